This design comes from an exercise in tuning for small area and a short achievable clock period on the open sky130 flow, not from production work. Where RTL was checked, it was by simulation tests only, not by an equivalence proof against the original. The runs stand in the order in which they began. Some may have run side by side, so a run need not build on the results above it, and the first need not be the original design. Not every run is shown, and edits may drop behaviour that the tests do not exercise. No functional check of the RTL was part of run 1.

==> design.v <==
module rqp_rq_lane (
    input  wire [7:0] s,
    input  wire [3:0] bits,
    input  wire [7:0] c,
    output wire [7:0] r
);
    wire [7:0]  m      = (8'd1 << bits) - 8'd1;
    wire [15:0] x      = s * m + {8'd0, c};
    wire [15:0] xm1    = x - 16'd1;
    wire [15:0] q      = (x + {8'd0, xm1[15:8]}) >> 8;
    assign r = (bits == 4'd8) ? s : q[7:0];
endmodule
module rqp_sprng (
    input  wire        clk,
    input  wire        rst,
    input  wire        load,       
    input  wire [7:0]  seed,
    input  wire        step,       
    output wire [63:0] draws       
);
    function [7:0] t753(input [7:0] x);
        reg [7:0] y;
        begin
            y = x ^ (x << 7);
            y = y ^ (y >> 5);
            y = y ^ (y << 3);
            t753 = y;
        end
    endfunction
    reg  [7:0] ps;
    wire [7:0] chain [0:8];
    assign chain[0] = ps;
    genvar g;
    generate
        for (g = 0; g < 8; g = g + 1) begin : step_chain
            assign chain[g+1] = t753(chain[g]);
            assign draws[8*g +: 8] = chain[g];
        end
    endgenerate
    always @(posedge clk) begin
        if (rst)
            ps <= 8'd128;
        else if (load)
            ps <= seed;
        else if (step)
            ps <= chain[8];
    end
endmodule
module rqp_cellq (
    input  wire         clk,
    input  wire         rst,         
    input  wire         seed_load,   
    input  wire [7:0]   seed,        
    input  wire         in_valid,
    input  wire [63:0]  in_cell,     
    input  wire [3:0]   in_bits,     
    input  wire         in_prob,     
    input  wire [31:0]  in_mult,
    output reg          out_valid,
    output reg  [63:0]  out_cell,    
    output reg  [127:0] out_r1u      
);
    reg         r_valid;
    reg [63:0]  r_cell;
    reg [3:0]   r_bits;
    reg         r_prob;
    reg [31:0]  r_mult;
    reg         r_seed_load;
    reg [7:0]   r_seed;
    always @(posedge clk) begin
        if (rst) begin
            r_valid     <= 1'b0;
            r_seed_load <= 1'b0;
        end else begin
            r_valid     <= in_valid;
            r_seed_load <= seed_load;
        end
        r_cell <= in_cell;
        r_bits <= in_bits;
        r_prob <= in_prob;
        r_mult <= in_mult;
        r_seed <= seed;
    end
    wire        draw = r_valid && r_prob && (r_bits != 4'd8);
    wire [63:0] draws;
    rqp_sprng u_prng (
        .clk   (clk),
        .rst   (rst),
        .load  (r_seed_load),
        .seed  (r_seed),
        .step  (draw),
        .draws (draws)
    );
    wire [63:0] q;
    genvar g;
    generate
        for (g = 0; g < 8; g = g + 1) begin : lane
            wire [7:0] c = r_prob ? draws[8*g +: 8] : 8'd128;
            rqp_rq_lane u_lane (
                .s    (r_cell[8*g +: 8]),
                .bits (r_bits),
                .c    (c),
                .r    (q[8*g +: 8])
            );
        end
    endgenerate
    wire [127:0] r1u;
    generate
        for (g = 0; g < 4; g = g + 1) begin : term
            wire [8:0] cs = {1'b0, q[16*g +: 8]} + {1'b0, q[16*g+8 +: 8]};
            assign r1u[32*g +: 32] = r_mult * {23'd0, cs};
        end
    endgenerate
    always @(posedge clk) begin
        if (rst)
            out_valid <= 1'b0;
        else
            out_valid <= r_valid;
        if (r_valid) begin
            out_cell <= q;
            out_r1u  <= r1u;
        end
    end
endmodule
==> run.sh <==
#!/bin/bash
# synth_recipe.tcl (not shown) runs the flow's synth.tcl, then flattens the netlist and writes it again
# the make line also repeats each setting of config.mk as NAME=value (left out here)
make -C /OpenROAD-flow-scripts/flow DESIGN_CONFIG=/design/flow/config.mk WORK_HOME=/design/flow/orfs CLKGATE_MAP_FILE= SYNTH_SCRIPT=/design/flow/synth_recipe.tcl finish
==> config.mk <==
export PLATFORM = sky130hd
export DESIGN_NAME = rqp_cellq
export DESIGN_NICKNAME = rqp_cellq
export VERILOG_FILES = /design/flow/design.v
export SDC_FILE = /design/flow/constraint.sdc
export NUM_CORES = 4
export LEC_CHECK = 0
export CAP_MARGIN = 20
export CORE_MARGIN = 2
export CORE_UTILIZATION = 40
export SLEW_MARGIN = 20
==> constraint.sdc <==
create_clock -name core_clock -period 16.0 [get_ports {clk}]
set_input_delay 3.2000 -clock core_clock [delete_from_list [all_inputs] [get_ports {clk}]]
set_output_delay 3.2000 -clock core_clock [all_outputs]
set_load 0.01 [all_outputs]
==> results_dict.tcl, run 1 <==
set metrics [dict create \
    outcome "complete, no violations" \
    hpwl_mm 127 \
    fin_tns_setup_ns 0 \
    final_area_um2 69200 \
    grt_pass1_vias 48200 \
    fp.dieArea_um2 157000 \
    worst_pin_slew_ns 1.09 \
    synth_edf_count 192 \
    clockRootBuffer "clkbuf_16" \
    hold_path.class "reg -> reg" \
    critPathArrivalTime_ns 15.59 \
    initial_core_util 0.402 \
    drtIter0Drc 2450 \
    syn_avg_cell_area_um2 9.03 \
    grt_max_degree 78 \
    grt_pass1_wl_mm 264 \
    antenna_found_initial 8 \
    ys_warn_count 2 \
    hold_ws_ns 0.468 \
    final_core_util 0.451 \
    avgViaCountPerCell 5.02 \
    firstDrtPassIters 7 \
    ant_nets 0 \
    num_rows 144 \
    fin_skew_ns 0.0293 \
    slew_violations 0 \
    start_kind "flip-flop" \
    vias 45600 \
    clkSlewWorstSetupHoldPaths_ns 0.06 \
    drive_gt1_frac 0.0450 \
    holdPathStages 1 \
    core-area_um2 154000 \
    maxCapViolCount 0 \
    synth_top_area_cell "fa_1" \
    synth_cell_types 87 \
    dpl_cell_area_um2 67400 \
    cts_hold_buffers 0 \
    synthArstFlopShare 0 \
    drc 0 \
    critical_path_class "reg -> reg" \
    fin_crit_ns 15.18 \
    clock-sinks 312 \
    crit_path_end_kind "flip-flop" \
    synth.area.top_cells "fa_1, ha_1, edfxtp_1" \
    nNetsFinal 8727 \
    regArea_um2 8190 \
    syn_inst 6824 \
    yosysSeqAreaShare 0.132 \
    tritoncts "done" \
    cp.required_ns 16.40 \
    multi_input_area_um2 47700 \
    dieWidth_um 397 \
    wl_per_cell_um 17.8 \
    syn_to_final_growth_pct 12.3 \
    netlist.area_leader.share 0.348 \
    fill_cells 15100 \
    clock_path_buffers 3 \
    maxSlewHeadroom 0.271 \
    setup_violations 0 \
    critPathCapture "out_r1u[89]" \
    ctsHtreeMaxLevel 2 \
    r2r_start "u_prng.ps[7]" \
    ys.flop_type "edfxtp_1" \
    final_hold_viol_count 0 \
    critical_path.most_common_cell "fa_1" \
    overflow 0 \
    path_max_fanout 17 \
    clkLatencyLatePin_ns 0.65 \
    die_y_um 397 \
    io_buffers 305 \
    reg2reg_depth 55 \
    post-route-period-util 0.949 \
    numCtsBuffers 43 \
    synth.ff_latch_count 312 \
    grtUsageTotal 0.212 \
    r2r_end "out_r1u[89]" \
    routed_wl_mm 162 \
    synth_nets 8546 \
    ios 306 \
    mappedNetlistArea_um2 61700 \
    gp_congestion 0.897 \
    cp-startpoint "u_prng.ps[7]" \
    ff2ff_setup_slack_ns 0.82 \
    critPathMaxStageDelay_ns 0.60 \
    cp_slowest_cell "fa_1" \
    fmax_ghz 0.0659 \
]
worst max-delay path: cells and delay by family (launching register included):
family / cells / cell delay [ns]
adder cells (fa/ha/maj): 12 / 5.34
buffers and inverters: 5 / 0.32
XOR/XNOR: 8 / 1.89
AND/OR/NAND/NOR: 10 / 2.58
AO/OA/AOI/OAI: 20 / 4.22
flip-flops: 1 / 0.57
repair_timing:
action                                 in CTS  in global routing
endpoints found under the hold margin       0                  0
setup buffers                               0                  4
gates resized for setup                     0                 39
setup endpoints to repair                   0                 40
sequential cells by signal (all words and copies together) (netlist names):
register	cells
r_valid	1
out_valid	1
r_seed_load	1
r_cell	64
r_bits	4
r_prob	1
out_r1u	128
r_mult	32
r_seed	8
u_prng.ps	8
out_cell	64
cells in the final DEF, fill, tap and decap left out, types with 18 or more instances in the layout:
cell type / Yosys / layout
inv_1: 1379 / 1379
ha_1: 537 / 536
nand2_1: 830 / 829
fa_1: 1072 / 1072
xnor2_1: 303 / 285
o21ai_1: 63 / 57
and2_1: 799 / 799
nor2_1: 153 / 153
o21bai_1: 42 / 42
buf_4: 0 / 117
a211oi_1: 24 / 24
edfxtp_1: 192 / 192
and3_1: 24 / 23
nand3_1: 46 / 45
o21ai_0: 87 / 86
o21a_1: 33 / 33
nor3_1: 52 / 52
dfxtp_2: 0 / 18
xor2_1: 130 / 116
nor2b_1: 50 / 50
or3_1: 18 / 18
nand2b_1: 92 / 91
dfxtp_1: 120 / 101
a21o_1: 78 / 78
clkdlybuf4s50_1: 0 / 305
a21oi_1: 196 / 192
clkbuf_16: 0 / 45
worst min-delay path by stage:
stage / start / endpoint / slack, ns
2_1_floorplan: r_seed[7] / u_prng.ps[7] / 0.42
3_3_place_gp: r_seed[2] / u_prng.ps[2] / 0.45
3_5_place_dp: r_seed[7] / u_prng.ps[7] / 0.45
4_1_cts: r_seed[7] / u_prng.ps[7] / 0.46
5_1_grt: r_seed[7] / u_prng.ps[7] / 0.47
6_report: r_seed[7] / u_prng.ps[7] / 0.47
layer usage:
layer,wire [um],track usage,share of wire,vias to the layer above
met2,76500,0.355,0.47,1157
met5,13,0,0.000080,-
met3,9460,0.0290,0.058,183
met1,71500,0.288,0.44,23200
li1,-,-,-,21100
met4,4460,0.0585,0.028,2
cell families (layout without fill, tap and decap cells):
logic type,after synthesis,count (layout),share of synthesized area
xor gates and xnor gates,437,437,0.0627
and+or+nand+nor,2142,2142,0.178
DFF,312,312,0.132
buffers and inverters,1671,1887,0.102
muxes,2,2,0.000365
AOI/OAI and AO/OA,651,651,0.0675
other,0,1,0
adders and majority gates,1609,1609,0.457
final cells by class:
type                       instances  area share
tap                             2044      0.0369
inverter                        1379      0.0748
sequential                       312       0.118
multi-input combinational       4841       0.689
antenna                            1   0.0000362
timing repair buffer             428      0.0586
clock buffer                      53      0.0177
clock inverter                    27     0.00456
metrics by stage:
| step | instances | setup WS, ns |
|---|---|---|
| final | 9085 | 0.816 |
| after global placement | 8999 | 0.206 |
| after global routing | 9084 | -0.000705 |
| after CTS | 9079 | 0.00823 |
| after floorplan | 6824 | 1.80 |
| after detailed placement | 8999 | 0.0165 |
cell usage after synthesis (7+ instances only):
| master | instances |
|---|---|
| xor2_1 | 130 |
| nor3b_1 | 7 |
| o211ai_1 | 10 |
| nor2b_1 | 50 |
| buf_1 | 21 |
| nor2_1 | 153 |
| a2111oi_0 | 7 |
| nor4_1 | 9 |
| fa_1 | 1072 |
| a21o_1 | 78 |
| inv_1 | 1379 |
| and3_1 | 24 |
| a31oi_1 | 13 |
| clkbuf_1 | 267 |
| ha_1 | 537 |
| nand2_1 | 830 |
| nor3_1 | 52 |
| o21ai_1 | 63 |
| o21a_1 | 33 |
| edfxtp_1 | 192 |
| o21ai_0 | 87 |
| xnor2_1 | 303 |
| nand2b_1 | 92 |
| o21bai_1 | 42 |
| and2_1 | 799 |
| or4_1 | 11 |
| a21oi_1 | 196 |
| a211oi_1 | 24 |
| dfxtp_1 | 120 |
| or2_2 | 11 |
| o31ai_1 | 11 |
| nand4_1 | 11 |
| nand3_1 | 46 |
| a211o_1 | 8 |
| or3_1 | 18 |
Power of run 1 is not shown: default switching activity piles up to over one toggle a cycle in this logic, so the estimate is an artifact.
==> run 2: changes to the inputs <==
--- a/design.v
+++ b/design.v
@@ -1,14 +1,18 @@
 module rqp_rq_lane (
     input  wire [7:0] s,
-    input  wire [3:0] bits,
-    input  wire [7:0] c,
+    input  wire [3:0] bits,    
+    input  wire [7:0] off,     
     output wire [7:0] r
 );
-    wire [7:0]  m      = (8'd1 << bits) - 8'd1;
-    wire [15:0] x      = s * m + {8'd0, c};
-    wire [15:0] xm1    = x - 16'd1;
-    wire [15:0] q      = (x + {8'd0, xm1[15:8]}) >> 8;
-    assign r = (bits == 4'd8) ? s : q[7:0];
+    wire [2:0]  sh   = bits[2:0];
+    wire [15:0] dbl  = {s, s} << sh;
+    wire [7:0]  rot  = dbl[15:8];
+    wire [7:0]  mask = ~(8'hFF << bits);
+    wire [9:0]  d    = {2'b00, rot} + {2'b00, off} - {2'b00, s};
+    wire        neg  = d[9];
+    wire        big  = !d[9] && (d[8:0] >= 9'd255);
+    wire [7:0]  adj  = rot + {{7{neg}}, neg | big};
+    assign r = adj & mask;
 endmodule
 module rqp_sprng (
     input  wire        clk,
@@ -95,30 +99,50 @@
     genvar g;
     generate
         for (g = 0; g < 8; g = g + 1) begin : lane
-            wire [7:0] c = r_prob ? draws[8*g +: 8] : 8'd128;
+            wire [7:0] off = r_prob ? draws[8*g +: 8] - 8'd1 : 8'd127;
             rqp_rq_lane u_lane (
                 .s    (r_cell[8*g +: 8]),
                 .bits (r_bits),
-                .c    (c),
+                .off  (off),
                 .r    (q[8*g +: 8])
             );
         end
     endgenerate
+    reg         m_valid;
+    reg [63:0]  m_q;
+    reg [31:0]  m_mult;
+    reg [31:0]  m_mult3;
+    always @(posedge clk) begin
+        if (rst)
+            m_valid <= 1'b0;
+        else
+            m_valid <= r_valid;
+        m_q     <= q;
+        m_mult  <= r_mult;
+        m_mult3 <= r_mult + {r_mult[30:0], 1'b0};
+    end
+    wire [31:0] m1 = m_mult;
+    wire [31:0] m2 = {m_mult[30:0], 1'b0};
+    wire [31:0] m3 = m_mult3;
     wire [127:0] r1u;
     generate
         for (g = 0; g < 4; g = g + 1) begin : term
-            wire [8:0] cs = {1'b0, q[16*g +: 8]} + {1'b0, q[16*g+8 +: 8]};
-            assign r1u[32*g +: 32] = r_mult * {23'd0, cs};
+            wire [8:0] cs = {1'b0, m_q[16*g +: 8]} + {1'b0, m_q[16*g+8 +: 8]};
+            wire [31:0] pp0 = (cs[1:0] == 2'd1 ? m1 : 32'd0) | (cs[1:0] == 2'd2 ? m2 : 32'd0) | (cs[1:0] == 2'd3 ? m3 : 32'd0);
+            wire [31:0] pp1 = (cs[3:2] == 2'd1 ? m1 : 32'd0) | (cs[3:2] == 2'd2 ? m2 : 32'd0) | (cs[3:2] == 2'd3 ? m3 : 32'd0);
+            wire [31:0] pp2 = (cs[5:4] == 2'd1 ? m1 : 32'd0) | (cs[5:4] == 2'd2 ? m2 : 32'd0) | (cs[5:4] == 2'd3 ? m3 : 32'd0);
+            wire [31:0] pp3 = (cs[7:6] == 2'd1 ? m1 : 32'd0) | (cs[7:6] == 2'd2 ? m2 : 32'd0) | (cs[7:6] == 2'd3 ? m3 : 32'd0);
+            wire [31:0] pp4 = cs[8] ? m1 : 32'd0;
+            assign r1u[32*g +: 32] = pp0 + {pp1[29:0], 2'b0} + {pp2[27:0], 4'b0}
+                                   + {pp3[25:0], 6'b0} + {pp4[23:0], 8'b0};
         end
     endgenerate
     always @(posedge clk) begin
         if (rst)
             out_valid <= 1'b0;
         else
-            out_valid <= r_valid;
-        if (r_valid) begin
-            out_cell <= q;
-            out_r1u  <= r1u;
-        end
+            out_valid <= m_valid;
+        out_cell <= m_q;
+        out_r1u  <= r1u;
     end
 endmodule
--- a/config.mk
+++ b/config.mk
@@ -5,6 +5,7 @@
 export SDC_FILE = /design/flow/constraint.sdc
 export NUM_CORES = 4
 export LEC_CHECK = 0
+export ABC_AREA = 1
 export CAP_MARGIN = 20
 export CORE_MARGIN = 2
 export CORE_UTILIZATION = 40
==> results_dict.tcl, run 2 <==
set metrics [dict create \
    post-route-period-util 0.478 \
    met2_usage 0.454 \
    numCtsBuffers 52 \
    avgViaCountPerCell 5.74 \
    clkLatencyLatePin_ns 0.68 \
    r2r_end "out_r1u[93]" \
    setup_violations 0 \
    fmax_ghz 0.131 \
    hpwl_mm 117 \
    yosysSeqAreaShare 0.209 \
    use_met3 0.0583 \
    synthXorXnorAreaFrac 0.0611 \
    grtUsageTotal 0.279 \
    fill_cells 10400 \
    num_rows 119 \
    antenna_found_initial 5 \
    synth_compound_area_frac 0.190 \
    io_buffers 305 \
    die_y_um 328 \
    final_area_um2 48300 \
    critPathMaxStageDelay_ns 0.72 \
    final_hold_viol_count 0 \
    fin_cells 6986 \
    dp_slack_ns 8.52 \
    fp.dieArea_um2 108000 \
    synth_comb_area_leader "adder cells" \
    cts_setup_buffers 0 \
    cts_hold_buffers 0 \
    use_met1 0.357 \
    gp_congestion 0.949 \
    drc 0 \
    synth_nets 6248 \
    grt_pass1_vias 38700 \
    netlist.area_leader.share 0.209 \
    ff2ff_setup_slack_ns 8.35 \
    ys.flop_type "dfxtp_1" \
    ys_warn_count 2 \
    critical_path.most_common_cell "nand2_1" \
    vias 40100 \
    reg2reg_depth 30 \
    synth_common_cells "nand2_1, inv_1, dfxtp_1" \
    wl_per_cell_um 22.0 \
    crit_path_end_kind "flip-flop" \
    outcome "complete, no violations" \
    core-area_um2 105000 \
    drtIter0Drc 3958 \
    synth_cell_types 53 \
    ctsResizeCount 0 \
    dieWidth_um 328 \
    firstDrtPassIters 6 \
    rsz0062_at_grt "false" \
    maxCapViolCount 0 \
    tritoncts "done" \
    clockRootBuffer "clkbuf_16" \
    maxSlewHeadroom 0.247 \
    fin_tns_setup_ns 0 \
    routed_wl_mm 154 \
    fin_skew_ns 0.0327 \
    grt_max_degree 70 \
    hold_path.class "reg -> reg" \
    ant_nets 0 \
    dp_cells 6888 \
    mappedNetlistArea_um2 42100 \
    synthArstFlopShare 0 \
    syn_to_final_growth_pct 14.8 \
    overflow 0 \
    fin_crit_ns 7.65 \
    cp.required_ns 16.57 \
    synth.ff_latch_count 440 \
    synth.most_common_cell "nand2_1" \
    slew_violations 0 \
    clock_path_buffers 3 \
    initial_core_util 0.402 \
    nNetsFinal 6392 \
    hold_end "out_cell[58]" \
    path_max_fanout 27 \
    cp_slowest_cell "clkinv_1" \
    dpl_cell_area_um2 46400 \
    regMostFlops "out_r1u" \
    syn_avg_cell_area_um2 7.78 \
    synth-simple-area-share 0.173 \
    synth_top_area_cell "dfxtp_1" \
    synthMuxAreaShare 0.00761 \
    syn_inst 5408 \
    clkSlewWorstSetupHoldPaths_ns 0.07 \
    largest_reg_flops 128 \
    critPathArrivalTime_ns 8.22 \
    mostFrequentLayoutCells "nand2_1, inv_1, dfxtp_1, o221ai_1, nor2_1" \
    final_common_cell "nand2_1" \
    synth.area.top_cells "dfxtp_1, fa_1, ha_1" \
    fin_ws_ns 8.35 \
    grt_pass1_wl_mm 233 \
    start_kind "flip-flop" \
    critical_path_class "reg -> reg" \
    post_synth_fa_ha_maj_area_fraction 0.275 \
    ctsHtreeMaxLevel 2 \
    top_usage_layer "met2" \
    synth_edf_count 0 \
    ios 306 \
    r2r_start "m_q[34]" \
    holdPathStages 0 \
    clock-sinks 440 \
    min_from "m_q[58]" \
    drive_gt1_frac 0.0504 \
    worst_pin_slew_ns 1.13 \
]
run 2: cell families after synthesis:
logic type | count (synthesis)
XOR/XNOR | 278
flip-flops | 440
multiplexers | 32
adder cells (fa/ha/maj) | 727
AND/OR/NAND/NOR | 1780
buffers and inverters | 936
AO/OA/AOI/OAI | 1215
run 2: stage by stage:
step | util | hold WS [ns]
global route | 0.461 | 0.358
floorplan | - | 0.334
detailed placement | 0.443 | 0.343
global placement | 0.443 | 0.336
finish | 0.461 | 0.352
CTS | 0.461 | 0.348
run 2: worst max-delay path, delay by kind of cell (launching register included):
kind                     cells  cell delay [ns]
XOR/XNOR                     1             0.14
AO/OA/AOI/OAI               12             3.13
flip-flops                   1             0.33
buffers and inverters        1             0.72
adder cells (fa/ha/maj)      5             2.11
AND/OR/NAND/NOR             11             1.08
run 2: cell type report:
| cell class | count | area [um^2] | area share |
|---|---|---|---|
| Sequential cell | 440 | 8810 | 0.182 |
| Tap cell | 1391 | 1740 | 0.0360 |
| Timing Repair Buffer | 399 | 3770 | 0.0779 |
| Inverter | 627 | 2360 | 0.0487 |
| Clock inverter | 32 | 440 | 0.00911 |
| Antenna cell | 1 | 2.50 | 0.0000518 |
| Clock buffer | 64 | 1430 | 0.0295 |
| Multi-Input combinational cell | 4032 | 29800 | 0.616 |
run 2: how the worst max path moves through the flow:
stage / start / end / slack, ns
6_report: m_q[34] / out_r1u[93] / 8.35
3_5_place_dp: m_q[34] / out_r1u[93] / 8.52
3_3_place_gp: m_q[34] / out_r1u[93] / 8.53
2_1_floorplan: u_prng.ps[3] / m_q[63] / 9.72
4_1_cts: m_q[34] / out_r1u[93] / 8.50
5_1_grt: u_prng.ps[5] / m_q[63] / 7.87
run 2: layer usage:
metal | part of all wire | vias up
met5 | 0.00013 | -
met3 | 0.092 | 453
li1 | - | 18600
met4 | 0.050 | 2
met1 | 0.41 | 18900
met2 | 0.45 | 2120
Power of run 2 is left out for the same reason.
==> run 3: changes to the inputs <==
==> design.v (replaced) <==
module rqp_rq_lane (
    input  wire [7:0] s,
    input  wire [3:0] bits,    
    input  wire [7:0] c,       
    output wire [7:0] r
);
    wire [2:0]  sh   = bits[2:0];
    wire [15:0] dbl  = {s, s} << sh;
    wire [7:0]  rot  = dbl[15:8];
    wire [7:0]  mask = ~(8'hFF << bits);
    wire [7:0]  hi   = rot & mask;
    wire [8:0]  sc   = {1'b0, s} - {1'b0, c};
    wire [7:0]  u    = sc[7:0];
    wire        cgt  = sc[8];      
    wire        neg  = !cgt && !(rot > u);
    wire        big  =  cgt && !(rot < u);
    wire [7:0]  ones, zeros;
    assign ones[0]  = 1'b1;
    assign zeros[0] = 1'b1;
    genvar i;
    generate
        for (i = 1; i < 8; i = i + 1) begin : pre
            assign ones[i]  = ones[i-1] & hi[i-1];
            assign zeros[i] = zeros[i-1] & !hi[i-1];
        end
    endgenerate
    assign r = hi ^ (({8{big}} & ones) | ({8{neg}} & zeros));
endmodule
module rqp_sprng (
    input  wire        clk,
    input  wire        rst,
    input  wire        load,       
    input  wire [7:0]  seed,
    input  wire        step,       
    output wire [63:0] draws       
);
    reg  [7:0] ps;
    wire [7:0] adv;                
    assign draws[0] = ps[0];
    assign draws[1] = ps[1];
    assign draws[2] = ps[2];
    assign draws[3] = ps[3];
    assign draws[4] = ps[4];
    assign draws[5] = ps[5];
    assign draws[6] = ps[6];
    assign draws[7] = ps[7];
    assign draws[8] = ps[0] ^ ps[5];
    assign draws[9] = ps[1] ^ ps[6];
    assign draws[10] = ps[0] ^ ps[2] ^ ps[7];
    assign draws[11] = ps[0] ^ ps[3] ^ ps[5];
    assign draws[12] = ps[1] ^ ps[4] ^ ps[6];
    assign draws[13] = ps[0] ^ ps[2] ^ ps[5] ^ ps[7];
    assign draws[14] = ps[3] ^ ps[6];
    assign draws[15] = ps[0] ^ ps[4] ^ ps[7];
    assign draws[16] = ps[2] ^ ps[7];
    assign draws[17] = ps[1] ^ ps[3];
    assign draws[18] = ps[0] ^ ps[2] ^ ps[4] ^ ps[5];
    assign draws[19] = ps[0] ^ ps[2] ^ ps[3] ^ ps[5] ^ ps[7];
    assign draws[20] = ps[3] ^ ps[4] ^ ps[6];
    assign draws[21] = ps[4] ^ ps[7];
    assign draws[22] = ps[0] ^ ps[5] ^ ps[6];
    assign draws[23] = ps[1] ^ ps[5] ^ ps[6] ^ ps[7];
    assign draws[24] = ps[2] ^ ps[4];
    assign draws[25] = ps[0] ^ ps[1] ^ ps[3] ^ ps[5] ^ ps[6];
    assign draws[26] = ps[0] ^ ps[1] ^ ps[4] ^ ps[6];
    assign draws[27] = ps[0] ^ ps[3] ^ ps[4] ^ ps[5] ^ ps[7];
    assign draws[28] = ps[0] ^ ps[1] ^ ps[4] ^ ps[5];
    assign draws[29] = ps[0] ^ ps[1] ^ ps[6] ^ ps[7];
    assign draws[30] = ps[2] ^ ps[3] ^ ps[6] ^ ps[7];
    assign draws[31] = ps[1] ^ ps[2] ^ ps[3] ^ ps[4] ^ ps[5];
    assign draws[32] = ps[0] ^ ps[1] ^ ps[2] ^ ps[4] ^ ps[6] ^ ps[7];
    assign draws[33] = ps[0] ^ ps[1] ^ ps[2] ^ ps[5] ^ ps[7];
    assign draws[34] = ps[0] ^ ps[3] ^ ps[4] ^ ps[5] ^ ps[6];
    assign draws[35] = ps[1] ^ ps[2] ^ ps[3] ^ ps[5] ^ ps[6];
    assign draws[36] = ps[2] ^ ps[4] ^ ps[7];
    assign draws[37] = ps[1] ^ ps[3] ^ ps[4] ^ ps[5] ^ ps[7];
    assign draws[38] = ps[0] ^ ps[2] ^ ps[4] ^ ps[5] ^ ps[6];
    assign draws[39] = ps[0] ^ ps[3] ^ ps[4];
    assign draws[40] = ps[0] ^ ps[2] ^ ps[3] ^ ps[5] ^ ps[6];
    assign draws[41] = ps[1] ^ ps[4] ^ ps[6] ^ ps[7];
    assign draws[42] = ps[0] ^ ps[1] ^ ps[2] ^ ps[4] ^ ps[5] ^ ps[7];
    assign draws[43] = ps[0] ^ ps[1];
    assign draws[44] = ps[1] ^ ps[2] ^ ps[6];
    assign draws[45] = ps[0] ^ ps[2] ^ ps[3];
    assign draws[46] = ps[0] ^ ps[1] ^ ps[3] ^ ps[4];
    assign draws[47] = ps[1] ^ ps[3] ^ ps[4] ^ ps[6];
    assign draws[48] = ps[5] ^ ps[6];
    assign draws[49] = ps[0] ^ ps[3] ^ ps[6] ^ ps[7];
    assign draws[50] = ps[7];
    assign draws[51] = ps[0] ^ ps[1] ^ ps[5] ^ ps[6];
    assign draws[52] = ps[0] ^ ps[1] ^ ps[2] ^ ps[3] ^ ps[7];
    assign draws[53] = ps[0] ^ ps[2] ^ ps[3] ^ ps[7];
    assign draws[54] = ps[3] ^ ps[4];
    assign draws[55] = ps[0] ^ ps[4] ^ ps[5] ^ ps[6];
    assign draws[56] = ps[0] ^ ps[2] ^ ps[3] ^ ps[5] ^ ps[6] ^ ps[7];
    assign draws[57] = ps[0] ^ ps[4] ^ ps[6] ^ ps[7];
    assign draws[58] = ps[0] ^ ps[4] ^ ps[7];
    assign draws[59] = ps[1] ^ ps[2] ^ ps[3] ^ ps[7];
    assign draws[60] = ps[1] ^ ps[2] ^ ps[3] ^ ps[4] ^ ps[6];
    assign draws[61] = ps[2] ^ ps[3] ^ ps[4];
    assign draws[62] = ps[0] ^ ps[1] ^ ps[3] ^ ps[4] ^ ps[5] ^ ps[6];
    assign draws[63] = ps[1] ^ ps[2] ^ ps[3] ^ ps[4] ^ ps[7];
    assign adv[0] = ps[0] ^ ps[4] ^ ps[5] ^ ps[6] ^ ps[7];
    assign adv[1] = ps[1] ^ ps[3] ^ ps[5] ^ ps[7];
    assign adv[2] = ps[1] ^ ps[5] ^ ps[6] ^ ps[7];
    assign adv[3] = ps[0] ^ ps[1] ^ ps[2] ^ ps[3] ^ ps[4] ^ ps[5] ^ ps[6];
    assign adv[4] = ps[2] ^ ps[4] ^ ps[5] ^ ps[6] ^ ps[7];
    assign adv[5] = ps[1] ^ ps[2] ^ ps[3] ^ ps[4] ^ ps[5] ^ ps[6] ^ ps[7];
    assign adv[6] = ps[0] ^ ps[2] ^ ps[4] ^ ps[5] ^ ps[6] ^ ps[7];
    assign adv[7] = ps[0] ^ ps[2] ^ ps[3] ^ ps[5];
    always @(posedge clk) begin
        if (rst)
            ps <= 8'd128;
        else if (load)
            ps <= seed;
        else if (step)
            ps <= adv;
    end
endmodule
module rqp_cellq (
    input  wire         clk,
    input  wire         rst,         
    input  wire         seed_load,   
    input  wire [7:0]   seed,        
    input  wire         in_valid,
    input  wire [63:0]  in_cell,     
    input  wire [3:0]   in_bits,     
    input  wire         in_prob,     
    input  wire [31:0]  in_mult,
    output reg          out_valid,
    output reg  [63:0]  out_cell,    
    output reg  [127:0] out_r1u      
);
    wire        draw = in_valid && in_prob && !in_bits[3];    
    wire [63:0] draws;
    rqp_sprng u_prng (
        .clk   (clk),
        .rst   (rst),
        .load  (seed_load),
        .seed  (seed),
        .step  (draw),
        .draws (draws)
    );
    reg         r_valid;
    reg [63:0]  r_cell;
    reg [63:0]  r_c;
    reg [3:0]   r_bits;
    reg [31:0]  r_mult;
    always @(posedge clk) begin
        if (rst)
            r_valid <= 1'b0;
        else
            r_valid <= in_valid;
        r_cell <= in_cell;
        r_bits <= in_bits;
        r_mult <= in_mult;
    end
    genvar g;
    generate
        for (g = 0; g < 8; g = g + 1) begin : rc
            wire [7:0] c = in_prob ? draws[8*g +: 8] : 8'd128;
            always @(posedge clk)
                r_c[8*g +: 8] <= c;
        end
    endgenerate
    wire [63:0] q;
    generate
        for (g = 0; g < 8; g = g + 1) begin : lane
            rqp_rq_lane u_lane (
                .s    (r_cell[8*g +: 8]),
                .bits (r_bits),
                .c    (r_c[8*g +: 8]),
                .r    (q[8*g +: 8])
            );
        end
    endgenerate
    reg         m_valid;
    reg [63:0]  m_q;
    reg [35:0]  m_cs;
    reg [31:0]  m_mult;
    reg [31:0]  m_mult3;
    always @(posedge clk) begin
        if (rst)
            m_valid <= 1'b0;
        else
            m_valid <= r_valid;
        m_q     <= q;
        m_mult  <= r_mult;
        m_mult3 <= r_mult + {r_mult[30:0], 1'b0};
    end
    generate
        for (g = 0; g < 4; g = g + 1) begin : pair
            always @(posedge clk)
                m_cs[9*g +: 9] <= {1'b0, q[16*g +: 8]} + {1'b0, q[16*g+8 +: 8]};
        end
    endgenerate
    wire [31:0] m1 = m_mult;
    wire [31:0] m2 = {m_mult[30:0], 1'b0};
    wire [31:0] m3 = m_mult3;
    wire [127:0] r1u;
    generate
        for (g = 0; g < 4; g = g + 1) begin : term
            wire [8:0] cs = m_cs[9*g +: 9];
            wire [31:0] pp0 = (cs[1:0] == 2'd1 ? m1 : 32'd0) | (cs[1:0] == 2'd2 ? m2 : 32'd0) | (cs[1:0] == 2'd3 ? m3 : 32'd0);
            wire [31:0] pp1 = (cs[3:2] == 2'd1 ? m1 : 32'd0) | (cs[3:2] == 2'd2 ? m2 : 32'd0) | (cs[3:2] == 2'd3 ? m3 : 32'd0);
            wire [31:0] pp2 = (cs[5:4] == 2'd1 ? m1 : 32'd0) | (cs[5:4] == 2'd2 ? m2 : 32'd0) | (cs[5:4] == 2'd3 ? m3 : 32'd0);
            wire [31:0] pp3 = (cs[7:6] == 2'd1 ? m1 : 32'd0) | (cs[7:6] == 2'd2 ? m2 : 32'd0) | (cs[7:6] == 2'd3 ? m3 : 32'd0);
            wire [31:0] pp4 = cs[8] ? m1 : 32'd0;
            assign r1u[32*g +: 32] = pp0 + {pp1[29:0], 2'b0} + {pp2[27:0], 4'b0}
                                   + {pp3[25:0], 6'b0} + {pp4[23:0], 8'b0};
        end
    endgenerate
    always @(posedge clk) begin
        if (rst)
            out_valid <= 1'b0;
        else
            out_valid <= m_valid;
        out_cell <= m_q;
        out_r1u  <= r1u;
    end
endmodule
==> results_dict.tcl, run 3 <==
set metrics [dict create \
    final_common_cell "nand2_1" \
    drive_gt1_frac 0.0324 \
    syn_inst 5862 \
    die_y_um 336 \
    ios 306 \
    start_kind "flip-flop" \
    netlist.area_leader.share 0.241 \
    multi_input_area_um2 28900 \
    nNetsFinal 6774 \
    clkLatencyLatePin_ns 0.67 \
    post_synth_fa_ha_maj_area_fraction 0.238 \
    mostFrequentLayoutCells "nand2_1, inv_1, dfxtp_1, a21oi_1, nand3_1" \
    path_max_fanout 18 \
    cp.required_ns 16.60 \
    fill_cells 11000 \
    grt_pass1_vias 40800 \
    core-area_um2 109000 \
    synth_nets 6622 \
    io_buffers 305 \
    clkSlewWorstSetupHoldPaths_ns 0.07 \
    slew_violations 0 \
    fin_skew_ns 0.0331 \
    gp_congestion 1.00 \
    routed_wl_mm 161 \
    regMostFlops "out_r1u" \
    initial_core_util 0.404 \
    drtIter0Drc 4841 \
    ys_warn_count 2 \
    numCtsBuffers 57 \
    clock-sinks 530 \
    reg2reg_depth 19 \
    synthMuxAreaShare 0 \
    maxSlewHeadroom 0.186 \
    overflow 0 \
    synthArstFlopShare 0 \
    vias 42300 \
    fp.dieArea_um2 113000 \
    synth.ff_latch_count 530 \
    hold_end "out_cell[13]" \
    grtUsageTotal 0.280 \
    mappedNetlistArea_um2 44100 \
    ys.flop_type "dfxtp_1" \
    worst_pin_slew_ns 1.22 \
    fmax_ghz 0.174 \
    synthXorXnorAreaFrac 0.0610 \
    synth-simple-area-share 0.190 \
    ant_nets 0 \
    tritoncts "done" \
    crit_path_end_kind "flip-flop" \
    critPathArrivalTime_ns 6.34 \
    synth_comb_area_leader "adder cells" \
    ff2ff_setup_slack_ns 10.26 \
    num_rows 121 \
    synth_cell_types 50 \
    fin_crit_ns 5.74 \
    critical_path_class "reg -> reg" \
    synth_common_cells "nand2_1, inv_1, dfxtp_1" \
    antenna_found_initial 6 \
    ctsHtreeMaxLevel 2 \
    r2r_end "out_r1u[63]" \
    drc 0 \
    synth.most_common_cell "nand2_1" \
    wl_per_cell_um 21.6 \
    yosysSeqAreaShare 0.241 \
    r2r_start "m_mult[3]" \
    synth.area.top_cells "dfxtp_1, fa_1, nand2_1" \
    fin_tns_setup_ns 0 \
    largest_reg_flops 128 \
    min_from "m_q[13]" \
    clockRootBuffer "clkbuf_16" \
    hold_path.class "reg -> reg" \
    holdPathStages 0 \
    firstDrtPassIters 10 \
    synth_top_area_cell "dfxtp_1" \
    rsz0062_at_grt "false" \
    clock_path_buffers 3 \
    synth_compound_area_frac 0.168 \
    maxCapViolCount 0 \
    dieWidth_um 336 \
    syn_avg_cell_area_um2 7.52 \
    outcome "complete, no violations" \
    hpwl_mm 121 \
    cts_hold_buffers 0 \
    grt_pass1_wl_mm 244 \
    final_hold_viol_count 0 \
    grt_max_degree 72 \
    post-route-period-util 0.359 \
    avgViaCountPerCell 5.66 \
    setup_violations 0 \
    cts_setup_buffers 0 \
    syn_to_final_growth_pct 13.8 \
    synth_edf_count 0 \
    ctsResizeCount 0 \
    regArea_um2 10600 \
]
-- run 3: cell families (layout without fill, tap and decap cells) --
group | after synthesis | count (layout)
flip-flops | 530 | 530
XOR/XNOR | 306 | 306
adder cells (fa/ha/maj) | 647 | 647
buffers and inverters | 1181 | 1368
other | 0 | 2
AND/OR/NAND/NOR | 2020 | 2020
AO/OA/AOI/OAI | 1178 | 1178
-- run 3: critical path, stage by stage (launching register included) --
cell and delay (ns):
dfxtp_1 1.12, clkinv_1 0.72, buf_4 0.41, o221ai_1 0.26, fa_1 0.45, inv_1 0.08
fa_1 0.40, inv_1 0.08, fa_1 0.40, ha_1 0.34, a21oi_1 0.16, nand2_1 0.11
nand2_1 0.07, nand3_1 0.19, a21oi_1 0.28, inv_1 0.11, nand2_1 0.07, o211ai_1 0.14
nand3b_1 0.20, nand2_1 0.08
-- run 3: worst max-delay path by stage --
stage                   start     endpoint  slack (ns)  cells after the start
finish              m_mult[3]  out_r1u[63]       10.26                     19
global route        r_bits[0]      m_cs[7]        9.87                     26
CTS                 m_mult[3]  out_r1u[63]       10.55                     19
detailed placement  m_mult[3]  out_r1u[63]       10.55                     19
global placement    m_mult[3]  out_r1u[63]       10.66                     19
floorplan            m_cs[22]  out_r1u[90]       11.57                     19
-- run 3: per-layer routing --
metal	vias to the layer above	GRT usage	routed length, um
met1	19500	0.364	65800
li1	19700	-	-
met4	4	0.124	8190
met5	-	0	34
met2	2521	0.433	69000
met3	512	0.0790	18500
-- run 3: final cells by class --
cell class              instances  share of cell area
multi-input cells            4151               0.577
flip-flops and latches        530               0.212
clock buffers                  70              0.0306
clock inverters                24             0.00664
repair buffers                371              0.0708
well taps                    1414              0.0353
diodes                          2           0.0000998
inverters                     903              0.0676
-- run 3: through the flow --
step / util / hold slack (ns) / cells / worst slack (ns) / area [um^2]
global route: 0.460 / 0.322 / 7463 / 9.87 / 50100
finish: 0.460 / 0.326 / 7465 / 10.26 / 50100
floorplan: - / 0.310 / 5862 / 11.57 / 44100
detailed placement: 0.443 / 0.312 / 7369 / 10.55 / 48300
global placement: 0.443 / 0.312 / 7369 / 10.66 / 48300
CTS: 0.460 / 0.323 / 7463 / 10.55 / 50100
Power of run 3 is left out for the same reason.
==> run 4: changes to the inputs <==
==> flow/run.sh (new file) <==
#!/bin/bash
# Layout flow: the standard ORFS flow (standard.sh), with timing repair
# aiming below the clock period and buf_2 cells as the port buffers.
# make's full output goes to flow_make.log in the work folder.
set -euo pipefail
export SETUP_SLACK_MARGIN=11
export BUFFER_PORTS_ARGS="-buffer_cell sky130_fd_sc_hd__buf_2"
bash standard.sh > flow_make.log 2>&1
==> standard.sh (new file) <==
#!/bin/bash
# synth_recipe.tcl (not shown) runs the flow's synth.tcl, then flattens the netlist and writes it again
# the make line also repeats each setting of config.mk as NAME=value (left out here)
make -C /OpenROAD-flow-scripts/flow DESIGN_CONFIG=/design/flow/config.mk WORK_HOME=/design/flow/orfs CLKGATE_MAP_FILE= SYNTH_SCRIPT=/design/flow/synth_recipe.tcl "${@:-finish}"
removed: run.sh
==> results_dict.tcl, run 4 <==
set metrics [dict create \
    grt_max_degree 68 \
    tritoncts "done" \
    fmax_ghz 0.200 \
    synth_cell_types 50 \
    yosysSeqAreaShare 0.241 \
    outcome "complete, no violations" \
    num_rows 121 \
    critical_path_class "reg -> reg" \
    final_core_util 0.456 \
    drc 0 \
    antenna_found_initial 5 \
    maxSlewHeadroom 0.246 \
    fin_crit_ns 5.01 \
    ant_nets 0 \
    io_buffers 305 \
    clkLatencyLatePin_ns 0.68 \
    final_area_um2 49700 \
    start_kind "flip-flop" \
    regMostFlops "out_r1u" \
    syn_avg_cell_area_um2 7.52 \
    gp_congestion 0.967 \
    drtIter0Drc 4907 \
    cts_hold_buffers 0 \
    netlist.area_leader.share 0.241 \
    wl_per_cell_um 22.0 \
    ys_warn_count 2 \
    fp.dieArea_um2 113000 \
    cp_num_buf_inv 3 \
    drive_gt1_frac 0.108 \
    die_y_um 336 \
    grtUsageTotal 0.285 \
    dieWidth_um 336 \
    avgViaCountPerCell 5.70 \
    slew_violations 0 \
    nNetsFinal 6851 \
    fin_skew_ns 0.0451 \
    dpl_cell_area_um2 46800 \
    final_common_cell "nand2_1" \
    ctsHtreeMaxLevel 2 \
    path_max_fanout 18 \
    ys.flop_type "dfxtp_1" \
    clock-sinks 530 \
    hold_path.class "reg -> reg" \
    grt_pass1_wl_mm 247 \
    synth_edf_count 0 \
    synth_common_cells "nand2_1, inv_1, dfxtp_1" \
    clock_path_buffers 3 \
    path_cells "buf_4 > clkinvlp_2 > o22ai_1 > a21oi_1 > fa_1 > fa_1 > fa_1 > inv_1 > ha_1 > a21oi_1 > o21ai_0 > a21oi_1 > nand3_1 > nand3_1 > nand2_1 > xor2_1" \
    synth_nets 6622 \
    clockRootBuffer "clkbuf_16" \
    mappedNetlistArea_um2 44100 \
    largest_reg_flops 128 \
    overflow 0 \
    grt_pass1_vias 40700 \
    synth_top_area_cell "dfxtp_1" \
    rsz0062_at_grt "true" \
    synth.area.top_cells "dfxtp_1, fa_1, nand2_1" \
    ios 306 \
    maxCapViolCount 0 \
    synth.ff_latch_count 530 \
    post-route-period-util 0.313 \
    syn_inst 5862 \
    hpwl_mm 122 \
    syn_to_final_growth_pct 12.8 \
    worst_pin_slew_ns 1.13 \
    initial_core_util 0.404 \
    clkSlewWorstSetupHoldPaths_ns 0.06 \
    critPathMaxStageDelay_ns 0.72 \
    path_delay_family "adder cells" \
    core-area_um2 109000 \
    crit_path_end_kind "flip-flop" \
    routed_wl_mm 166 \
    critPathArrivalTime_ns 5.56 \
    fin_tns_setup_ns 0 \
    cp.required_ns 16.55 \
    cp_slowest_cell "clkinvlp_2" \
    synthArstFlopShare 0 \
    numCtsBuffers 57 \
    mostFrequentLayoutCells "nand2_1, inv_1, dfxtp_1, a21oi_1, nand3_1" \
    firstDrtPassIters 12 \
    final_hold_viol_count 0 \
    synth.most_common_cell "nand2_1" \
    vias 43000 \
    setup_violations 0 \
]
## run 4: cell counts after synthesis
No cell type changed its count.
## run 4: cells by family (layout without fill, tap and decap cells)
| family | count (synthesis) | count (layout) | share of synthesized area |
|---|---|---|---|
| other cells | 0 | 1 | 0 |
| buf+inv | 1181 | 1457 | 0.103 |
| simple gates | 2020 | 2020 | 0.190 |
| fa+ha+maj | 647 | 647 | 0.238 |
| compound gates | 1178 | 1178 | 0.168 |
| xor+xnor | 306 | 306 | 0.0610 |
| flops | 530 | 530 | 0.241 |
## run 4: metrics by stage
stage	instances	worst slack (ns)	hold slack, ns
3_5_place_dp	7373	10.30	0.312
2_1_floorplan	5862	11.57	0.310
4_1_cts	7509	10.92	0.322
5_1_grt	7552	10.97	0.329
6_report	7553	10.99	0.319
3_3_place_gp	7373	10.37	0.310
## run 4: layout make-up
cell class                      count  area (um^2)
Timing Repair Buffer              441         2640
Tap cell                         1414         1770
Timing Repair inverter              7         50.0
Antenna cell                        1         2.50
Sequential cell                   530        10600
Fill cell                       11100        59300
Multi-Input combinational cell   4151        29200
Clock inverter                     27          308
Clock buffer                       79         1660
Inverter                          903         3510
## run 4: worst paths after layout
| path | startpoint | to | slack (ns) | depth (start not counted) |
|---|---|---|---|---|
| min | m_q[37] | out_cell[37] | 0.32 | 0 |
| min reg2reg | m_q[37] | out_cell[37] | 0.32 | 0 |
| max | m_mult[20] | out_r1u[28] | 10.99 | 16 |
| max reg2reg | m_mult[20] | out_r1u[28] | 10.99 | 16 |
## run 4: repair_timing
item                       4_1_cts  5_1_grt
cloned                           4        3
setup buffers                   26       40
setup endpoints to repair       79       80
pin swaps                        0        4
resized for setup               31       95
## run 4: worst register-to-register path, stage by stage, from the launching register on
cell and delay [ns]:
dfxtp_1 0.34, buf_4 0.36, clkinvlp_2 0.75, o22ai_1 0.31
a21oi_1 0.10, fa_1 0.58, fa_1 0.44, fa_1 0.57
inv_1 0.06, ha_1 0.36, a21oi_1 0.26, o21ai_0 0.18
a21oi_1 0.16, nand3_1 0.15, nand3_1 0.10, nand2_1 0.06
xor2_1 0.14
## run 4: per-layer routing
metal	track usage	vias up	wire length, um
met5	0.00596	-	109
met4	0.132	4	9260
met3	0.0776	601	18900
met2	0.440	2620	71100
met1	0.369	19900	66600
li1	-	19900	-
Power of run 4 is left out for the same reason.
==> run 5: changes to the inputs <==
==> flow/run.sh (replaced) <==
#!/bin/bash
# Layout flow: the standard ORFS flow (standard.sh), with timing repair
# aiming below the clock period and buf_2 cells as the port buffers.
# make's full output goes to flow_make.log in the work folder.
set -euo pipefail
export SETUP_SLACK_MARGIN=11.4
export BUFFER_PORTS_ARGS="-buffer_cell sky130_fd_sc_hd__buf_2"
bash standard.sh > flow_make.log 2>&1
--- a/config.mk
+++ b/config.mk
@@ -9,4 +9,7 @@
 export CAP_MARGIN = 20
 export CORE_MARGIN = 2
 export CORE_UTILIZATION = 40
+export CTS_BUF_LIST = sky130_fd_sc_hd__clkbuf_8
+export CTS_CLUSTER_DIAMETER = 60
+export CTS_CLUSTER_SIZE = 20
 export SLEW_MARGIN = 20
==> results_dict.tcl, run 5 <==
set metrics [dict create \
    ant_nets 0 \
    critPathArrivalTime_ns 5.19 \
    synth_edf_count 0 \
    nNetsFinal 6962 \
    fill_cells 11000 \
    setup_violations 0 \
    cts_hold_buffers 0 \
    slew_violations 0 \
    synth_nets 6622 \
    synth.most_common_cell "nand2_1" \
    fin_skew_ns 0.0557 \
    mappedNetlistArea_um2 44100 \
    core-area_um2 109000 \
    synth_cell_types 50 \
    synth_top_area_cell "dfxtp_1" \
    ios 306 \
    numCtsBuffers 49 \
    maxCapViolCount 0 \
    critical_path_class "reg -> reg" \
    fin_crit_ns 4.55 \
    clock-sinks 530 \
    grtUsageTotal 0.285 \
    rsz0062_at_grt "true" \
    ctsHtreeMaxLevel 2 \
    grt_pass1_wl_mm 247 \
    vias 43900 \
    cp_num_buf_inv 6 \
    grt_max_degree 68 \
    tritoncts "done" \
    ys_warn_count 2 \
    drc 0 \
    routed_wl_mm 169 \
    clkSlewWorstSetupHoldPaths_ns 0.11 \
    gp_congestion 0.967 \
    drtIter0Drc 5022 \
    path_delay_family "adder cells" \
    path_cells "inv_1 > nor2_2 > buf_6 > inv_1 > o221ai_1 > fa_1 > fa_1 > inv_1 > fa_1 > inv_1 > ha_1 > nand2_1 > nor3_1 > nand2_1 > inv_1 > nand4_1 > o211ai_1 > nand3b_1 > nand2_1" \
    antenna_found_initial 8 \
    post-route-period-util 0.284 \
    start_kind "flip-flop" \
    ys.flop_type "dfxtp_1" \
    final_hold_viol_count 0 \
    clockRootBuffer "clkbuf_8" \
    initial_core_util 0.404 \
    avgViaCountPerCell 5.73 \
    drive_gt1_frac 0.165 \
    dieWidth_um 336 \
    firstDrtPassIters 10 \
    wl_per_cell_um 22.1 \
    syn_avg_cell_area_um2 7.52 \
    die_y_um 336 \
    syn_to_final_growth_pct 16.9 \
    final_common_cell "nand2_1" \
    overflow 0 \
    clock_path_buffers 3 \
    fp.dieArea_um2 113000 \
    largest_reg_flops 128 \
    regMostFlops "out_r1u" \
    syn_inst 5862 \
    io_buffers 305 \
    crit_path_end_kind "flip-flop" \
    netlist.area_leader.share 0.241 \
    synth_common_cells "nand2_1, inv_1, dfxtp_1" \
    synth.area.top_cells "dfxtp_1, fa_1, nand2_1" \
    outcome "complete, no violations" \
    synthArstFlopShare 0 \
    cp.required_ns 16.65 \
    path_max_fanout 21 \
    maxSlewHeadroom 0.272 \
    mostFrequentLayoutCells "nand2_1, inv_1, dfxtp_1, a21oi_1, nand3_1" \
    synth.ff_latch_count 530 \
    worst_pin_slew_ns 1.09 \
    clkLatencyLatePin_ns 0.77 \
    fmax_ghz 0.220 \
    critical_path.most_common_cell "inv_1" \
    yosysSeqAreaShare 0.241 \
    num_rows 121 \
    hold_path.class "reg -> reg" \
    fin_tns_setup_ns 0 \
    critPathMaxStageDelay_ns 0.52 \
    grt_pass1_vias 40900 \
    hpwl_mm 122 \
    cp_slowest_cell "fa_1" \
]
[run 5: path summary, 6_finish.rpt]
| path | start | to | slack, ns | depth (start not counted) |
|---|---|---|---|---|
| setup / recovery | m_cs[5] | out_r1u[31] | 11.45 | 19 |
| hold reg to reg | m_q[38] | out_cell[38] | 0.33 | 0 |
| hold / removal | m_q[38] | out_cell[38] | 0.33 | 0 |
| setup reg to reg | m_cs[5] | out_r1u[31] | 11.45 | 19 |
[run 5: worst reg2reg max path, cell delays in order, from the launching register on]
cell and delay (ns):
dfxtp_1 0.46, inv_1 0.08, nor2_2 0.10, buf_6 0.22
inv_1 0.21, o221ai_1 0.29, fa_1 0.46, fa_1 0.49
inv_1 0.05, fa_1 0.52, inv_1 0.06, ha_1 0.41
nand2_1 0.14, nor3_1 0.26, nand2_1 0.13, inv_1 0.07
nand4_1 0.09, o211ai_1 0.19, nand3b_1 0.16, nand2_1 0.05
[run 5: repair_timing]
action                     4_1_cts  5_1_grt
resized for setup              127      372
setup endpoints to repair      111       84
pin swaps                        2      100
cloned                           7        9
setup buffers                   56      120
[run 5: final cells by class]
cell class | count | area (um^2) | share of cell area
clock buffers | 51 | 702 | 0.0136
diodes | 3 | 7.51 | 0.000146
well taps | 1414 | 1770 | 0.0344
flip-flops and latches | 530 | 10700 | 0.208
repair buffers | 558 | 3950 | 0.0768
repair inverters | 9 | 67.6 | 0.00131
multi-input cells | 4151 | 30200 | 0.586
inverters | 903 | 3650 | 0.0710
clock inverters | 39 | 495 | 0.00962
[run 5: metal layers]
metal	wire (um)	share of wire	vias to the layer above	track usage
met2	72200	0.43	2688	0.442
met5	72	0.00042	-	0
li1	-	-	20100	-
met1	66700	0.39	20400	0.368
met4	10300	0.061	4	0.129
met3	20100	0.12	651	0.0795
[run 5: cells by family (layout without fill, tap and decap cells)]
kind of cell | Yosys count | count (layout) | synth area share
flip-flops | 530 | 530 | 0.241
buffers and inverters | 1181 | 1560 | 0.103
AO/OA/AOI/OAI | 1178 | 1178 | 0.168
adder cells (fa/ha/maj) | 647 | 647 | 0.238
other | 0 | 3 | 0
XOR/XNOR | 306 | 306 | 0.0610
AND/OR/NAND/NOR | 2020 | 2020 | 0.190
[run 5: per-stage QoR]
step / util / worst slack, ns / hold slack (ns) / cell area, um^2 / cells
global placement: 0.429 / 10.37 / 0.310 / 46800 / 7373
floorplan: - / 11.57 / 0.310 / 44100 / 5862
detailed placement: 0.429 / 10.30 / 0.312 / 46800 / 7373
global route: 0.472 / 11.31 / 0.336 / 51500 / 7656
finish: 0.472 / 11.45 / 0.334 / 51500 / 7658
CTS: 0.448 / 11.40 / 0.336 / 48900 / 7526
Power of run 5 is left out for the same reason.
==> run 6: changes to the inputs <==
--- a/design.v
+++ b/design.v
@@ -174,6 +174,8 @@
             );
         end
     endgenerate
+    wire [31:0] mult3;
+    rqp_add #(.W(32)) u_m3 (.a(r_mult), .b({r_mult[30:0], 1'b0}), .ci(1'b0), .s(mult3), .co());
     reg         m_valid;
     reg [63:0]  m_q;
     reg [35:0]  m_cs;
@@ -186,7 +188,7 @@
             m_valid <= r_valid;
         m_q     <= q;
         m_mult  <= r_mult;
-        m_mult3 <= r_mult + {r_mult[30:0], 1'b0};
+        m_mult3 <= mult3;
     end
     generate
         for (g = 0; g < 4; g = g + 1) begin : pair
@@ -219,3 +221,46 @@
         out_r1u  <= r1u;
     end
 endmodule
+module rqp_add #(parameter W = 32) (
+    input  wire [W-1:0] a,
+    input  wire [W-1:0] b,
+    input  wire         ci,
+    output wire [W-1:0] s,
+    output wire         co
+);
+    localparam L = (W <= 2) ? 1 : (W <= 4) ? 2 : (W <= 8) ? 3 : (W <= 16) ? 4 : (W <= 32) ? 5 : 6;
+    wire [W-1:0] p0 = a ^ b;
+    wire [W-1:0] g0 = a & b;
+    wire [W-1:0] gg [0:2*L];
+    wire [W-1:0] pp [0:2*L];
+    assign gg[0] = {g0[W-1:1], g0[0] | (p0[0] & ci)};
+    assign pp[0] = p0;
+    genvar k, i;
+    generate
+        for (k = 0; k < L; k = k + 1) begin : up
+            for (i = 0; i < W; i = i + 1) begin : b
+                if (((i + 1) % (2 << k)) == 0) begin : c
+                    assign gg[k+1][i] = gg[k][i] | (pp[k][i] & gg[k][i - (1 << k)]);
+                    assign pp[k+1][i] = pp[k][i] & pp[k][i - (1 << k)];
+                end else begin : n
+                    assign gg[k+1][i] = gg[k][i];
+                    assign pp[k+1][i] = pp[k][i];
+                end
+            end
+        end
+        for (k = L - 2; k >= 0; k = k - 1) begin : dn
+            for (i = 0; i < W; i = i + 1) begin : b
+                if (((i + 1) % (2 << k)) == (1 << k) && i >= (2 << k)) begin : c
+                    assign gg[2*L-1-k][i] = gg[2*L-2-k][i] | (pp[2*L-2-k][i] & gg[2*L-2-k][i - (1 << k)]);
+                    assign pp[2*L-1-k][i] = pp[2*L-2-k][i] & pp[2*L-2-k][i - (1 << k)];
+                end else begin : n
+                    assign gg[2*L-1-k][i] = gg[2*L-2-k][i];
+                    assign pp[2*L-1-k][i] = pp[2*L-2-k][i];
+                end
+            end
+        end
+    endgenerate
+    wire [W-1:0] cg = gg[2*L-1];
+    assign s  = p0 ^ {cg[W-2:0], ci};
+    assign co = cg[W-1];
+endmodule
==> results_dict.tcl, run 6 <==
set metrics [dict create \
    final_common_cell "nand2_1" \
    final_hold_viol_count 0 \
    synth.area.top_cells "dfxtp_1, fa_1, nand2_1" \
    firstDrtPassIters 7 \
    synth.ff_latch_count 530 \
    r2r_start "m_mult3[17]" \
    num_rows 121 \
    dieWidth_um 335 \
    hold_end "out_cell[19]" \
    outcome "complete, no violations" \
    core-area_um2 109000 \
    synth_cell_types 53 \
    final_area_um2 51400 \
    antenna_found_initial 9 \
    die_y_um 335 \
    io_buffers 305 \
    post_synth_fa_ha_maj_area_fraction 0.245 \
    grt_pass1_vias 41400 \
    mappedNetlistArea_um2 43800 \
    synth_edf_count 0 \
    largest_reg_flops 128 \
    rsz0062_at_grt "true" \
    clkSlewWorstSetupHoldPaths_ns 0.11 \
    fp.dieArea_um2 112000 \
    ys_warn_count 3 \
    hold_path.class "reg -> reg" \
    grt_max_degree 73 \
    post-route-period-util 0.284 \
    synthArstFlopShare 0 \
    clkLatencyLatePin_ns 0.80 \
    dpl_cell_area_um2 46500 \
    mostFrequentLayoutCells "nand2_1, inv_1, dfxtp_1, a21oi_1, fa_1" \
    min_from "m_q[19]" \
    critical_path_class "reg -> out" \
    reg2reg_depth 15 \
    slew_violations 0 \
    fmax_ghz 0.220 \
    cp.required_ns 12.80 \
    synth_compound_area_frac 0.164 \
    synth_comb_area_leader "adder cells" \
    setup_violations 0 \
    routed_wl_mm 171 \
    synthXorXnorAreaFrac 0.0581 \
    overflow 0 \
    clock-sinks 530 \
    fin_skew_ns 0.0431 \
    clock_path_buffers 3 \
    ys.flop_type "dfxtp_1" \
    drc 0 \
    crit_path_end_kind "output pin" \
    syn_avg_cell_area_um2 7.62 \
    fin_crit_ns 4.54 \
    ff2ff_setup_slack_ns 11.51 \
    worst_pin_slew_ns 1.02 \
    gp_congestion 0.953 \
    yosysSeqAreaShare 0.242 \
    fill_cells 10800 \
    numCtsBuffers 57 \
    grt_pass1_wl_mm 250 \
    drive_gt1_frac 0.172 \
    drtIter0Drc 5342 \
    critPathArrivalTime_ns 1.34 \
    ios 306 \
    vias 43200 \
    synth_nets 6529 \
    r2r_end "out_r1u[24]" \
    synthMuxAreaShare 0.000228 \
    syn_to_final_growth_pct 17.3 \
    initial_core_util 0.403 \
    synth.most_common_cell "nand2_1" \
    cp_slowest_cell "dfxtp_2" \
    start_kind "flip-flop" \
    critPathMaxStageDelay_ns 0.41 \
    syn_inst 5756 \
    fin_tns_setup_ns 0 \
    wl_per_cell_um 22.7 \
    synth_common_cells "nand2_1, inv_1, dfxtp_1" \
    path_cells "buf_2" \
    grtUsageTotal 0.291 \
    maxCapViolCount 0 \
    avgViaCountPerCell 5.72 \
    hpwl_mm 120 \
    cp_num_buf_inv 1 \
    nNetsFinal 6856 \
    regMostFlops "out_r1u" \
    netlist.area_leader.share 0.242 \
    path_max_fanout 1 \
    maxSlewHeadroom 0.315 \
    path_delay_family "flip-flops" \
    ctsHtreeMaxLevel 2 \
    synth_top_area_cell "dfxtp_1" \
    synth-simple-area-share 0.185 \
    clockRootBuffer "clkbuf_8" \
    holdPathStages 0 \
    ant_nets 0 \
    tritoncts "done" \
]
==> run 6: cell count changes in the layout (fill, tap and decap cells not counted), moves of 12 or more <==
cell	previous run	this run
nor2_1	233	215
nand2_1	1251	1237
o21ai_1	24	45
nand3_1	346	311
fa_1	304	320
nor3_1	34	22
buf_4	193	181
o21ai_0	118	92
o22ai_1	172	159
a21oi_1	410	354
o221ai_1	237	256
==> run 6: cells by family after synthesis <==
family | Yosys count
AOI/OAI and AO/OA | 1128
muxes | 1
buffers and inverters | 1192
xor gates and xnor gates | 290
DFF | 530
and+or+nand+nor | 1955
adders and majority gates | 660
==> run 6: how the worst max path moves through the flow <==
stage | start | to | slack [ns] | cells after the start
after floorplan | m_cs[22] | out_r1u[90] | 11.68 | 20
after global placement | m_mult[9] | out_r1u[26] | 10.10 | 16
after detailed placement | m_mult[9] | out_r1u[26] | 9.94 | 16
after CTS | m_mult3[11] | out_r1u[26] | 11.38 | 16
after global routing | r_cell[40] | m_cs[25] | 11.15 | 32
final | out_r1u[97] | out_r1u[97] | 11.46 | 1
==> run 6: cell type report <==
cell class,count,area (um^2),area share
timing repair inverter,5,37.5,0.000730
tap,1414,1770,0.0344
inverter,907,3700,0.0719
clock buffer,58,798,0.0155
clock inverter,48,679,0.0132
sequential,530,10700,0.208
multi-input combinational,4036,29800,0.580
antenna,3,7.51,0.000146
timing repair buffer,546,3890,0.0757
==> run 6: through the flow <==
stage | utilization | hold slack [ns] | std cells | worst slack [ns]
finish | 0.473 | 0.314 | 7547 | 11.46
global route | 0.473 | 0.308 | 7546 | 11.15
CTS | 0.451 | 0.318 | 7440 | 11.38
detailed placement | 0.427 | 0.312 | 7257 | 9.94
global placement | 0.427 | 0.310 | 7257 | 10.10
floorplan | - | 0.310 | 5756 | 11.68
==> run 6: per-layer routing <==
layer	up-vias	GRT usage	share of wire
met5	-	0.00174	0.00041
met1	20000	0.367	0.39
met2	2819	0.459	0.44
met4	6	0.133	0.054
li1	19600	-	-
met3	723	0.0833	0.12
==> run 6: what timing repair did <==
action | CTS | global route
cloned | 6 | 8
pin swaps | 7 | 88
hold buffers | 0 | 0
resized for setup | 154 | 355
setup buffers | 71 | 96
setup endpoints to repair | 120 | 80
Power of run 6 is left out for the same reason.
==> run 7: changes to the inputs <==
--- a/design.v
+++ b/design.v
@@ -1,7 +1,7 @@
 module rqp_rq_lane (
     input  wire [7:0] s,
     input  wire [3:0] bits,    
-    input  wire [7:0] c,       
+    input  wire [7:0] cn,      
     output wire [7:0] r
 );
     wire [2:0]  sh   = bits[2:0];
@@ -9,7 +9,7 @@
     wire [7:0]  rot  = dbl[15:8];
     wire [7:0]  mask = ~(8'hFF << bits);
     wire [7:0]  hi   = rot & mask;
-    wire [8:0]  sc   = {1'b0, s} - {1'b0, c};
+    wire [8:0]  sc   = {1'b0, s} + {1'b1, cn} + 9'd1;    
     wire [7:0]  u    = sc[7:0];
     wire        cgt  = sc[8];      
     wire        neg  = !cgt && !(rot > u);
@@ -143,7 +143,7 @@
     );
     reg         r_valid;
     reg [63:0]  r_cell;
-    reg [63:0]  r_c;
+    reg [63:0]  r_cn;        
     reg [3:0]   r_bits;
     reg [31:0]  r_mult;
     always @(posedge clk) begin
@@ -160,7 +160,7 @@
         for (g = 0; g < 8; g = g + 1) begin : rc
             wire [7:0] c = in_prob ? draws[8*g +: 8] : 8'd128;
             always @(posedge clk)
-                r_c[8*g +: 8] <= c;
+                r_cn[8*g +: 8] <= ~c;
         end
     endgenerate
     wire [63:0] q;
@@ -169,7 +169,7 @@
             rqp_rq_lane u_lane (
                 .s    (r_cell[8*g +: 8]),
                 .bits (r_bits),
-                .c    (r_c[8*g +: 8]),
+                .cn   (r_cn[8*g +: 8]),
                 .r    (q[8*g +: 8])
             );
         end
@@ -196,20 +196,15 @@
                 m_cs[9*g +: 9] <= {1'b0, q[16*g +: 8]} + {1'b0, q[16*g+8 +: 8]};
         end
     endgenerate
-    wire [31:0] m1 = m_mult;
-    wire [31:0] m2 = {m_mult[30:0], 1'b0};
-    wire [31:0] m3 = m_mult3;
     wire [127:0] r1u;
     generate
         for (g = 0; g < 4; g = g + 1) begin : term
-            wire [8:0] cs = m_cs[9*g +: 9];
-            wire [31:0] pp0 = (cs[1:0] == 2'd1 ? m1 : 32'd0) | (cs[1:0] == 2'd2 ? m2 : 32'd0) | (cs[1:0] == 2'd3 ? m3 : 32'd0);
-            wire [31:0] pp1 = (cs[3:2] == 2'd1 ? m1 : 32'd0) | (cs[3:2] == 2'd2 ? m2 : 32'd0) | (cs[3:2] == 2'd3 ? m3 : 32'd0);
-            wire [31:0] pp2 = (cs[5:4] == 2'd1 ? m1 : 32'd0) | (cs[5:4] == 2'd2 ? m2 : 32'd0) | (cs[5:4] == 2'd3 ? m3 : 32'd0);
-            wire [31:0] pp3 = (cs[7:6] == 2'd1 ? m1 : 32'd0) | (cs[7:6] == 2'd2 ? m2 : 32'd0) | (cs[7:6] == 2'd3 ? m3 : 32'd0);
-            wire [31:0] pp4 = cs[8] ? m1 : 32'd0;
-            assign r1u[32*g +: 32] = pp0 + {pp1[29:0], 2'b0} + {pp2[27:0], 4'b0}
-                                   + {pp3[25:0], 6'b0} + {pp4[23:0], 8'b0};
+            rqp_r1u_term u_term (
+                .cs (m_cs[9*g +: 9]),
+                .m1 (m_mult),
+                .m3 (m_mult3),
+                .y  (r1u[32*g +: 32])
+            );
         end
     endgenerate
     always @(posedge clk) begin
@@ -264,3 +259,318 @@
     assign s  = p0 ^ {cg[W-2:0], ci};
     assign co = cg[W-1];
 endmodule
+module rqp_r1u_term (
+    input  wire [8:0]  cs,
+    input  wire [31:0] m1,
+    input  wire [31:0] m3,
+    output wire [31:0] y
+);
+    wire [3:0] s1, s2, s3;     
+    genvar j;
+    generate
+        for (j = 0; j < 4; j = j + 1) begin : dg
+            assign s1[j] = (cs[2*j +: 2] == 2'd1);
+            assign s2[j] = (cs[2*j +: 2] == 2'd2);
+            assign s3[j] = (cs[2*j +: 2] == 2'd3);
+        end
+    endgenerate
+    wire p1 = (s1[0] & m1[0]) | (s3[0] & m3[0]);
+    wire p2 = (s1[0] & m1[1]) | (s2[0] & m1[0]) | (s3[0] & m3[1]);
+    wire p3 = (s1[0] & m1[2]) | (s2[0] & m1[1]) | (s3[0] & m3[2]);
+    wire p4 = (s1[0] & m1[3]) | (s2[0] & m1[2]) | (s3[0] & m3[3]);
+    wire p5 = (s1[0] & m1[4]) | (s2[0] & m1[3]) | (s3[0] & m3[4]);
+    wire p6 = (s1[0] & m1[5]) | (s2[0] & m1[4]) | (s3[0] & m3[5]);
+    wire p7 = (s1[0] & m1[6]) | (s2[0] & m1[5]) | (s3[0] & m3[6]);
+    wire p8 = (s1[0] & m1[7]) | (s2[0] & m1[6]) | (s3[0] & m3[7]);
+    wire p9 = (s1[0] & m1[8]) | (s2[0] & m1[7]) | (s3[0] & m3[8]);
+    wire p10 = (s1[0] & m1[9]) | (s2[0] & m1[8]) | (s3[0] & m3[9]);
+    wire p11 = (s1[0] & m1[10]) | (s2[0] & m1[9]) | (s3[0] & m3[10]);
+    wire p12 = (s1[0] & m1[11]) | (s2[0] & m1[10]) | (s3[0] & m3[11]);
+    wire p13 = (s1[0] & m1[12]) | (s2[0] & m1[11]) | (s3[0] & m3[12]);
+    wire p14 = (s1[0] & m1[13]) | (s2[0] & m1[12]) | (s3[0] & m3[13]);
+    wire p15 = (s1[0] & m1[14]) | (s2[0] & m1[13]) | (s3[0] & m3[14]);
+    wire p16 = (s1[0] & m1[15]) | (s2[0] & m1[14]) | (s3[0] & m3[15]);
+    wire p17 = (s1[0] & m1[16]) | (s2[0] & m1[15]) | (s3[0] & m3[16]);
+    wire p18 = (s1[0] & m1[17]) | (s2[0] & m1[16]) | (s3[0] & m3[17]);
+    wire p19 = (s1[0] & m1[18]) | (s2[0] & m1[17]) | (s3[0] & m3[18]);
+    wire p20 = (s1[0] & m1[19]) | (s2[0] & m1[18]) | (s3[0] & m3[19]);
+    wire p21 = (s1[0] & m1[20]) | (s2[0] & m1[19]) | (s3[0] & m3[20]);
+    wire p22 = (s1[0] & m1[21]) | (s2[0] & m1[20]) | (s3[0] & m3[21]);
+    wire p23 = (s1[0] & m1[22]) | (s2[0] & m1[21]) | (s3[0] & m3[22]);
+    wire p24 = (s1[0] & m1[23]) | (s2[0] & m1[22]) | (s3[0] & m3[23]);
+    wire p25 = (s1[0] & m1[24]) | (s2[0] & m1[23]) | (s3[0] & m3[24]);
+    wire p26 = (s1[0] & m1[25]) | (s2[0] & m1[24]) | (s3[0] & m3[25]);
+    wire p27 = (s1[0] & m1[26]) | (s2[0] & m1[25]) | (s3[0] & m3[26]);
+    wire p28 = (s1[0] & m1[27]) | (s2[0] & m1[26]) | (s3[0] & m3[27]);
+    wire p29 = (s1[0] & m1[28]) | (s2[0] & m1[27]) | (s3[0] & m3[28]);
+    wire p30 = (s1[0] & m1[29]) | (s2[0] & m1[28]) | (s3[0] & m3[29]);
+    wire p31 = (s1[0] & m1[30]) | (s2[0] & m1[29]) | (s3[0] & m3[30]);
+    wire p32 = (s1[0] & m1[31]) | (s2[0] & m1[30]) | (s3[0] & m3[31]);
+    wire p33 = (s1[1] & m1[0]) | (s3[1] & m3[0]);
+    wire p34 = (s1[1] & m1[1]) | (s2[1] & m1[0]) | (s3[1] & m3[1]);
+    wire p35 = (s1[1] & m1[2]) | (s2[1] & m1[1]) | (s3[1] & m3[2]);
+    wire p36 = (s1[1] & m1[3]) | (s2[1] & m1[2]) | (s3[1] & m3[3]);
+    wire p37 = (s1[1] & m1[4]) | (s2[1] & m1[3]) | (s3[1] & m3[4]);
+    wire p38 = (s1[1] & m1[5]) | (s2[1] & m1[4]) | (s3[1] & m3[5]);
+    wire p39 = (s1[1] & m1[6]) | (s2[1] & m1[5]) | (s3[1] & m3[6]);
+    wire p40 = (s1[1] & m1[7]) | (s2[1] & m1[6]) | (s3[1] & m3[7]);
+    wire p41 = (s1[1] & m1[8]) | (s2[1] & m1[7]) | (s3[1] & m3[8]);
+    wire p42 = (s1[1] & m1[9]) | (s2[1] & m1[8]) | (s3[1] & m3[9]);
+    wire p43 = (s1[1] & m1[10]) | (s2[1] & m1[9]) | (s3[1] & m3[10]);
+    wire p44 = (s1[1] & m1[11]) | (s2[1] & m1[10]) | (s3[1] & m3[11]);
+    wire p45 = (s1[1] & m1[12]) | (s2[1] & m1[11]) | (s3[1] & m3[12]);
+    wire p46 = (s1[1] & m1[13]) | (s2[1] & m1[12]) | (s3[1] & m3[13]);
+    wire p47 = (s1[1] & m1[14]) | (s2[1] & m1[13]) | (s3[1] & m3[14]);
+    wire p48 = (s1[1] & m1[15]) | (s2[1] & m1[14]) | (s3[1] & m3[15]);
+    wire p49 = (s1[1] & m1[16]) | (s2[1] & m1[15]) | (s3[1] & m3[16]);
+    wire p50 = (s1[1] & m1[17]) | (s2[1] & m1[16]) | (s3[1] & m3[17]);
+    wire p51 = (s1[1] & m1[18]) | (s2[1] & m1[17]) | (s3[1] & m3[18]);
+    wire p52 = (s1[1] & m1[19]) | (s2[1] & m1[18]) | (s3[1] & m3[19]);
+    wire p53 = (s1[1] & m1[20]) | (s2[1] & m1[19]) | (s3[1] & m3[20]);
+    wire p54 = (s1[1] & m1[21]) | (s2[1] & m1[20]) | (s3[1] & m3[21]);
+    wire p55 = (s1[1] & m1[22]) | (s2[1] & m1[21]) | (s3[1] & m3[22]);
+    wire p56 = (s1[1] & m1[23]) | (s2[1] & m1[22]) | (s3[1] & m3[23]);
+    wire p57 = (s1[1] & m1[24]) | (s2[1] & m1[23]) | (s3[1] & m3[24]);
+    wire p58 = (s1[1] & m1[25]) | (s2[1] & m1[24]) | (s3[1] & m3[25]);
+    wire p59 = (s1[1] & m1[26]) | (s2[1] & m1[25]) | (s3[1] & m3[26]);
+    wire p60 = (s1[1] & m1[27]) | (s2[1] & m1[26]) | (s3[1] & m3[27]);
+    wire p61 = (s1[1] & m1[28]) | (s2[1] & m1[27]) | (s3[1] & m3[28]);
+    wire p62 = (s1[1] & m1[29]) | (s2[1] & m1[28]) | (s3[1] & m3[29]);
+    wire p63 = (s1[2] & m1[0]) | (s3[2] & m3[0]);
+    wire p64 = (s1[2] & m1[1]) | (s2[2] & m1[0]) | (s3[2] & m3[1]);
+    wire p65 = (s1[2] & m1[2]) | (s2[2] & m1[1]) | (s3[2] & m3[2]);
+    wire p66 = (s1[2] & m1[3]) | (s2[2] & m1[2]) | (s3[2] & m3[3]);
+    wire p67 = (s1[2] & m1[4]) | (s2[2] & m1[3]) | (s3[2] & m3[4]);
+    wire p68 = (s1[2] & m1[5]) | (s2[2] & m1[4]) | (s3[2] & m3[5]);
+    wire p69 = (s1[2] & m1[6]) | (s2[2] & m1[5]) | (s3[2] & m3[6]);
+    wire p70 = (s1[2] & m1[7]) | (s2[2] & m1[6]) | (s3[2] & m3[7]);
+    wire p71 = (s1[2] & m1[8]) | (s2[2] & m1[7]) | (s3[2] & m3[8]);
+    wire p72 = (s1[2] & m1[9]) | (s2[2] & m1[8]) | (s3[2] & m3[9]);
+    wire p73 = (s1[2] & m1[10]) | (s2[2] & m1[9]) | (s3[2] & m3[10]);
+    wire p74 = (s1[2] & m1[11]) | (s2[2] & m1[10]) | (s3[2] & m3[11]);
+    wire p75 = (s1[2] & m1[12]) | (s2[2] & m1[11]) | (s3[2] & m3[12]);
+    wire p76 = (s1[2] & m1[13]) | (s2[2] & m1[12]) | (s3[2] & m3[13]);
+    wire p77 = (s1[2] & m1[14]) | (s2[2] & m1[13]) | (s3[2] & m3[14]);
+    wire p78 = (s1[2] & m1[15]) | (s2[2] & m1[14]) | (s3[2] & m3[15]);
+    wire p79 = (s1[2] & m1[16]) | (s2[2] & m1[15]) | (s3[2] & m3[16]);
+    wire p80 = (s1[2] & m1[17]) | (s2[2] & m1[16]) | (s3[2] & m3[17]);
+    wire p81 = (s1[2] & m1[18]) | (s2[2] & m1[17]) | (s3[2] & m3[18]);
+    wire p82 = (s1[2] & m1[19]) | (s2[2] & m1[18]) | (s3[2] & m3[19]);
+    wire p83 = (s1[2] & m1[20]) | (s2[2] & m1[19]) | (s3[2] & m3[20]);
+    wire p84 = (s1[2] & m1[21]) | (s2[2] & m1[20]) | (s3[2] & m3[21]);
+    wire p85 = (s1[2] & m1[22]) | (s2[2] & m1[21]) | (s3[2] & m3[22]);
+    wire p86 = (s1[2] & m1[23]) | (s2[2] & m1[22]) | (s3[2] & m3[23]);
+    wire p87 = (s1[2] & m1[24]) | (s2[2] & m1[23]) | (s3[2] & m3[24]);
+    wire p88 = (s1[2] & m1[25]) | (s2[2] & m1[24]) | (s3[2] & m3[25]);
+    wire p89 = (s1[2] & m1[26]) | (s2[2] & m1[25]) | (s3[2] & m3[26]);
+    wire p90 = (s1[2] & m1[27]) | (s2[2] & m1[26]) | (s3[2] & m3[27]);
+    wire p91 = (s1[3] & m1[0]) | (s3[3] & m3[0]);
+    wire p92 = (s1[3] & m1[1]) | (s2[3] & m1[0]) | (s3[3] & m3[1]);
+    wire p93 = (s1[3] & m1[2]) | (s2[3] & m1[1]) | (s3[3] & m3[2]);
+    wire p94 = (s1[3] & m1[3]) | (s2[3] & m1[2]) | (s3[3] & m3[3]);
+    wire p95 = (s1[3] & m1[4]) | (s2[3] & m1[3]) | (s3[3] & m3[4]);
+    wire p96 = (s1[3] & m1[5]) | (s2[3] & m1[4]) | (s3[3] & m3[5]);
+    wire p97 = (s1[3] & m1[6]) | (s2[3] & m1[5]) | (s3[3] & m3[6]);
+    wire p98 = (s1[3] & m1[7]) | (s2[3] & m1[6]) | (s3[3] & m3[7]);
+    wire p99 = (s1[3] & m1[8]) | (s2[3] & m1[7]) | (s3[3] & m3[8]);
+    wire p100 = (s1[3] & m1[9]) | (s2[3] & m1[8]) | (s3[3] & m3[9]);
+    wire p101 = (s1[3] & m1[10]) | (s2[3] & m1[9]) | (s3[3] & m3[10]);
+    wire p102 = (s1[3] & m1[11]) | (s2[3] & m1[10]) | (s3[3] & m3[11]);
+    wire p103 = (s1[3] & m1[12]) | (s2[3] & m1[11]) | (s3[3] & m3[12]);
+    wire p104 = (s1[3] & m1[13]) | (s2[3] & m1[12]) | (s3[3] & m3[13]);
+    wire p105 = (s1[3] & m1[14]) | (s2[3] & m1[13]) | (s3[3] & m3[14]);
+    wire p106 = (s1[3] & m1[15]) | (s2[3] & m1[14]) | (s3[3] & m3[15]);
+    wire p107 = (s1[3] & m1[16]) | (s2[3] & m1[15]) | (s3[3] & m3[16]);
+    wire p108 = (s1[3] & m1[17]) | (s2[3] & m1[16]) | (s3[3] & m3[17]);
+    wire p109 = (s1[3] & m1[18]) | (s2[3] & m1[17]) | (s3[3] & m3[18]);
+    wire p110 = (s1[3] & m1[19]) | (s2[3] & m1[18]) | (s3[3] & m3[19]);
+    wire p111 = (s1[3] & m1[20]) | (s2[3] & m1[19]) | (s3[3] & m3[20]);
+    wire p112 = (s1[3] & m1[21]) | (s2[3] & m1[20]) | (s3[3] & m3[21]);
+    wire p113 = (s1[3] & m1[22]) | (s2[3] & m1[21]) | (s3[3] & m3[22]);
+    wire p114 = (s1[3] & m1[23]) | (s2[3] & m1[22]) | (s3[3] & m3[23]);
+    wire p115 = (s1[3] & m1[24]) | (s2[3] & m1[23]) | (s3[3] & m3[24]);
+    wire p116 = (s1[3] & m1[25]) | (s2[3] & m1[24]) | (s3[3] & m3[25]);
+    wire p117 = cs[8] & m1[0];
+    wire p118 = cs[8] & m1[1];
+    wire p119 = cs[8] & m1[2];
+    wire p120 = cs[8] & m1[3];
+    wire p121 = cs[8] & m1[4];
+    wire p122 = cs[8] & m1[5];
+    wire p123 = cs[8] & m1[6];
+    wire p124 = cs[8] & m1[7];
+    wire p125 = cs[8] & m1[8];
+    wire p126 = cs[8] & m1[9];
+    wire p127 = cs[8] & m1[10];
+    wire p128 = cs[8] & m1[11];
+    wire p129 = cs[8] & m1[12];
+    wire p130 = cs[8] & m1[13];
+    wire p131 = cs[8] & m1[14];
+    wire p132 = cs[8] & m1[15];
+    wire p133 = cs[8] & m1[16];
+    wire p134 = cs[8] & m1[17];
+    wire p135 = cs[8] & m1[18];
+    wire p136 = cs[8] & m1[19];
+    wire p137 = cs[8] & m1[20];
+    wire p138 = cs[8] & m1[21];
+    wire p139 = cs[8] & m1[22];
+    wire p140 = cs[8] & m1[23];
+    wire s141 = p9 ^ p39;
+    wire c142 = p9 & p39;
+    wire s143 = p10 ^ p40 ^ p68;
+    wire c144 = (p10 & p40) | (p10 & p68) | (p40 & p68);
+    wire s145 = p11 ^ p41 ^ p69;
+    wire c146 = (p11 & p41) | (p11 & p69) | (p41 & p69);
+    wire s147 = p12 ^ p42 ^ p70;
+    wire c148 = (p12 & p42) | (p12 & p70) | (p42 & p70);
+    wire s149 = p13 ^ p43 ^ p71;
+    wire c150 = (p13 & p43) | (p13 & p71) | (p43 & p71);
+    wire s151 = p14 ^ p44 ^ p72;
+    wire c152 = (p14 & p44) | (p14 & p72) | (p44 & p72);
+    wire s153 = p15 ^ p45 ^ p73;
+    wire c154 = (p15 & p45) | (p15 & p73) | (p45 & p73);
+    wire s155 = p16 ^ p46 ^ p74;
+    wire c156 = (p16 & p46) | (p16 & p74) | (p46 & p74);
+    wire s157 = p17 ^ p47 ^ p75;
+    wire c158 = (p17 & p47) | (p17 & p75) | (p47 & p75);
+    wire s159 = p18 ^ p48 ^ p76;
+    wire c160 = (p18 & p48) | (p18 & p76) | (p48 & p76);
+    wire s161 = p19 ^ p49 ^ p77;
+    wire c162 = (p19 & p49) | (p19 & p77) | (p49 & p77);
+    wire s163 = p20 ^ p50 ^ p78;
+    wire c164 = (p20 & p50) | (p20 & p78) | (p50 & p78);
+    wire s165 = p21 ^ p51 ^ p79;
+    wire c166 = (p21 & p51) | (p21 & p79) | (p51 & p79);
+    wire s167 = p22 ^ p52 ^ p80;
+    wire c168 = (p22 & p52) | (p22 & p80) | (p52 & p80);
+    wire s169 = p23 ^ p53 ^ p81;
+    wire c170 = (p23 & p53) | (p23 & p81) | (p53 & p81);
+    wire s171 = p24 ^ p54 ^ p82;
+    wire c172 = (p24 & p54) | (p24 & p82) | (p54 & p82);
+    wire s173 = p25 ^ p55 ^ p83;
+    wire c174 = (p25 & p55) | (p25 & p83) | (p55 & p83);
+    wire s175 = p26 ^ p56 ^ p84;
+    wire c176 = (p26 & p56) | (p26 & p84) | (p56 & p84);
+    wire s177 = p27 ^ p57 ^ p85;
+    wire c178 = (p27 & p57) | (p27 & p85) | (p57 & p85);
+    wire s179 = p28 ^ p58 ^ p86;
+    wire c180 = (p28 & p58) | (p28 & p86) | (p58 & p86);
+    wire s181 = p29 ^ p59 ^ p87;
+    wire c182 = (p29 & p59) | (p29 & p87) | (p59 & p87);
+    wire s183 = p30 ^ p60 ^ p88;
+    wire c184 = (p30 & p60) | (p30 & p88) | (p60 & p88);
+    wire s185 = p31 ^ p61 ^ p89;
+    wire c186 = (p31 & p61) | (p31 & p89) | (p61 & p89);
+    wire s187 = p32 ^ p62 ^ p90;
+    wire c188 = (p32 & p62) | (p32 & p90) | (p62 & p90);
+    wire s189 = p7 ^ p37;
+    wire c190 = p7 & p37;
+    wire s191 = p8 ^ p38 ^ p66;
+    wire c192 = (p8 & p38) | (p8 & p66) | (p38 & p66);
+    wire s193 = s141 ^ p67 ^ p93;
+    wire c194 = (s141 & p67) | (s141 & p93) | (p67 & p93);
+    wire s195 = s143 ^ p94 ^ p118;
+    wire c196 = (s143 & p94) | (s143 & p118) | (p94 & p118);
+    wire s197 = s145 ^ p95 ^ p119;
+    wire c198 = (s145 & p95) | (s145 & p119) | (p95 & p119);
+    wire s199 = s147 ^ p96 ^ p120;
+    wire c200 = (s147 & p96) | (s147 & p120) | (p96 & p120);
+    wire s201 = s149 ^ p97 ^ p121;
+    wire c202 = (s149 & p97) | (s149 & p121) | (p97 & p121);
+    wire s203 = s151 ^ p98 ^ p122;
+    wire c204 = (s151 & p98) | (s151 & p122) | (p98 & p122);
+    wire s205 = s153 ^ p99 ^ p123;
+    wire c206 = (s153 & p99) | (s153 & p123) | (p99 & p123);
+    wire s207 = s155 ^ p100 ^ p124;
+    wire c208 = (s155 & p100) | (s155 & p124) | (p100 & p124);
+    wire s209 = s157 ^ p101 ^ p125;
+    wire c210 = (s157 & p101) | (s157 & p125) | (p101 & p125);
+    wire s211 = s159 ^ p102 ^ p126;
+    wire c212 = (s159 & p102) | (s159 & p126) | (p102 & p126);
+    wire s213 = s161 ^ p103 ^ p127;
+    wire c214 = (s161 & p103) | (s161 & p127) | (p103 & p127);
+    wire s215 = s163 ^ p104 ^ p128;
+    wire c216 = (s163 & p104) | (s163 & p128) | (p104 & p128);
+    wire s217 = s165 ^ p105 ^ p129;
+    wire c218 = (s165 & p105) | (s165 & p129) | (p105 & p129);
+    wire s219 = s167 ^ p106 ^ p130;
+    wire c220 = (s167 & p106) | (s167 & p130) | (p106 & p130);
+    wire s221 = s169 ^ p107 ^ p131;
+    wire c222 = (s169 & p107) | (s169 & p131) | (p107 & p131);
+    wire s223 = s171 ^ p108 ^ p132;
+    wire c224 = (s171 & p108) | (s171 & p132) | (p108 & p132);
+    wire s225 = s173 ^ p109 ^ p133;
+    wire c226 = (s173 & p109) | (s173 & p133) | (p109 & p133);
+    wire s227 = s175 ^ p110 ^ p134;
+    wire c228 = (s175 & p110) | (s175 & p134) | (p110 & p134);
+    wire s229 = s177 ^ p111 ^ p135;
+    wire c230 = (s177 & p111) | (s177 & p135) | (p111 & p135);
+    wire s231 = s179 ^ p112 ^ p136;
+    wire c232 = (s179 & p112) | (s179 & p136) | (p112 & p136);
+    wire s233 = s181 ^ p113 ^ p137;
+    wire c234 = (s181 & p113) | (s181 & p137) | (p113 & p137);
+    wire s235 = s183 ^ p114 ^ p138;
+    wire c236 = (s183 & p114) | (s183 & p138) | (p114 & p138);
+    wire s237 = s185 ^ p115 ^ p139;
+    wire c238 = (s185 & p115) | (s185 & p139) | (p115 & p139);
+    wire s239 = s187 ^ p116 ^ p140;
+    wire c240 = (s187 & p116) | (s187 & p140) | (p116 & p140);
+    wire s241 = p5 ^ p35;
+    wire c242 = p5 & p35;
+    wire s243 = p6 ^ p36 ^ p64;
+    wire c244 = (p6 & p36) | (p6 & p64) | (p36 & p64);
+    wire s245 = s189 ^ p65 ^ p91;
+    wire c246 = (s189 & p65) | (s189 & p91) | (p65 & p91);
+    wire s247 = s191 ^ p92 ^ c190;
+    wire c248 = (s191 & p92) | (s191 & c190) | (p92 & c190);
+    wire s249 = s193 ^ p117 ^ c192;
+    wire c250 = (s193 & p117) | (s193 & c192) | (p117 & c192);
+    wire s251 = s195 ^ c142 ^ c194;
+    wire c252 = (s195 & c142) | (s195 & c194) | (c142 & c194);
+    wire s253 = s197 ^ c144 ^ c196;
+    wire c254 = (s197 & c144) | (s197 & c196) | (c144 & c196);
+    wire s255 = s199 ^ c146 ^ c198;
+    wire c256 = (s199 & c146) | (s199 & c198) | (c146 & c198);
+    wire s257 = s201 ^ c148 ^ c200;
+    wire c258 = (s201 & c148) | (s201 & c200) | (c148 & c200);
+    wire s259 = s203 ^ c150 ^ c202;
+    wire c260 = (s203 & c150) | (s203 & c202) | (c150 & c202);
+    wire s261 = s205 ^ c152 ^ c204;
+    wire c262 = (s205 & c152) | (s205 & c204) | (c152 & c204);
+    wire s263 = s207 ^ c154 ^ c206;
+    wire c264 = (s207 & c154) | (s207 & c206) | (c154 & c206);
+    wire s265 = s209 ^ c156 ^ c208;
+    wire c266 = (s209 & c156) | (s209 & c208) | (c156 & c208);
+    wire s267 = s211 ^ c158 ^ c210;
+    wire c268 = (s211 & c158) | (s211 & c210) | (c158 & c210);
+    wire s269 = s213 ^ c160 ^ c212;
+    wire c270 = (s213 & c160) | (s213 & c212) | (c160 & c212);
+    wire s271 = s215 ^ c162 ^ c214;
+    wire c272 = (s215 & c162) | (s215 & c214) | (c162 & c214);
+    wire s273 = s217 ^ c164 ^ c216;
+    wire c274 = (s217 & c164) | (s217 & c216) | (c164 & c216);
+    wire s275 = s219 ^ c166 ^ c218;
+    wire c276 = (s219 & c166) | (s219 & c218) | (c166 & c218);
+    wire s277 = s221 ^ c168 ^ c220;
+    wire c278 = (s221 & c168) | (s221 & c220) | (c168 & c220);
+    wire s279 = s223 ^ c170 ^ c222;
+    wire c280 = (s223 & c170) | (s223 & c222) | (c170 & c222);
+    wire s281 = s225 ^ c172 ^ c224;
+    wire c282 = (s225 & c172) | (s225 & c224) | (c172 & c224);
+    wire s283 = s227 ^ c174 ^ c226;
+    wire c284 = (s227 & c174) | (s227 & c226) | (c174 & c226);
+    wire s285 = s229 ^ c176 ^ c228;
+    wire c286 = (s229 & c176) | (s229 & c228) | (c176 & c228);
+    wire s287 = s231 ^ c178 ^ c230;
+    wire c288 = (s231 & c178) | (s231 & c230) | (c178 & c230);
+    wire s289 = s233 ^ c180 ^ c232;
+    wire c290 = (s233 & c180) | (s233 & c232) | (c180 & c232);
+    wire s291 = s235 ^ c182 ^ c234;
+    wire c292 = (s235 & c182) | (s235 & c234) | (c182 & c234);
+    wire s293 = s237 ^ c184 ^ c236;
+    wire c294 = (s237 & c184) | (s237 & c236) | (c184 & c236);
+    wire s295 = s239 ^ c186 ^ c238;
+    wire c296 = (s239 & c186) | (s239 & c238) | (c186 & c238);
+    wire [31:0] ra = {s295, s293, s291, s289, s287, s285, s283, s281, s279, s277, s275, s273, s271, s269, s267, s265, s263, s261, s259, s257, s255, s253, s251, s249, s247, s245, s243, s241, p4, p3, p2, p1};
+    wire [31:0] rb = {c294, c292, c290, c288, c286, c284, c282, c280, c278, c276, c274, c272, c270, c268, c266, c264, c262, c260, c258, c256, c254, c252, c250, c248, c246, c244, c242, p63, p34, p33, 1'b0, 1'b0};
+    assign y = ~((~ra) + (~rb) + 32'd1);
+endmodule
==> results_dict.tcl, run 7 <==
set metrics [dict create \
    numCtsBuffers 54 \
    setup_violations 0 \
    mostFrequentLayoutCells "nand2_1, inv_1, a21oi_1, dfxtp_1, nand3_1" \
    tritoncts "done" \
    critical_path_class "reg -> reg" \
    slew_violations 0 \
    path_max_fanout 18 \
    clkSlewWorstSetupHoldPaths_ns 0.11 \
    fin_skew_ns 0.0436 \
    maxCapViolCount 0 \
    fin_crit_ns 4.54 \
    r2r_start "m_mult[17]" \
    overflow 0 \
    cts_hold_buffers 0 \
    worst_pin_slew_ns 1.17 \
    synth_top_area_cell "dfxtp_1" \
    io_buffers 305 \
    dpl_cell_area_um2 45700 \
    fill_cells 10700 \
    cp.required_ns 16.69 \
    grt_max_degree 69 \
    min_from "m_q[4]" \
    vias 43300 \
    dieWidth_um 332 \
    wl_per_cell_um 23.1 \
    fp.dieArea_um2 110000 \
    synth_nets 6391 \
    routed_wl_mm 172 \
    synth.area.top_cells "dfxtp_1, fa_1, nand2_1" \
    synth_edf_count 0 \
    syn_avg_cell_area_um2 7.64 \
    critical_path.most_common_cell "fa_1" \
    clock-sinks 530 \
    holdPathStages 0 \
    dp_cells 7143 \
    firstDrtPassIters 10 \
    synth_common_cells "nand2_1, inv_1, a21oi_1" \
    die_y_um 332 \
    netlist.area_leader.share 0.246 \
    clockRootBuffer "clkbuf_8" \
    multi_input_area_um2 29900 \
    syn_inst 5642 \
    final_hold_viol_count 0 \
    ant_nets 0 \
    final_common_cell "nand2_1" \
    regArea_um2 10700 \
    final_core_util 0.474 \
    clkLatencyLatePin_ns 0.80 \
    drc 0 \
    ys.flop_type "dfxtp_1" \
    critPathMaxStageDelay_ns 0.56 \
    regMostFlops "out_r1u" \
    reg2reg_depth 16 \
    ctsHtreeMaxLevel 2 \
    start_kind "flip-flop" \
    cp_slowest_cell "fa_1" \
    r2r_end "out_r1u[123]" \
    ios 306 \
    post-route-period-util 0.284 \
    grt_pass1_vias 41000 \
    synth.ff_latch_count 530 \
    hpwl_mm 123 \
    crit_path_end_kind "flip-flop" \
    drtIter0Drc 5327 \
    rsz0062_at_grt "true" \
    final_area_um2 50600 \
    critPathArrivalTime_ns 5.23 \
    fin_cells 7455 \
    hold_end "out_cell[4]" \
    ys_warn_count 3 \
    mappedNetlistArea_um2 43100 \
    core-area_um2 107000 \
    synthArstFlopShare 0 \
    yosysSeqAreaShare 0.246 \
    drive_gt1_frac 0.186 \
    hold_path.class "reg -> reg" \
    path_cells "buf_6 > clkinvlp_4 > o22ai_1 > a21oi_1 > fa_1 > fa_1 > inv_1 > fa_1 > inv_1 > ha_1 > a21o_1 > o21bai_1 > a21oi_1 > a21boi_0 > nand2_1 > xnor2_1" \
    initial_core_util 0.403 \
    synth.most_common_cell "nand2_1" \
    avgViaCountPerCell 5.81 \
    outcome "complete, no violations" \
    grtUsageTotal 0.296 \
    largest_reg_flops 128 \
    synth_cell_types 53 \
    antenna_found_initial 6 \
    fmax_ghz 0.220 \
    syn_to_final_growth_pct 17.5 \
    fin_tns_setup_ns 0 \
    num_rows 120 \
    maxSlewHeadroom 0.218 \
    ff2ff_setup_slack_ns 11.46 \
    grt_pass1_wl_mm 251 \
    clock_path_buffers 3 \
    gp_congestion 1.01 \
    nNetsFinal 6755 \
]
-- run 7: cell types whose count changed after synthesis, moves of 18 or more --
cell	delta
nand2_1	-73
inv_1	-235
a21oi_1	+158
o221ai_1	-142
clkbuf_1	-18
o21ai_0	+29
o22ai_1	+143
-- run 7: critical path, delay by kind of cell (launching register included) --
kind            cells  cell delay (ns)
flops               1             0.33
buf+inv             4             0.83
xor+xnor            1             0.15
compound gates      6             1.11
simple gates        1             0.12
fa+ha+maj           4             1.88
-- run 7: layer usage --
layer,global-route usage,share of wire,up-vias
li1,-,-,19600
met1,0.366,0.38,20100
met2,0.463,0.43,2845
met3,0.0948,0.12,819
met4,0.147,0.068,6
met5,0.00564,0.00068,-
-- run 7: cells by family after synthesis --
group                    after synthesis  synth area share
AO/OA/AOI/OAI                       1290             0.177
XOR/XNOR                             299            0.0609
adder cells (fa/ha/maj)              636             0.240
buffers and inverters                968            0.0885
flip-flops                           530             0.246
AND/OR/NAND/NOR                     1919             0.187
-- run 7: how the worst max path moves through the flow --
stage	start	slack (ns)	cells past startpoint	endpoint
after floorplan	m_cs[0]	11.68	19	out_r1u[23]
after CTS	r_cell[34]	11.28	29	m_cs[25]
after detailed placement	r_bits[0]	10.51	25	m_cs[8]
after global routing	r_cell[42]	11.30	29	m_cs[25]
after global placement	r_bits[1]	10.52	24	m_cs[26]
final	m_mult[17]	11.46	16	out_r1u[123]
-- run 7: per-stage QoR --
step	hold WS (ns)	setup WS [ns]
2_1_floorplan	0.310	11.68
3_3_place_gp	0.312	10.52
3_5_place_dp	0.312	10.51
4_1_cts	0.322	11.28
5_1_grt	0.318	11.30
6_report	0.316	11.46
-- run 7: layout make-up --
| cell class | count | area share |
|---|---|---|
| Tap cell | 1403 | 0.0347 |
| Multi-Input combinational cell | 4147 | 0.590 |
| Inverter | 690 | 0.0564 |
| Antenna cell | 3 | 0.000148 |
| Sequential cell | 530 | 0.212 |
| Clock buffer | 54 | 0.0147 |
| Clock inverter | 45 | 0.0128 |
| Timing Repair inverter | 10 | 0.00146 |
| Timing Repair Buffer | 573 | 0.0771 |
-- run 7: what timing repair did --
item                                   in CTS  in global routing
setup endpoints to repair                 134                 93
endpoints found under the hold margin       0                  0
setup buffers                              56                135
pin swaps                                  18                110
resized for setup                         173                377
gates cloned                                8                 11
Power of run 7 is left out for the same reason.
==> run 8: changes to the inputs <==
--- a/design.v
+++ b/design.v
@@ -12,8 +12,10 @@
     wire [8:0]  sc   = {1'b0, s} + {1'b1, cn} + 9'd1;    
     wire [7:0]  u    = sc[7:0];
     wire        cgt  = sc[8];      
-    wire        neg  = !cgt && !(rot > u);
-    wire        big  =  cgt && !(rot < u);
+    wire [8:0]  cmp  = {1'b0, rot} + {1'b0, ~u} + {8'd0, cgt};
+    wire        ge   = cmp[8];
+    wire        neg  = !cgt && !ge;
+    wire        big  =  cgt &&  ge;
     wire [7:0]  ones, zeros;
     assign ones[0]  = 1'b1;
     assign zeros[0] = 1'b1;
@@ -216,7 +218,7 @@
         out_r1u  <= r1u;
     end
 endmodule
-module rqp_add #(parameter W = 32) (
+module rqp_add #(parameter W = 32, parameter KIND = 0) (
     input  wire [W-1:0] a,
     input  wire [W-1:0] b,
     input  wire         ci,
@@ -228,34 +230,50 @@
     wire [W-1:0] g0 = a & b;
     wire [W-1:0] gg [0:2*L];
     wire [W-1:0] pp [0:2*L];
+    wire [W-1:0] cg;               
     assign gg[0] = {g0[W-1:1], g0[0] | (p0[0] & ci)};
     assign pp[0] = p0;
     genvar k, i;
     generate
-        for (k = 0; k < L; k = k + 1) begin : up
-            for (i = 0; i < W; i = i + 1) begin : b
-                if (((i + 1) % (2 << k)) == 0) begin : c
-                    assign gg[k+1][i] = gg[k][i] | (pp[k][i] & gg[k][i - (1 << k)]);
-                    assign pp[k+1][i] = pp[k][i] & pp[k][i - (1 << k)];
-                end else begin : n
-                    assign gg[k+1][i] = gg[k][i];
-                    assign pp[k+1][i] = pp[k][i];
+        if (KIND == 0) begin : bk
+            for (k = 0; k < L; k = k + 1) begin : up
+                for (i = 0; i < W; i = i + 1) begin : b
+                    if (((i + 1) % (2 << k)) == 0) begin : c
+                        assign gg[k+1][i] = gg[k][i] | (pp[k][i] & gg[k][i - (1 << k)]);
+                        assign pp[k+1][i] = pp[k][i] & pp[k][i - (1 << k)];
+                    end else begin : n
+                        assign gg[k+1][i] = gg[k][i];
+                        assign pp[k+1][i] = pp[k][i];
+                    end
                 end
             end
-        end
-        for (k = L - 2; k >= 0; k = k - 1) begin : dn
-            for (i = 0; i < W; i = i + 1) begin : b
-                if (((i + 1) % (2 << k)) == (1 << k) && i >= (2 << k)) begin : c
-                    assign gg[2*L-1-k][i] = gg[2*L-2-k][i] | (pp[2*L-2-k][i] & gg[2*L-2-k][i - (1 << k)]);
-                    assign pp[2*L-1-k][i] = pp[2*L-2-k][i] & pp[2*L-2-k][i - (1 << k)];
-                end else begin : n
-                    assign gg[2*L-1-k][i] = gg[2*L-2-k][i];
-                    assign pp[2*L-1-k][i] = pp[2*L-2-k][i];
+            for (k = L - 2; k >= 0; k = k - 1) begin : dn
+                for (i = 0; i < W; i = i + 1) begin : b
+                    if (((i + 1) % (2 << k)) == (1 << k) && i >= (2 << k)) begin : c
+                        assign gg[2*L-1-k][i] = gg[2*L-2-k][i] | (pp[2*L-2-k][i] & gg[2*L-2-k][i - (1 << k)]);
+                        assign pp[2*L-1-k][i] = pp[2*L-2-k][i] & pp[2*L-2-k][i - (1 << k)];
+                    end else begin : n
+                        assign gg[2*L-1-k][i] = gg[2*L-2-k][i];
+                        assign pp[2*L-1-k][i] = pp[2*L-2-k][i];
+                    end
+                end
+            end
+            assign cg = gg[2*L-1];
+        end else begin : sk
+            for (k = 0; k < L; k = k + 1) begin : lv
+                for (i = 0; i < W; i = i + 1) begin : b
+                    if ((i >> k) & 1) begin : c
+                        assign gg[k+1][i] = gg[k][i] | (pp[k][i] & gg[k][((i >> k) << k) - 1]);
+                        assign pp[k+1][i] = pp[k][i] & pp[k][((i >> k) << k) - 1];
+                    end else begin : n
+                        assign gg[k+1][i] = gg[k][i];
+                        assign pp[k+1][i] = pp[k][i];
+                    end
                 end
             end
+            assign cg = gg[L];
         end
     endgenerate
-    wire [W-1:0] cg = gg[2*L-1];
     assign s  = p0 ^ {cg[W-2:0], ci};
     assign co = cg[W-1];
 endmodule
@@ -572,5 +590,7 @@
     wire c296 = (s239 & c186) | (s239 & c238) | (c186 & c238);
     wire [31:0] ra = {s295, s293, s291, s289, s287, s285, s283, s281, s279, s277, s275, s273, s271, s269, s267, s265, s263, s261, s259, s257, s255, s253, s251, s249, s247, s245, s243, s241, p4, p3, p2, p1};
     wire [31:0] rb = {c294, c292, c290, c288, c286, c284, c282, c280, c278, c276, c274, c272, c270, c268, c266, c264, c262, c260, c258, c256, c254, c252, c250, c248, c246, c244, c242, p63, p34, p33, 1'b0, 1'b0};
-    assign y = ~((~ra) + (~rb) + 32'd1);
+    wire [31:0] yn;
+    rqp_add #(.W(32), .KIND(1)) u_cpa (.a(~ra), .b(~rb), .ci(1'b1), .s(yn), .co());
+    assign y = ~yn;
 endmodule
==> results_dict.tcl, run 8 <==
set metrics [dict create \
    start_kind "flip-flop" \
    fill_cells 10200 \
    setup_violations 0 \
    synth_edf_count 0 \
    clkSlewWorstSetupHoldPaths_ns 0.11 \
    drtIter0Drc 4872 \
    grtUsageTotal 0.278 \
    ys.flop_type "dfxtp_1" \
    dp_cells 6874 \
    avgViaCountPerCell 5.67 \
    syn_inst 5398 \
    grt_pass1_vias 38800 \
    die_y_um 329 \
    synth.most_common_cell "nand2_1" \
    critical_path.most_common_cell "fa_1" \
    synth_nets 6179 \
    wl_per_cell_um 21.9 \
    num_rows 119 \
    cp.required_ns 16.64 \
    hold_path.class "reg -> reg" \
    path_max_fanout 12 \
    clock_path_buffers 3 \
    cp_num_buf_inv 4 \
    drive_gt1_frac 0.213 \
    nNetsFinal 6568 \
    dieWidth_um 329 \
    synth_common_cells "nand2_1, inv_1, dfxtp_1" \
    ys_warn_count 4 \
    numCtsBuffers 59 \
    initial_core_util 0.402 \
    synth.ff_latch_count 530 \
    core-area_um2 105000 \
    worst_pin_slew_ns 1.09 \
    antenna_found_initial 8 \
    synthArstFlopShare 0 \
    ios 306 \
    crit_path_end_kind "flip-flop" \
    rsz0062_at_grt "true" \
    outcome "complete, no violations" \
    maxSlewHeadroom 0.269 \
    synth_top_area_cell "dfxtp_1" \
    slew_violations 0 \
    ant_nets 0 \
    post-route-period-util 0.285 \
    mostFrequentLayoutCells "nand2_1, inv_1, dfxtp_1, a21oi_1, fa_1" \
    final_common_cell "nand2_1" \
    fin_crit_ns 4.56 \
    syn_avg_cell_area_um2 7.82 \
    fp.dieArea_um2 108000 \
    drc 0 \
    cp_slowest_cell "fa_1" \
    fin_tns_setup_ns 0 \
    hpwl_mm 110 \
    syn_to_final_growth_pct 20.4 \
    regMostFlops "out_r1u" \
    grt_max_degree 66 \
    yosysSeqAreaShare 0.251 \
    netlist.area_leader.share 0.251 \
    clock-sinks 530 \
    grt_pass1_wl_mm 232 \
    ctsHtreeMaxLevel 2 \
    largest_reg_flops 128 \
    synth.area.top_cells "dfxtp_1, fa_1, nand2_1" \
    fin_skew_ns 0.0681 \
    path_cells "inv_2 > or2_4 > buf_12 > o22ai_1 > a21oi_4 > fa_1 > fa_1 > inv_1 > fa_1 > inv_1 > ha_1 > a21oi_1 > o21ai_0 > a21o_1 > nand2_1 > nand2_4 > fa_1 > xnor2_1" \
    maxCapViolCount 0 \
    final_hold_viol_count 0 \
    gp_congestion 0.963 \
    mappedNetlistArea_um2 42200 \
    critical_path_class "reg -> reg" \
    clkLatencyLatePin_ns 0.79 \
    fmax_ghz 0.219 \
    overflow 0 \
    routed_wl_mm 158 \
    critPathArrivalTime_ns 5.19 \
    critPathMaxStageDelay_ns 0.55 \
    synth_cell_types 47 \
    tritoncts "done" \
    vias 40900 \
    firstDrtPassIters 10 \
    fin_cells 7227 \
    path_delay_family "adder cells" \
    clockRootBuffer "clkbuf_8" \
    io_buffers 305 \
]
==> run 8: cell families (layout without fill, tap and decap cells) <==
group | count (synthesis) | count (layout) | share of synthesized area
fa+ha+maj | 668 | 668 | 0.256
simple gates | 1767 | 1768 | 0.175
buf+inv | 1064 | 1500 | 0.0980
xor+xnor | 262 | 262 | 0.0544
flops | 530 | 530 | 0.251
mux | 1 | 1 | 0.000237
other cells | 0 | 1 | 0
compound gates | 1106 | 1106 | 0.164
==> run 8: area by class of cell <==
type / count / area (um^2) / area share
diodes: 1 / 2.50 / 0.0000492
clock buffers: 61 / 840 / 0.0165
clock inverters: 48 / 706 / 0.0139
inverters: 773 / 3150 / 0.0621
multi-input cells: 3805 / 29000 / 0.570
flip-flops and latches: 530 / 10800 / 0.212
well taps: 1391 / 1740 / 0.0342
repair buffers: 612 / 4570 / 0.0898
repair inverters: 6 / 45.0 / 0.000886
==> run 8: metrics by stage <==
step	utilization	setup WS (ns)	instance area, um^2	hold slack [ns]
floorplan	-	11.55	42200	0.310
finish	0.484	11.44	50800	0.323
CTS	0.457	11.38	48000	0.324
global route	0.484	11.20	50800	0.325
detailed placement	0.427	10.18	44800	0.312
global placement	0.427	10.24	44800	0.311
==> run 8: final timing paths <==
path                start      endpoint  slack [ns]  depth (start not counted)
hold reg to reg   m_q[19]  out_cell[19]        0.32                          0
setup reg to reg  m_cs[0]   out_r1u[17]       11.44                         18
setup / recovery  m_cs[0]   out_r1u[17]       11.44                         18
hold / removal    m_q[19]  out_cell[19]        0.32                          0
==> run 8: worst reg2reg max path, delay by kind of cell, from the launching register on <==
kind | cells | cell delay (ns)
DFF | 1 | 0.40
xor gates and xnor gates | 1 | 0.14
buffers and inverters | 4 | 0.31
and+or+nand+nor | 3 | 0.49
AOI/OAI and AO/OA | 5 | 0.77
adders and majority gates | 5 | 2.32
==> run 8: repair_timing <==
action,4_1_cts,5_1_grt
hold buffers,0,0
setup buffers,112,110
resized for setup,251,414
pin swaps,16,125
cloned,7,14
endpoints found under the setup margin,138,88
==> run 8: routing by layer <==
metal	track usage	vias up	part of all wire
met3	0.0731	685	0.12
li1	-	18600	-
met1	0.374	19000	0.40
met2	0.414	2646	0.42
met5	0	-	0.00017
met4	0.131	4	0.061
Power of run 8 is left out for the same reason.
==> run 9: changes to the inputs <==
--- a/config.mk
+++ b/config.mk
@@ -9,7 +9,7 @@
 export CAP_MARGIN = 20
 export CORE_MARGIN = 2
 export CORE_UTILIZATION = 40
-export CTS_BUF_LIST = sky130_fd_sc_hd__clkbuf_8
-export CTS_CLUSTER_DIAMETER = 60
-export CTS_CLUSTER_SIZE = 20
+export CTS_BUF_LIST = sky130_fd_sc_hd__clkbuf_16
+export CTS_CLUSTER_DIAMETER = 100
+export CTS_CLUSTER_SIZE = 30
 export SLEW_MARGIN = 20
==> results_dict.tcl, run 9 <==
set metrics [dict create \
    setup_violations 0 \
    slew_violations 0 \
    clockRootBuffer "clkbuf_16" \
    fill_cells 10300 \
    fp.dieArea_um2 108000 \
    route.met3.wl_mm 18.8 \
    holdPathStages 0 \
    final_hold_viol_count 0 \
    antennaDiodeCount 0 \
    drc 0 \
    core-area_um2 105000 \
    dieWidth_um 329 \
    synth_nets 6179 \
    outcome "complete, no violations" \
    critical_path_class "reg -> reg" \
    grt_pass1_wl_mm 232 \
    critPathArrivalTime_ns 5.06 \
    io_buffers 305 \
    syn_avg_cell_area_um2 7.82 \
    synth.area.top_cells "dfxtp_1, fa_1, nand2_1" \
    antenna_found_initial 8 \
    grt_max_degree 66 \
    cts_hold_buffers 0 \
    mostFrequentLayoutCells "nand2_1, inv_1, dfxtp_1, a21oi_1, fa_1" \
    synth.ff_latch_count 530 \
    fin_skew_ns 0.0360 \
    fin_tns_setup_ns 0 \
    wl_met1_mm 64.0 \
    dr_wl_met2_mm 66.2 \
    fin_crit_ns 4.55 \
    syn_inst 5398 \
    synth_edf_count 0 \
    maxCapViolCount 0 \
    mappedNetlistArea_um2 42200 \
    fmax_ghz 0.220 \
    reg2reg_depth 20 \
    regMostFlops "out_r1u" \
    ys.flop_type "dfxtp_1" \
    synthArstFlopShare 0 \
    syn_to_final_growth_pct 19.6 \
    drtIter0Drc 4951 \
    path_max_fanout 11 \
    routed_wl_mm 159 \
    die_y_um 329 \
    synth_top_area_cell "dfxtp_1" \
    synth_cell_types 47 \
    ys_warn_count 4 \
    numCtsBuffers 34 \
    ios 306 \
    rsz0062_at_grt "true" \
    yosysSeqAreaShare 0.251 \
    ctsHtreeMaxLevel 2 \
    clock-sinks 530 \
    maxSlewHeadroom 0.322 \
    nNetsFinal 6545 \
    clkLatencyLatePin_ns 0.63 \
    grtUsageTotal 0.278 \
    start_kind "flip-flop" \
    grt_pass1_vias 38500 \
    clkSlewWorstSetupHoldPaths_ns 0.11 \
    cp.required_ns 16.51 \
    worst_pin_slew_ns 1.02 \
    crit_path_end_kind "flip-flop" \
    drive_gt1_frac 0.202 \
    final_common_cell "nand2_1" \
    ant_nets 0 \
    largest_reg_flops 128 \
    clock_path_buffers 3 \
    topRoutingLayerUsed "met5" \
    gp_congestion 0.963 \
    hpwl_mm 110 \
    avgViaCountPerCell 5.71 \
    vias 41000 \
    tritoncts "done" \
    post-route-period-util 0.284 \
    hold_path.class "reg -> reg" \
    netlist.area_leader.share 0.251 \
    overflow 0 \
    wl_per_cell_um 22.2 \
    firstDrtPassIters 9 \
    synth_common_cells "nand2_1, inv_1, dfxtp_1" \
    num_rows 119 \
    initial_core_util 0.402 \
    synth.most_common_cell "nand2_1" \
]
-- run 9: cell counts after synthesis --
Identical to the previous run, type by type.
-- run 9: critical path: stages (launching register included) --
cell and delay [ns]:
dfxtp_2 0.37, inv_1 0.08, nor2_4 0.14, buf_8 0.20, clkinvlp_4 0.20, o22ai_1 0.20, a21oi_2 0.06, fa_1 0.48
fa_1 0.54, fa_1 0.49, ha_1 0.34, inv_2 0.11, o21ai_0 0.11, a21oi_2 0.26, o21ai_1 0.14, a21oi_2 0.22
buf_4 0.14, nor2_1 0.03, nor2_1 0.09, nand2_1 0.08, xor2_1 0.14
-- run 9: logic make-up after synthesis --
group | synth area share
muxes | 0.000237
xor gates and xnor gates | 0.0544
DFF | 0.251
AOI/OAI and AO/OA | 0.164
buffers and inverters | 0.0980
adders and majority gates | 0.256
and+or+nand+nor | 0.175
-- run 9: layout make-up --
class	instances	area (um^2)	share of cell area
clock buffers	35	876	0.0173
clock inverters	22	409	0.00810
inverters	773	3150	0.0624
multi-input cells	3808	29000	0.573
flip-flops and latches	530	10700	0.213
well taps	1391	1740	0.0345
repair buffers	611	4580	0.0906
repair inverters	6	42.5	0.000843
-- run 9: through the flow --
step                utilization  instances  area, um^2  hold WS, ns  setup slack, ns
global route              0.481       7176       50500        0.311            11.28
finish                    0.481       7176       50500        0.316            11.45
detailed placement        0.427       6874       44800        0.312            10.18
CTS                       0.454       7054       47600        0.313            11.40
floorplan                     -       5398       42200        0.310            11.55
global placement          0.427       6874       44800        0.311            10.24
-- run 9: timing repair --
action                                  in CTS  in global routing
gates cloned                                 7                 17
resized for setup                          214                424
endpoints found under the setup margin     111                 91
pin swaps                                   11                122
setup buffers                              116                105
-- run 9: metal layers --
layer	up-vias	GRT usage
met4	4	0.129
met1	19000	0.375
li1	18600	-
met5	-	0
met2	2733	0.417
met3	683	0.0703
-- run 9: final timing paths --
path                start      endpoint  slack [ns]
setup / recovery  m_cs[4]   out_r1u[26]       11.45
hold / removal    m_q[36]  out_cell[36]        0.32
setup reg to reg  m_cs[4]   out_r1u[26]       11.45
hold reg to reg   m_q[36]  out_cell[36]        0.32
Power of run 9 is left out for the same reason.
==> run 10: changes to the inputs <==
--- a/config.mk
+++ b/config.mk
@@ -8,8 +8,9 @@
 export ABC_AREA = 1
 export CAP_MARGIN = 20
 export CORE_MARGIN = 2
-export CORE_UTILIZATION = 40
-export CTS_BUF_LIST = sky130_fd_sc_hd__clkbuf_16
-export CTS_CLUSTER_DIAMETER = 100
-export CTS_CLUSTER_SIZE = 30
+export CORE_UTILIZATION = 55
+export CTS_BUF_LIST = sky130_fd_sc_hd__clkbuf_8
+export CTS_CLUSTER_DIAMETER = 60
+export CTS_CLUSTER_SIZE = 20
+export PLACE_DENSITY = 0.7
 export SLEW_MARGIN = 20
==> results_dict.tcl, run 10 <==
set metrics [dict create \
    outcome "complete, no violations" \
    avgViaCountPerCell 5.98 \
    critical_path_class "reg -> out" \
    regMostFlops "out_r1u" \
    crit_path_end_kind "output pin" \
    fill_cells 6487 \
    ys.flop_type "dfxtp_1" \
    antenna_found_initial 2 \
    cp.required_ns 12.80 \
    syn_inst 5398 \
    grtUsageTotal 0.361 \
    fin_tns_setup_ns 0 \
    tritoncts "done" \
    ant_nets 0 \
    num_rows 101 \
    final_hold_viol_count 0 \
    io_buffers 305 \
    core-area_um2 75900 \
    clock_path_buffers 3 \
    path_max_fanout 1 \
    path_cells "buf_2" \
    maxCapViolCount 0 \
    synth.ff_latch_count 530 \
    clkSlewWorstSetupHoldPaths_ns 0.12 \
    yosysSeqAreaShare 0.251 \
    cp_num_buf_inv 1 \
    synth_edf_count 0 \
    final_common_cell "nand2_1" \
    hpwl_mm 105 \
    mappedNetlistArea_um2 42200 \
    hold_path.class "reg -> reg" \
    maxSlewHeadroom 0.292 \
    ios 306 \
    drc 0 \
    gp_congestion 0.988 \
    nNetsFinal 6576 \
    fp.dieArea_um2 79000 \
    worst_pin_slew_ns 1.06 \
    synth.area.top_cells "dfxtp_1, fa_1, nand2_1" \
    die_y_um 281 \
    syn_to_final_growth_pct 18.3 \
    clockRootBuffer "clkbuf_8" \
    synthArstFlopShare 0 \
    mostFrequentLayoutCells "nand2_1, inv_1, dfxtp_1, a21oi_1, fa_1" \
    syn_avg_cell_area_um2 7.82 \
    ctsHtreeMaxLevel 2 \
    slew_violations 0 \
    firstDrtPassIters 8 \
    rsz0062_at_grt "true" \
    initial_core_util 0.556 \
    cp_slowest_cell "dfxtp_1" \
    ff2ff_setup_slack_ns 11.46 \
    post-route-period-util 0.287 \
    wl_per_cell_um 21.9 \
    clock-sinks 530 \
    start_kind "flip-flop" \
    fin_crit_ns 4.59 \
    numCtsBuffers 49 \
    fin_skew_ns 0.0666 \
    synth_cell_types 47 \
    setup_violations 0 \
    grt_max_degree 73 \
    critPathArrivalTime_ns 1.39 \
    overflow 0 \
    synth_common_cells "nand2_1, inv_1, dfxtp_1" \
    drtIter0Drc 5173 \
    clkLatencyLatePin_ns 0.73 \
    synth_top_area_cell "dfxtp_1" \
    fmax_ghz 0.218 \
    largest_reg_flops 128 \
    hold_ws_ns 0.322 \
    path_delay_family "flip-flops" \
    netlist.area_leader.share 0.251 \
    ys_warn_count 4 \
    grt_pass1_vias 38600 \
    vias 41000 \
    grt_pass1_wl_mm 220 \
    dieWidth_um 281 \
    cts_hold_buffers 0 \
    critPathMaxStageDelay_ns 0.48 \
    synth_nets 6179 \
    drive_gt1_frac 0.206 \
    synth.most_common_cell "nand2_1" \
    routed_wl_mm 150 \
]
-- run 10: cells by family (layout without fill, tap and decap cells) --
| family | Yosys count | count (layout) | synth area share |
|---|---|---|---|
| flops | 530 | 530 | 0.251 |
| other cells | 0 | 1 | 0 |
| fa+ha+maj | 668 | 668 | 0.256 |
| compound gates | 1106 | 1106 | 0.164 |
| simple gates | 1767 | 1767 | 0.175 |
| xor+xnor | 262 | 262 | 0.0544 |
| buf+inv | 1064 | 1494 | 0.0980 |
| mux | 1 | 1 | 0.000237 |
-- run 10: final cells by class --
cell class	count	area, um^2	share of cell area
repair buffers	631	4600	0.0922
multi-input cells	3804	29000	0.580
diodes	1	2.50	0.0000501
inverters	773	3130	0.0626
clock inverters	31	420	0.00842
well taps	1030	1290	0.0258
flip-flops and latches	530	10700	0.215
repair inverters	6	45.0	0.000902
clock buffers	53	729	0.0146
-- run 10: layer usage --
metal	share of wire	GRT usage	vias up
li1	-	-	18600
met1	0.37	0.453	18900
met3	0.12	0.0812	736
met5	0	0	-
met4	0.069	0.200	0
met2	0.45	0.574	2807
-- run 10: what timing repair did --
action                                  in CTS  in global routing
endpoints found under the setup margin     117                 89
setup buffers                              108                134
pin swaps                                   14                119
gates resized for setup                    190                421
gates cloned                                 8                 10
-- run 10: path summary, 6_finish.rpt --
path,from,end,cells past startpoint
min,m_q[35],out_cell[35],0
max reg2reg,m_mult3[12],out_r1u[49],16
max,out_r1u[34],out_r1u[34],1
min reg2reg,m_q[35],out_cell[35],0
-- run 10: per-stage QoR --
stage | worst slack (ns) | area [um^2] | utilization | cells
detailed placement | 10.22 | 44300 | 0.584 | 6514
finish | 11.41 | 49900 | 0.657 | 6859
floorplan | 11.55 | 42200 | - | 5398
global route | 11.29 | 49900 | 0.657 | 6859
global placement | 10.42 | 44300 | 0.584 | 6514
CTS | 11.39 | 46900 | 0.618 | 6714
Power of run 10 is left out for the same reason.
==> run 11: changes to the inputs <==
--- a/config.mk
+++ b/config.mk
@@ -9,8 +9,8 @@
 export CAP_MARGIN = 20
 export CORE_MARGIN = 2
 export CORE_UTILIZATION = 55
-export CTS_BUF_LIST = sky130_fd_sc_hd__clkbuf_8
-export CTS_CLUSTER_DIAMETER = 60
-export CTS_CLUSTER_SIZE = 20
+export CTS_BUF_LIST = sky130_fd_sc_hd__clkbuf_16
+export CTS_CLUSTER_DIAMETER = 100
+export CTS_CLUSTER_SIZE = 30
 export PLACE_DENSITY = 0.7
 export SLEW_MARGIN = 20
==> results_dict.tcl, run 11 <==
set metrics [dict create \
    outcome "complete, no violations" \
    core-area_um2 75900 \
    drtIter0Drc 5131 \
    firstDrtPassIters 10 \
    clock_path_buffers 3 \
    synth_common_cells "nand2_1, inv_1, dfxtp_1" \
    avgViaCountPerCell 6.03 \
    fp.dieArea_um2 79000 \
    antenna_found_initial 2 \
    synth_cell_types 47 \
    tritoncts "done" \
    drc 0 \
    routed_wl_mm 151 \
    antennaDiodeCount 0 \
    hpwl_mm 105 \
    ios 306 \
    drive_gt1_frac 0.197 \
    path_max_fanout 10 \
    syn_avg_cell_area_um2 7.82 \
    fin_skew_ns 0.0447 \
    synth_top_area_cell "dfxtp_1" \
    r2r_start "m_cs[4]" \
    holdPathStages 0 \
    vias 41000 \
    overflow 0 \
    gp_congestion 0.988 \
    clock-sinks 530 \
    synth.area.top_cells "dfxtp_1, fa_1, nand2_1" \
    synth_nets 6179 \
    clkSlewWorstSetupHoldPaths_ns 0.12 \
    ctsHtreeMaxLevel 1 \
    fill_cells 6526 \
    grtUsageTotal 0.358 \
    numCtsBuffers 28 \
    ys.flop_type "dfxtp_1" \
    cts_hold_buffers 0 \
    cp-startpoint "m_cs[4]" \
    maxSlewHeadroom 0.294 \
    grt_max_degree 73 \
    hold_end "out_cell[1]" \
    nNetsFinal 6537 \
    mostFrequentLayoutCells "nand2_1, inv_1, dfxtp_1, a21oi_1, fa_1" \
    crit_path_end_kind "flip-flop" \
    io_buffers 305 \
    synth.ff_latch_count 530 \
    wl_per_cell_um 22.2 \
    clockRootBuffer "clkbuf_16" \
    reg2reg_depth 19 \
    syn_inst 5398 \
    yosysSeqAreaShare 0.251 \
    rsz0062_at_grt "true" \
    num_rows 101 \
    synth.most_common_cell "nand2_1" \
    ff2ff_setup_slack_ns 11.35 \
    setup_violations 0 \
    post-route-period-util 0.291 \
    maxCapViolCount 0 \
    mappedNetlistArea_um2 42200 \
    hold_path.class "reg -> reg" \
    critical_path_class "reg -> reg" \
    final_common_cell "nand2_1" \
    r2r_end "out_r1u[26]" \
    grt_pass1_wl_mm 219 \
    regMostFlops "out_r1u" \
    start_kind "flip-flop" \
    dp_slack_ns 10.22 \
    fin_crit_ns 4.65 \
    dieWidth_um 281 \
    initial_core_util 0.556 \
    ys_warn_count 4 \
    synthArstFlopShare 0 \
    cp.required_ns 16.56 \
    grt_pass1_vias 38300 \
    worst_pin_slew_ns 1.06 \
    fin_tns_setup_ns 0 \
    slew_violations 0 \
    largest_reg_flops 128 \
    netlist.area_leader.share 0.251 \
    die_y_um 281 \
    critPathArrivalTime_ns 5.21 \
    syn_to_final_growth_pct 17.5 \
    fmax_ghz 0.215 \
    min_from "m_q[1]" \
    ant_nets 0 \
    fin_ws_ns 11.35 \
    final_hold_viol_count 0 \
    clkLatencyLatePin_ns 0.68 \
    synth_edf_count 0 \
]
[run 11: cell counts after synthesis]
No cell type changed its count.
[run 11: cell families (layout without fill, tap and decap cells)]
family | after synthesis | in the layout | share of synthesized area
xor+xnor | 262 | 262 | 0.0544
compound gates | 1106 | 1106 | 0.164
flops | 530 | 530 | 0.251
fa+ha+maj | 668 | 668 | 0.256
buf+inv | 1064 | 1436 | 0.0980
simple gates | 1767 | 1768 | 0.175
mux | 1 | 1 | 0.000237
[run 11: metal layers]
layer | wire length (um) | up-vias | part of all wire | track usage
met2 | 67200 | 2844 | 0.44 | 0.575
met3 | 17700 | 730 | 0.12 | 0.0786
met4 | 10300 | 6 | 0.068 | 0.183
met1 | 56000 | 18900 | 0.37 | 0.454
li1 | - | 18500 | - | -
met5 | 46 | - | 0.00030 | 0
[run 11: final cells by class]
class	count	area [um^2]	area share
Clock inverter	17	294	0.00593
Sequential cell	530	10700	0.216
Tap cell	1030	1290	0.0260
Inverter	773	3130	0.0630
Clock buffer	28	701	0.0141
Timing Repair Buffer	610	4480	0.0903
Multi-Input combinational cell	3805	28900	0.583
Timing Repair inverter	8	60.1	0.00121
[run 11: how the worst max path moves through the flow]
| stage | to | slack [ns] | cells after the start |
|---|---|---|---|
| final | out_r1u[26] | 11.35 | 19 |
| after floorplan | out_r1u[57] | 11.55 | 21 |
| after CTS | out_r1u[93] | 11.36 | 18 |
| after global placement | out_r1u[89] | 10.42 | 16 |
| after global routing | m_cs[17] | 11.26 | 28 |
| after detailed placement | out_r1u[93] | 10.22 | 16 |
[run 11: worst max-delay path, stage by stage (launching register included)]
cell and delay (ns):
dfxtp_2 0.37, inv_1 0.08, nor2_4 0.14, buf_4 0.16, buf_2 0.45, a21oi_1 0.19, fa_1 0.50, fa_1 0.47
fa_1 0.52, ha_1 0.25, a21oi_2 0.16, o21ai_0 0.12, a21oi_2 0.22, o21ai_1 0.12, a21oi_2 0.29, buf_4 0.16
nor2_1 0.03, nor2_1 0.08, nand2_1 0.07, xor2_1 0.14
[run 11: per-stage QoR]
stage	hold slack, ns	util	instance area [um^2]	instances
after global routing	0.330	0.653	49600	6801
after CTS	0.327	0.614	46700	6663
after detailed placement	0.312	0.584	44300	6514
after floorplan	0.310	-	42200	5398
after global placement	0.312	0.584	44300	6514
final	0.322	0.653	49600	6801
[run 11: repair_timing]
item	in CTS	in global routing
gates resized for setup	181	419
gates cloned	8	14
setup endpoints to repair	117	89
pin swaps	12	104
setup buffers	96	124
Power of run 11 is left out for the same reason.
==> run 12: changes to the inputs <==
==> design.v: back to that of run 7 <==
==> results_dict.tcl, run 12 <==
set metrics [dict create \
    mappedNetlistArea_um2 43100 \
    rsz0062_at_grt "true" \
    clockRootBuffer "clkbuf_16" \
    dieWidth_um 284 \
    grt_pass1_vias 41200 \
    ys_warn_count 3 \
    initial_core_util 0.556 \
    drtIter0Drc 5191 \
    synth.ff_latch_count 530 \
    cp.required_ns 16.53 \
    path_delay_family "adder cells" \
    final_hold_viol_count 0 \
    routed_wl_mm 163 \
    grt_pass1_wl_mm 240 \
    fin_skew_ns 0.0312 \
    grtUsageTotal 0.382 \
    crit_path_end_kind "flip-flop" \
    antenna_found_initial 8 \
    die_y_um 284 \
    worst_pin_slew_ns 1.15 \
    synth_common_cells "nand2_1, inv_1, a21oi_1" \
    fin_crit_ns 4.56 \
    io_buffers 305 \
    ctsHtreeMaxLevel 1 \
    mostFrequentLayoutCells "nand2_1, inv_1, a21oi_1, dfxtp_1, nand3_1" \
    nNetsFinal 6699 \
    hold_path.class "reg -> reg" \
    avgViaCountPerCell 6.23 \
    path_max_fanout 11 \
    firstDrtPassIters 17 \
    cp_num_buf_inv 5 \
    maxSlewHeadroom 0.228 \
    final_core_util 0.636 \
    gp_congestion 1.03 \
    yosysSeqAreaShare 0.246 \
    final_common_cell "nand2_1" \
    vias 43600 \
    clock-sinks 530 \
    synth.most_common_cell "nand2_1" \
    overflow 0 \
    dpl_cell_area_um2 45200 \
    cp_slowest_cell "fa_1" \
    fin_tns_setup_ns 0 \
    final_area_um2 49300 \
    core-area_um2 77500 \
    path_cells "inv_1 > nor2_4 > buf_6 > clkinvlp_4 > o221ai_2 > fa_1 > fa_1 > inv_1 > fa_1 > ha_4 > inv_1 > o21ai_0 > a221oi_1 > o21ai_0 > a21oi_1 > nand2_1 > xor2_1" \
    synth_top_area_cell "dfxtp_1" \
    synth.area.top_cells "dfxtp_1, fa_1, nand2_1" \
    fmax_ghz 0.219 \
    critical_path_class "reg -> reg" \
    cts_hold_buffers 0 \
    setup_violations 0 \
    regMostFlops "out_r1u" \
    numCtsBuffers 25 \
    hpwl_mm 113 \
    syn_to_final_growth_pct 14.3 \
    start_kind "flip-flop" \
    clkLatencyLatePin_ns 0.65 \
    clock_path_buffers 3 \
    critPathMaxStageDelay_ns 0.59 \
    clkSlewWorstSetupHoldPaths_ns 0.10 \
    tritoncts "done" \
    grt_max_degree 69 \
    hold_ws_ns 0.334 \
    maxCapViolCount 0 \
    drc 0 \
    critPathArrivalTime_ns 5.09 \
    largest_reg_flops 128 \
    synth_edf_count 0 \
    num_rows 102 \
    synthArstFlopShare 0 \
    post-route-period-util 0.285 \
    syn_avg_cell_area_um2 7.64 \
    ys.flop_type "dfxtp_1" \
    netlist.area_leader.share 0.246 \
    fp.dieArea_um2 80600 \
    drive_gt1_frac 0.171 \
    ant_nets 0 \
    slew_violations 0 \
    synth_cell_types 53 \
    synth_nets 6391 \
    ios 306 \
    outcome "complete, no violations" \
    syn_inst 5642 \
    wl_per_cell_um 23.3 \
]
run 12: cell types whose count changed after synthesis, sizes merged, moves of 43 or more:
| cell | change |
|---|---|
| a21oi | +174 |
| inv | -94 |
| nand3 | +43 |
| nor2 | +86 |
| o221ai | -101 |
| o22ai | +99 |
run 12: cells by family after synthesis:
group	synth area share
AOI/OAI and AO/OA	0.177
buffers and inverters	0.0885
and+or+nand+nor	0.187
xor gates and xnor gates	0.0609
DFF	0.246
adders and majority gates	0.240
run 12: final timing paths:
kind             endpoint  slack, ns  startpoint  cells past startpoint
max           out_r1u[94]      11.44    m_cs[20]                     17
min          out_cell[45]       0.33     m_q[45]                      0
max reg2reg   out_r1u[94]      11.44    m_cs[20]                     17
min reg2reg  out_cell[45]       0.33     m_q[45]                      0
run 12: final cells by class:
class | count | area, um^2
diodes | 3 | 7.51
clock buffers | 25 | 626
clock inverters | 13 | 164
fillers | 7055 | 28200
inverters | 690 | 2850
multi-input cells | 4145 | 29800
flip-flops and latches | 530 | 10700
well taps | 1040 | 1300
repair buffers | 544 | 3680
repair inverters | 14 | 100
run 12: stage by stage:
stage | std cells | worst slack [ns]
3_5_place_dp | 6769 | 10.54
6_report | 7004 | 11.44
4_1_cts | 6888 | 11.34
2_1_floorplan | 5642 | 11.68
5_1_grt | 7001 | 11.27
3_3_place_gp | 6768 | 10.54
run 12: routing by layer:
layer  vias to the layer above  global-route usage  share of wire
met5                         -                   0        0.00064
met4                        12               0.230          0.083
met3                       970               0.116           0.13
met2                      3110               0.601           0.43
met1                     20100               0.460           0.36
li1                      19500                   -              -
run 12: what timing repair did:
item	4_1_cts	5_1_grt
cloned	10	12
endpoints found under the setup margin	110	92
pin swaps	8	82
gates resized for setup	157	361
setup buffers	71	101
run 12: worst reg2reg max path, stage by stage (launching register included):
cell	delay [ns]
dfxtp_2	0.39
inv_1	0.12
nor2_4	0.17
buf_6	0.23
clkinvlp_4	0.25
o221ai_2	0.22
fa_1	0.47
fa_1	0.50
inv_1	0.05
fa_1	0.59
ha_4	0.25
inv_1	0.08
o21ai_0	0.12
a221oi_1	0.40
o21ai_0	0.19
a21oi_1	0.18
nand2_1	0.10
xor2_1	0.15
Power of run 12 is left out for the same reason.
==> run 13: changes to the inputs <==
--- a/design.v
+++ b/design.v
@@ -12,8 +12,10 @@
     wire [8:0]  sc   = {1'b0, s} + {1'b1, cn} + 9'd1;    
     wire [7:0]  u    = sc[7:0];
     wire        cgt  = sc[8];      
-    wire        neg  = !cgt && !(rot > u);
-    wire        big  =  cgt && !(rot < u);
+    wire [8:0]  cmp  = {1'b0, rot} + {1'b0, ~u} + {8'd0, cgt};
+    wire        ge   = cmp[8];
+    wire        neg  = !cgt && !ge;
+    wire        big  =  cgt &&  ge;
     wire [7:0]  ones, zeros;
     assign ones[0]  = 1'b1;
     assign zeros[0] = 1'b1;
--- a/config.mk
+++ b/config.mk
@@ -8,9 +8,8 @@
 export ABC_AREA = 1
 export CAP_MARGIN = 20
 export CORE_MARGIN = 2
-export CORE_UTILIZATION = 55
+export CORE_UTILIZATION = 40
 export CTS_BUF_LIST = sky130_fd_sc_hd__clkbuf_16
 export CTS_CLUSTER_DIAMETER = 100
 export CTS_CLUSTER_SIZE = 30
-export PLACE_DENSITY = 0.7
 export SLEW_MARGIN = 20
==> results_dict.tcl, run 13 <==
set metrics [dict create \
    multi_input_area_um2 29600 \
    ys.flop_type "dfxtp_1" \
    final_hold_viol_count 0 \
    synth.most_common_cell "nand2_1" \
    synth.area.top_cells "dfxtp_1, fa_1, nand2_1" \
    path_delay_family "flip-flops" \
    netlist.area_leader.share 0.249 \
    fin_cells 7148 \
    cp.required_ns 12.80 \
    tritoncts "done" \
    synth.ff_latch_count 530 \
    gp_congestion 1.02 \
    ant_nets 0 \
    crit_path_end_kind "output pin" \
    syn_inst 5444 \
    drc 0 \
    critPathMaxStageDelay_ns 0.50 \
    dp_cells 6927 \
    final_common_cell "nand2_1" \
    syn_to_final_growth_pct 16.9 \
    clock_path_buffers 3 \
    drtIter0Drc 4704 \
    clkLatencyLatePin_ns 0.71 \
    grt_pass1_wl_mm 241 \
    routed_wl_mm 166 \
    grt_pass1_vias 39900 \
    initial_core_util 0.404 \
    fp.dieArea_um2 109000 \
    firstDrtPassIters 28 \
    fmax_ghz 0.218 \
    start_kind "flip-flop" \
    io_buffers 305 \
    die_y_um 330 \
    largest_reg_flops 128 \
    slew_violations 0 \
    critPathArrivalTime_ns 1.39 \
    hpwl_mm 118 \
    mappedNetlistArea_um2 42500 \
    hold_ws_ns 0.333 \
    dieWidth_um 330 \
    ys_warn_count 3 \
    cp_num_buf_inv 1 \
    synth_edf_count 0 \
    cp_slowest_cell "dfxtp_1" \
    outcome "complete, no violations" \
    clkSlewWorstSetupHoldPaths_ns 0.11 \
    maxCapViolCount 0 \
    clockRootBuffer "clkbuf_16" \
    nNetsFinal 6502 \
    path_max_fanout 1 \
    setup_violations 0 \
    mostFrequentLayoutCells "nand2_1, inv_1, dfxtp_1, a21oi_1, fa_1" \
    numCtsBuffers 31 \
    critical_path_class "reg -> out" \
    hold_path.class "reg -> reg" \
    worst_pin_slew_ns 1.15 \
    synth_top_area_cell "dfxtp_1" \
    regArea_um2 10700 \
    wl_per_cell_um 23.3 \
    ctsHtreeMaxLevel 1 \
    synthArstFlopShare 0 \
    fin_crit_ns 4.59 \
    maxSlewHeadroom 0.235 \
    post-route-period-util 0.287 \
    overflow 0 \
    core-area_um2 105000 \
    path_cells "buf_2" \
    rsz0062_at_grt "true" \
    synth_nets 6213 \
    avgViaCountPerCell 5.79 \
    yosysSeqAreaShare 0.249 \
    synth_cell_types 47 \
    syn_avg_cell_area_um2 7.81 \
    fill_cells 10400 \
    drive_gt1_frac 0.177 \
    synth_common_cells "nand2_1, inv_1, dfxtp_1" \
    fin_skew_ns 0.0371 \
    grt_max_degree 67 \
    ios 306 \
    clock-sinks 530 \
    fin_tns_setup_ns 0 \
    antenna_found_initial 9 \
    grtUsageTotal 0.289 \
    num_rows 119 \
    regMostFlops "out_r1u" \
    vias 41400 \
]
==> run 13: path summary, 6_finish.rpt <==
path / start / end / slack, ns / cells after the start
max: out_r1u[64] / out_r1u[64] / 11.41 / 1
max reg2reg: m_cs[20] / out_r1u[93] / 11.50 / 18
min: m_q[4] / out_cell[4] / 0.33 / 0
min reg2reg: m_q[4] / out_cell[4] / 0.33 / 0
==> run 13: cell type report <==
class	instances	area share
diodes	3	0.000151
clock buffers	31	0.0156
clock inverters	23	0.00772
inverters	648	0.0536
multi-input cells	3977	0.595
flip-flops and latches	530	0.215
well taps	1391	0.0350
repair buffers	540	0.0767
repair inverters	5	0.000704
==> run 13: cell families (layout without fill, tap and decap cells) <==
family / after synthesis / in the layout / share of synthesized area
flip-flops: 530 / 530 / 0.249
buffers and inverters: 938 / 1247 / 0.0861
AO/OA/AOI/OAI: 1239 / 1239 / 0.178
adder cells (fa/ha/maj): 656 / 656 / 0.249
AND/OR/NAND/NOR: 1779 / 1780 / 0.175
XOR/XNOR: 302 / 302 / 0.0622
other: 0 / 3 / 0
==> run 13: per-layer routing <==
| layer | wire length [um] | vias up | track usage |
|---|---|---|---|
| li1 | - | 18900 | - |
| met3 | 17700 | 687 | 0.0683 |
| met5 | 101 | - | 0 |
| met2 | 76100 | 2577 | 0.482 |
| met4 | 11000 | 6 | 0.147 |
| met1 | 61400 | 19200 | 0.348 |
==> run 13: timing repair <==
item	CTS	global route
resized for setup	172	385
gates cloned	3	11
pin swaps	6	77
endpoints found under the hold margin	0	0
setup endpoints to repair	103	83
setup buffers	62	88
hold buffers	0	0
==> run 13: stage by stage <==
stage	util	worst slack, ns	area (um^2)
6_report	0.472	11.41	49700
3_5_place_dp	0.428	10.45	45200
2_1_floorplan	-	11.41	42500
3_3_place_gp	0.428	10.26	45200
4_1_cts	0.449	11.40	47400
5_1_grt	0.472	11.30	49700
Power of run 13 is left out for the same reason.

afterwards: timing with drivers on the ports:
In the flow no input, the clock included, has a driving cell. The finished layouts below were timed again as built, in two steps.
Step 1 sets driving cells, clkbuf_16 on the clock port and buf_2 on the other inputs (assumed; they add their load-dependent delay and slew).
Step 2 adds t to the input delays and takes it off the output delays; t is the mean of the earliest and latest rising clock arrival at the registers after step 1. Input paths then give back, and output paths get back, about the clock's delay inside the block.
a / b / c = ideal ports / drivers / drivers and shift; a / b = the first two.
| run | t (ns) | setup WS [ns] | worst setup path at the end | latest minus earliest clock arrival (ns) |
|---|---|---|---|---|
| run 1 | 0.712 | 0.816 / 0.816 / 0.816 | register to register | 0.029 / 0.029 |
| run 2 | 0.736 | 8.346 / 8.346 / 8.346 | register to register | 0.034 / 0.033 |
| run 3 | 0.726 | 10.263 / 10.263 / 10.263 | register to register | 0.033 / 0.034 |
| run 4 | 0.728 | 10.991 / 10.991 / 10.869 | input to register | 0.045 / 0.045 |
| run 5 | 0.813 | 11.453 / 11.408 / 10.901 | input to register | 0.056 / 0.056 |
| run 6 | 0.849 | 11.461 / 11.392 / 10.795 | input to register | 0.044 / 0.043 |
| run 7 | 0.845 | 11.456 / 11.408 / 10.942 | input to register | 0.050 / 0.051 |
| run 8 | 0.825 | 11.442 / 11.400 / 10.967 | input to register | 0.071 / 0.071 |
| run 9 | 0.682 | 11.449 / 11.436 / 10.947 | input to register | 0.036 / 0.036 |
| run 10 | 0.764 | 11.414 / 11.346 / 11.037 | input to register | 0.074 / 0.074 |
| run 11 | 0.726 | 11.350 / 11.350 / 10.976 | input to register | 0.045 / 0.044 |
| run 12 | 0.708 | 11.440 / 11.440 / 10.848 | input to register | 0.034 / 0.034 |
| run 13 | 0.758 | 11.409 / 11.337 / 11.053 | input to register | 0.039 / 0.039 |
After both steps setup and hold are still met in every run listed. For run 6, which loses most, drivers alone change the setup slack by -0.069 ns; drivers and shift together by -0.666 ns.
